This design comes from an exercise in tuning for small area, a short achievable clock period and few clock cycles on the open sky130 flow, not from production work.
Function was checked by simulation only, so behaviour that the tests miss may differ from the original.
Order is by start time. A run may have started before the one above it ended, and the first run may already hold edits.
Some runs may be left out. An edit can pass the tests and still lose a function that they never use.
No activity file was given, so power comes from the tool's default toggle rates.

==> flow/design.v <==
module kaq_div (
    input  wire               clk,
    input  wire               rst,
    input  wire               start,
    input  wire               long_op,    
    input  wire signed [63:0] num,
    input  wire signed [31:0] den,
    output reg                busy,
    output reg                done,       
    output reg  signed [63:0] q
);
    reg [63:0] dq;         
    reg [32:0] rem;
    reg [31:0] dmag;
    reg        neg;
    reg [6:0]  cnt;
    wire [63:0] num_mag = num[63] ? -num : num;
    wire [31:0] den_mag = den[31] ? -den : den;
    wire [33:0] rem_sh  = {rem, dq[63]};
    wire [33:0] rem_sub = rem_sh - {2'b00, dmag};
    wire        qbit    = ~rem_sub[33];
    always @(posedge clk) begin
        if (rst) begin
            busy <= 1'b0;
            done <= 1'b0;
            q    <= 64'sd0;
            dq   <= 64'd0;
            rem  <= 33'd0;
            dmag <= 32'd0;
            neg  <= 1'b0;
            cnt  <= 7'd0;
        end else begin
            done <= 1'b0;
            if (start && !busy) begin
                busy <= 1'b1;
                dq   <= long_op ? num_mag : {num_mag[31:0], 32'd0};
                rem  <= 33'd0;
                dmag <= den_mag;
                neg  <= num[63] ^ den[31];
                cnt  <= long_op ? 7'd64 : 7'd32;
            end else if (busy) begin
                rem <= qbit ? rem_sub[32:0] : rem_sh[32:0];
                dq  <= {dq[62:0], qbit};
                cnt <= cnt - 7'd1;
                if (cnt == 7'd1) begin
                    busy <= 1'b0;
                    done <= 1'b1;
                    q    <= neg ? -{dq[62:0], qbit} : {dq[62:0], qbit};
                end
            end
        end
    end
endmodule
module kaq_comp (
    input  wire         clk,
    input  wire         rst,
    input  wire         start,
    input  wire [247:0] cal,       
    input  wire [19:0]  raw_t,
    input  wire [19:0]  raw_p,
    input  wire [15:0]  raw_h,
    input  wire [9:0]   raw_g,
    input  wire [3:0]   raw_gr,
    input  wire [223:0] aqb,       
    input  wire [2:0]   aqn,
    output reg          busy,
    output reg          valid,
    output reg  [31:0]  t_fine,
    output reg  [31:0]  out_t,
    output reg  [31:0]  out_p,
    output reg  [31:0]  out_h,
    output reg  [31:0]  out_g,
    output reg  [2:0]   out_aq,
    output reg          p_err
);
    wire        [15:0] t1  = {cal[8*1 +: 8],  cal[8*0 +: 8]};
    wire signed [15:0] t2  = {cal[8*3 +: 8],  cal[8*2 +: 8]};
    wire signed [7:0]  t3  = cal[8*4 +: 8];
    wire        [15:0] p1  = {cal[8*6 +: 8],  cal[8*5 +: 8]};
    wire signed [15:0] p2  = {cal[8*8 +: 8],  cal[8*7 +: 8]};
    wire signed [7:0]  p3  = cal[8*9 +: 8];
    wire signed [15:0] p4  = {cal[8*11 +: 8], cal[8*10 +: 8]};
    wire signed [15:0] p5  = {cal[8*13 +: 8], cal[8*12 +: 8]};
    wire signed [7:0]  p6  = cal[8*14 +: 8];
    wire signed [7:0]  p7  = cal[8*15 +: 8];
    wire signed [15:0] p8  = {cal[8*17 +: 8], cal[8*16 +: 8]};
    wire signed [15:0] p9  = {cal[8*19 +: 8], cal[8*18 +: 8]};
    wire        [7:0]  p10 = cal[8*20 +: 8];
    wire        [15:0] h1  = {cal[8*22 +: 8], cal[8*21 +: 8]};
    wire        [15:0] h2  = {cal[8*24 +: 8], cal[8*23 +: 8]};
    wire signed [7:0]  h3  = cal[8*25 +: 8];
    wire signed [7:0]  h4  = cal[8*26 +: 8];
    wire signed [7:0]  h5  = cal[8*27 +: 8];
    wire        [7:0]  h6  = cal[8*28 +: 8];
    wire signed [7:0]  h7  = cal[8*29 +: 8];
    wire signed [7:0]  rse = cal[8*30 +: 8];
    reg [31:0] lut1;
    reg [31:0] lut2;
    always @(*) begin
        case (raw_gr)
            4'd5, 4'd13: lut1 = 32'd2126008810;
            4'd7:        lut1 = 32'd2130303777;
            4'd10:       lut1 = 32'd2143188679;
            4'd11:       lut1 = 32'd2136746228;
            default:     lut1 = 32'd2147483647;
        endcase
        case (raw_gr)
            4'd0:  lut2 = 32'd4096000000;
            4'd1:  lut2 = 32'd2048000000;
            4'd2:  lut2 = 32'd1024000000;
            4'd3:  lut2 = 32'd512000000;
            4'd4:  lut2 = 32'd255744255;
            4'd5:  lut2 = 32'd127110228;
            4'd6:  lut2 = 32'd64000000;
            4'd7:  lut2 = 32'd32258064;
            4'd8:  lut2 = 32'd16016016;
            4'd9:  lut2 = 32'd8000000;
            4'd10: lut2 = 32'd4000000;
            4'd11: lut2 = 32'd2000000;
            4'd12: lut2 = 32'd1000000;
            4'd13: lut2 = 32'd500000;
            4'd14: lut2 = 32'd250000;
            default: lut2 = 32'd125000;
        endcase
    end
    localparam [5:0]
        S_IDLE = 6'd0,
        S_T0   = 6'd1,  S_T1  = 6'd2,  S_T2  = 6'd3,  S_T3  = 6'd4,  S_T4  = 6'd5,
        S_P0   = 6'd6,  S_P1  = 6'd7,  S_P2  = 6'd8,  S_P3  = 6'd9,  S_P4  = 6'd10,
        S_P5   = 6'd11, S_P6  = 6'd12, S_P7  = 6'd13, S_P8  = 6'd14, S_P9  = 6'd15,
        S_P10  = 6'd16, S_P11 = 6'd17, S_P12 = 6'd18, S_P13 = 6'd19, S_P14 = 6'd20,
        S_P15  = 6'd21, S_P16 = 6'd22, S_P17 = 6'd23,
        S_H0   = 6'd24, S_H1  = 6'd25, S_H2  = 6'd26, S_H3  = 6'd27, S_H4  = 6'd28,
        S_H5   = 6'd29, S_H6  = 6'd30, S_H7  = 6'd31, S_H8  = 6'd32, S_H9  = 6'd33,
        S_H10  = 6'd34, S_H11 = 6'd35, S_H12 = 6'd36, S_H13 = 6'd37, S_H14 = 6'd38,
        S_G0   = 6'd39, S_G1  = 6'd40, S_G2  = 6'd41, S_G3  = 6'd42,
        S_AQ   = 6'd43;
    reg [5:0] step;
    reg       div_wait;    
    reg signed [31:0] r_a;       
    reg signed [31:0] r_b;       
    reg signed [31:0] r_c;       
    reg signed [31:0] r_d;       
    reg signed [31:0] r_pc;      
    reg signed [31:0] r_tf;      
    reg signed [31:0] r_ts;      
    reg signed [63:0] r_w;       
    reg  signed [32:0] ma, mb;
    wire signed [65:0] prod  = ma * mb;
    wire signed [31:0] prod32 = prod[31:0];
    reg                div_start;
    reg                div_long;
    reg  signed [63:0] div_num;
    reg  signed [31:0] div_den;
    wire               div_busy, div_done;
    wire signed [63:0] div_q;
    wire signed [31:0] div_q32 = div_q[31:0];
    kaq_div u_div (
        .clk(clk), .rst(rst), .start(div_start), .long_op(div_long),
        .num(div_num), .den(div_den),
        .busy(div_busy), .done(div_done), .q(div_q)
    );
    function signed [32:0] sx(input signed [31:0] v);
        sx = {v[31], v};
    endfunction
    function [2:0] bucket(input [31:0] x);
        integer i;
        begin
            bucket = 3'd0;
            for (i = 0; i < 7; i = i + 1)
                if (i < aqn && x >= aqb[32*i +: 32])
                    bucket = bucket + 3'd1;
        end
    endfunction
    wire signed [31:0] t3_x16    = $signed({{20{t3[7]}}, t3, 4'd0});
    wire signed [31:0] p3_x32    = $signed({{19{p3[7]}}, p3, 5'd0});
    wire signed [31:0] rse_scale = 32'sd1340 + 32'sd5 * rse;
    wire signed [31:0] g_var2    = $signed({7'd0, raw_g, 15'd0}) - 32'sd16777216 + r_a;
    wire signed [31:0] h_sum     = r_b + r_d + 32'sd16384;
    wire signed [31:0] p_base    = 32'sd1048576 - $signed({12'd0, raw_p}) - (r_b >>> 12);
    wire signed [31:0] p_sum     = r_a + r_b + r_c + ($signed({{24{p7[7]}}, p7}) <<< 7);
    wire signed [31:0] h_tot     = r_c + r_d;
    always @(*) begin
        ma = 33'sd0;
        mb = 33'sd0;
        case (step)
            S_T1:  begin ma = sx(r_a);          mb = sx({{16{t2[15]}}, t2}); end
            S_T2:  begin ma = sx(r_a >>> 1);    mb = sx(r_a >>> 1); end
            S_T3:  begin ma = sx(r_c);          mb = sx(t3_x16); end
            S_P1:  begin ma = sx(r_a >>> 2);    mb = sx(r_a >>> 2); end
            S_P2:  begin ma = sx(r_d >>> 11);   mb = sx({{24{p6[7]}}, p6}); end
            S_P3:  begin ma = sx(r_a);          mb = sx({{16{p5[15]}}, p5}); end
            S_P5:  begin ma = sx(r_d >>> 13);   mb = sx(p3_x32); end
            S_P6:  begin ma = sx({{16{p2[15]}}, p2});           mb = sx(r_a); end
            S_P7:  begin ma = sx(32'sd32768 + r_a); mb = {17'd0, p1}; end
            S_P8:  begin ma = sx(p_base);       mb = 33'sd3125; end
            S_P11: begin ma = sx(r_pc >>> 3);   mb = sx(r_pc >>> 3); end
            S_P12: begin ma = sx({{16{p9[15]}}, p9});           mb = sx(r_c >>> 13); end
            S_P13: begin ma = sx(r_pc >>> 2);   mb = sx({{16{p8[15]}}, p8}); end
            S_P14: begin ma = sx(r_pc >>> 8);   mb = sx(r_pc >>> 8); end
            S_P15: begin ma = sx(r_c);          mb = sx(r_pc >>> 8); end
            S_P16: begin ma = sx(r_c);          mb = {25'd0, p10}; end
            S_H0:  begin ma = sx(r_ts);         mb = sx({{24{h3[7]}}, h3}); end
            S_H2:  begin ma = sx(r_ts);         mb = sx({{24{h4[7]}}, h4}); end
            S_H4:  begin ma = sx(r_ts);         mb = sx({{24{h5[7]}}, h5}); end
            S_H6:  begin ma = sx(r_ts);         mb = sx(r_d); end
            S_H8:  begin ma = {17'd0, h2};      mb = sx(h_sum); end
            S_H9:  begin ma = sx(r_a);          mb = sx(r_b); end
            S_H10: begin ma = sx(r_ts);         mb = sx({{24{h7[7]}}, h7}); end
            S_H12: begin ma = sx(r_c >>> 14);   mb = sx(r_c >>> 14); end
            S_H13: begin ma = sx(r_b);          mb = sx(r_d); end
            S_H14: begin ma = sx(h_tot >>> 10); mb = 33'sd1000; end
            S_G0:  begin ma = sx(rse_scale);    mb = {1'b0, lut1}; end
            S_G1:  begin ma = {1'b0, lut2};     mb = sx(r_a); end
            default: ;
        endcase
    end
    always @(*) begin
        div_start = 1'b0;
        div_long  = 1'b0;
        div_num   = 64'sd0;
        div_den   = 32'sd100;
        case (step)
            S_P9: begin
                div_den = r_a;
                if (r_pc >= 32'sh40000000) div_num = {{32{r_pc[31]}}, r_pc};
                else                       div_num = {{32{r_pc[30]}}, r_pc <<< 1};
            end
            S_H1, S_H3, S_H5, S_H11: div_num = {{32{r_d[31]}}, r_d};
            S_H7:  div_num = {{32{r_c[31]}}, r_c >>> 6};
            S_G3: begin
                div_long = 1'b1;
                div_num  = r_w + (r_b >>> 1);
                div_den  = r_b;
            end
            default: ;
        endcase
        if (!div_wait && (step == S_P9 || step == S_H1 || step == S_H3 ||
                          step == S_H5 || step == S_H7 || step == S_H11 ||
                          step == S_G3))
            div_start = 1'b1;
    end
    wire [31:0] h_clamped = (prod32 >>> 12) < 0          ? 32'd0 :
                            (prod32 >>> 12) > 32'sd100000 ? 32'd100000 :
                                                            prod32 >>> 12;
    always @(posedge clk) begin
        if (rst) begin
            step     <= S_IDLE;
            div_wait <= 1'b0;
            busy     <= 1'b0;
            valid    <= 1'b0;
            t_fine   <= 32'd0;
            out_t    <= 32'd0;
            out_p    <= 32'd0;
            out_h    <= 32'd0;
            out_g    <= 32'd0;
            out_aq   <= 3'd0;
            p_err    <= 1'b0;
            r_a      <= 32'sd0;
            r_b      <= 32'sd0;
            r_c      <= 32'sd0;
            r_d      <= 32'sd0;
            r_pc     <= 32'sd0;
            r_tf     <= 32'sd0;
            r_ts     <= 32'sd0;
            r_w      <= 64'sd0;
        end else begin
            if (div_start) div_wait <= 1'b1;
            case (step)
                S_IDLE: if (start) begin
                    busy  <= 1'b1;
                    valid <= 1'b0;
                    step  <= S_T0;
                end
                S_T0: begin
                    r_a  <= $signed({12'd0, raw_t} >> 3) - $signed({15'd0, t1, 1'b0});
                    step <= S_T1;
                end
                S_T1: begin r_b <= prod >>> 11; step <= S_T2; end
                S_T2: begin r_c <= prod >>> 12; step <= S_T3; end
                S_T3: begin r_tf <= r_b + (prod >>> 14); step <= S_T4; end
                S_T4: begin
                    r_ts   <= (r_tf * 32'sd5 + 32'sd128) >>> 8;
                    t_fine <= r_tf;
                    out_t  <= (r_tf * 32'sd5 + 32'sd128) >>> 8;
                    step   <= S_P0;
                end
                S_P0: begin r_a <= (r_tf >>> 1) - 32'sd64000; step <= S_P1; end
                S_P1: begin r_d <= prod32; step <= S_P2; end
                S_P2: begin r_b <= prod32 >>> 2; step <= S_P3; end
                S_P3: begin r_b <= r_b + (prod32 <<< 1); step <= S_P4; end
                S_P4: begin
                    r_b  <= (r_b >>> 2) + ($signed({{16{p4[15]}}, p4}) <<< 16);
                    step <= S_P5;
                end
                S_P5: begin r_c <= prod32 >>> 3; step <= S_P6; end
                S_P6: begin r_a <= (r_c + (prod32 >>> 1)) >>> 18; step <= S_P7; end
                S_P7: begin r_a <= prod32 >>> 15; step <= S_P8; end
                S_P8: begin
                    r_pc <= prod32;
                    if (r_a == 32'sd0) begin
                        p_err <= 1'b1;
                        out_p <= 32'd0;
                        step  <= S_H0;
                    end else begin
                        p_err <= 1'b0;
                        step  <= S_P9;
                    end
                end
                S_P9: if (div_done) begin
                    div_wait <= 1'b0;
                    if (r_pc >= 32'sh40000000) r_pc <= div_q32 <<< 1;
                    else                       r_pc <= div_q32;
                    step <= S_P11;
                end
                S_P11: begin r_c <= prod32; step <= S_P12; end
                S_P12: begin r_a <= prod32 >>> 12; step <= S_P13; end
                S_P13: begin r_b <= prod32 >>> 13; step <= S_P14; end
                S_P14: begin r_c <= prod32; step <= S_P15; end
                S_P15: begin r_c <= prod32; step <= S_P16; end
                S_P16: begin r_c <= prod32 >>> 17; step <= S_P17; end
                S_P17: begin
                    out_p <= r_pc + (p_sum >>> 4);
                    step  <= S_H0;
                end
                S_H0: begin r_d <= prod32; step <= S_H1; end
                S_H1: if (div_done) begin
                    div_wait <= 1'b0;
                    r_a  <= $signed({16'd0, raw_h}) - $signed({12'd0, h1, 4'd0}) - (div_q32 >>> 1);
                    step <= S_H2;
                end
                S_H2: begin r_d <= prod32; step <= S_H3; end
                S_H3: if (div_done) begin
                    div_wait <= 1'b0;
                    r_b  <= div_q32;
                    step <= S_H4;
                end
                S_H4: begin r_d <= prod32; step <= S_H5; end
                S_H5: if (div_done) begin
                    div_wait <= 1'b0;
                    r_d  <= div_q32;
                    step <= S_H6;
                end
                S_H6: begin r_c <= prod32; step <= S_H7; end
                S_H7: if (div_done) begin
                    div_wait <= 1'b0;
                    r_d  <= div_q32;
                    step <= S_H8;
                end
                S_H8: begin r_b <= prod32 >>> 10; step <= S_H9; end
                S_H9: begin r_c <= prod32; step <= S_H10; end
                S_H10: begin r_d <= prod32; step <= S_H11; end
                S_H11: if (div_done) begin
                    div_wait <= 1'b0;
                    r_b  <= (($signed({16'd0, h6, 7'd0})) + div_q32) >>> 4;
                    step <= S_H12;
                end
                S_H12: begin r_d <= prod32 >>> 10; step <= S_H13; end
                S_H13: begin r_d <= prod32 >>> 1; step <= S_H14; end
                S_H14: begin out_h <= h_clamped; step <= S_G0; end
                S_G0: begin r_a <= prod >>> 16; step <= S_G1; end
                S_G1: begin r_w <= prod >>> 9; r_b <= g_var2; step <= S_G3; end
                S_G3: if (div_done) begin
                    div_wait <= 1'b0;
                    out_g <= div_q32;
                    step  <= S_AQ;
                end
                S_AQ: begin
                    out_aq <= bucket(out_g);
                    busy   <= 1'b0;
                    valid  <= 1'b1;
                    step   <= S_IDLE;
                end
                default: step <= S_IDLE;
            endcase
        end
    end
endmodule
==> flow/run.sh <==
#!/bin/bash
# synth_recipe.tcl (not shown) runs the flow's synth.tcl, then flattens the netlist and writes it again
# the make line also repeats each setting of config.mk as NAME=value (left out here)
make -C /OpenROAD-flow-scripts/flow DESIGN_CONFIG=/design/flow/config.mk WORK_HOME=/design/flow/orfs CLKGATE_MAP_FILE= SYNTH_SCRIPT=/design/flow/synth_recipe.tcl finish
==> flow/config.mk <==
export PLATFORM = sky130hd
export DESIGN_NAME = kaq_comp
export DESIGN_NICKNAME = kaq_comp
export VERILOG_FILES = /design/flow/design.v
export SDC_FILE = /design/flow/constraint.sdc
export NUM_CORES = 4
export LEC_CHECK = 0
export CAP_MARGIN = 20
export CELL_PAD_IN_SITES_DETAIL_PLACEMENT = 1
export CELL_PAD_IN_SITES_GLOBAL_PLACEMENT = 2
export CORE_MARGIN = 2
export CORE_UTILIZATION = 35
export SLEW_MARGIN = 20
==> flow/constraint.sdc <==
create_clock -name core_clock -period 18.0 [get_ports {clk}]
set_input_delay 3.6000 -clock core_clock [delete_from_list [all_inputs] [get_ports {clk}]]
set_output_delay 3.6000 -clock core_clock [all_outputs]
set_load 0.01 [all_outputs]
==> impl_metrics.json, run 1 <==
{
  "cts_htree_levels": 3,
  "cts_hold_buf": 0,
  "cts-buffers-inserted": 82,
  "ys_seq_area_share_pct": 11.0,
  "multi_input_area_um2": 84100,
  "rsz0062_at_grt": "false",
  "cp.required_ns": 18.72,
  "critPathSlowestCell": "clkdlybuf4s50_1",
  "cts.repair.resized": 0,
  "coreArea_um2": 294000,
  "slew_headroom_pct": 5.61,
  "clock-root-buffer": "clkbuf_16",
  "pwr-share-comb_pct": 77.5,
  "grt_pass1_wl_mm": 928,
  "p_clk_share_pct": 12.0,
  "globalplace.congestion": 1.11,
  "clkTransAtPathRegs_ns": 0.06,
  "viasPerCell": 6.25,
  "initial_core_util_pct": 35.2,
  "min_path_type": "register to register",
  "seq_area_um2": 11500,
  "die_h_um": 548,
  "max_stage_delay_ns": 0.75,
  "firstDrtPassIters": 10,
  "critical_path_class": "input port to register",
  "wl_mm": 676,
  "dp_worst_setup_slack_ns": 0.193,
  "post_cts_buffers": 0,
  "pwr-share-seq_pct": 10.5,
  "start_kind": "input port",
  "syn2layout_area_growth_pct": 18.9,
  "max_freq_ghz": 0.0579,
  "drt-initial-drc-count": 13122,
  "wl_per_cell_um": 37.3,
  "leakage_nw": 55.9,
  "antenna_found_initial": 140,
  "tightestPinTransition_ns": 1.42,
  "ys_ff_latch": 572,
  "final.setup.worst_slack_ns": 0.721,
  "final_nets": 16806,
  "finalClockSkew_ns": 0.0592,
  "cts_tree": "done",
  "switching_power_mw": 8.87,
  "layout_commonest_cell": "inv_1",
  "p_int_mw": 5.91,
  "hold_viol": 0,
  "instances_no_fill": 18119,
  "crit_fanout": 12,
  "fin_tns_setup_ns": 0,
  "cp-end-kind": "register",
  "syn_inst": 13171,
  "ys.flop_type": "dfxtp_1",
  "cp_common_cell": "fa_1",
  "die_x_um": 548,
  "dp.cells": 17851,
  "layout_min_cycle_time_ns": 17.28,
  "ir_drop_mv": 0.196,
  "grt_util_all_layers_pct": 44.1,
  "utilization_pct": 41.9,
  "synth_edf_count": 0,
  "grt_max_degree": 100,
  "slew_viol_final": 0,
  "ys_async_sr_fraction_pct": 0,
  "outcome": "no timing/DRC/antenna violations",
  "cts_buffer_depth": 3,
  "dieArea_um2": 301000,
  "setup_viol": 0,
  "final_cell_mix": "1,582 x inv_1, 1,504 x nand2_1, 1,220 x nor2_1, 1,220 x fa_1, 1,013 x ha_1",
  "top_regs": "u_div.dq (64), r_w (57), u_div.rem (33)",
  "row_count": 199,
  "synth.avg_cell_area_um2": 7.87,
  "portBuffers": 697,
  "vias": 113162,
  "io_pins": 714,
  "largest_reg_flops": 64,
  "worst-path-buf-inv": 9,
  "cap_violations": 0,
  "clock_sinks": 572,
  "yosysWarnings": 2,
  "ys_types": 116,
  "regMostFlops": "u_div.dq",
  "dp_hpwl_mm": 535,
  "clk_latency_ns": 0.77,
  "drc_errors": 0,
  "drive_gt1_share_pct": 9.07,
  "period_share_pct": 96.0,
  "grt_pass1_vias": 114214,
  "grt.overflow.total": 0,
  "netlist_area_um2": 104000,
  "cellPowerDensity_nw_per_um2": 120,
  "n_fill_cell": 35160,
  "sw_frac_of_total_pct": 60.0,
  "ant_nets": 0,
  "worstPathArrival_ns": 18.00,
  "path_delay_family": "adder cells"
}
-- metal layers --
layer | up-vias | global-route usage (%) | share of wire, %
met5 | - | 0.317 | 0.070
met1 | 57556 | 53.2 | 38
met2 | 6699 | 64.2 | 42
li1 | 46782 | - | -
met4 | 42 | 34.8 | 9.4
met3 | 2083 | 14.8 | 11
-- stage by stage --
step           area (µm²)  hold WS [ns]  total power [mW]
2_1_floorplan      104000         0.429              6.36
3_5_place_dp       120000         0.446              12.3
3_3_place_gp       120000         0.443              12.2
4_1_cts            123000         0.455              14.2
6_report           123000         0.448              14.8
5_1_grt            123000         0.464              15.1
-- power groups by stage --
stage / Clock (mW) / Combinational, mW / Sequential (mW)
2_1_floorplan: 0 / 4.87 / 1.49
3_3_place_gp: 0 / 10.7 / 1.55
3_5_place_dp: 0 / 10.8 / 1.55
4_1_cts: 1.78 / 10.9 / 1.53
5_1_grt: 1.82 / 11.7 / 1.54
6_report: 1.77 / 11.5 / 1.55
-- tightest hold or removal path: stages (launching register included) --
cell and delay, ns:
dfxtp_1 0.31, nand2_1 0.05, o21ai_1 0.05
-- path summary, 6_finish.rpt --
path,slack (ns),start,depth (start not counted),endpoint
setup / recovery,0.72,cal[241],51,r_a[15]
hold / removal,0.45,out_h[14],2,out_h[14]
setup reg to reg,2.79,step[3],48,r_a[15]
hold reg to reg,0.45,out_h[14],2,out_h[14]
-- cell usage after synthesis, types with 75 or more instances --
cell type / n / area (µm²)
a211oi_1: 126 / 946
a21o_1: 280 / 2100
a21oi_1: 1009 / 5050
a221oi_1: 193 / 1690
a222oi_1: 81 / 811
a22oi_1: 170 / 1280
a31oi_1: 96 / 601
and2_1: 75 / 469
and3_1: 110 / 688
clkbuf_1: 622 / 2330
dfxtp_1: 572 / 11500
fa_1: 1220 / 24400
ha_1: 1013 / 12700
inv_1: 1583 / 5940
nand2_1: 1507 / 5660
nand2b_1: 223 / 1400
nand3_1: 229 / 1150
nand4_1: 125 / 782
nor2_1: 1248 / 4680
nor2b_1: 108 / 676
nor3_1: 178 / 891
o211ai_1: 77 / 578
o21a_1: 78 / 586
o21ai_0: 484 / 2420
xnor2_1: 370 / 3240
xor2_1: 191 / 1670
-- cells by family after synthesis --
group	after synthesis	synth area share, %
flops	572	11.0
mux	52	0.520
other cells	1	0.00362
simple gates	4110	18.0
buf+inv	2364	8.76
fa+ha+maj	2233	35.8
compound gates	3277	21.2
xor+xnor	562	4.75
-- layout make-up --
class                           count  area share (%)
Inverter                         1587            4.83
Clock inverter                     39           0.445
Timing Repair Buffer             1535            11.1
Sequential cell                   572            9.32
Multi-Input combinational cell  10247            68.3
Tap cell                         3919            3.98
Antenna cell                      113           0.229
Clock buffer                      107            1.81
Testbench counts, summed over its fixed seeds: cycles 117,120.
## Run 2: large edit since run 1, in outline
flow/design.v: 378 -> 3227 lines; modules unchanged: 0
  kaq_mul: new, 2935 lines, shown in part
  kaq_comp: edited, 325 -> 292 lines
  removed: kaq_div
==> module kaq_mul as of run 2, first 150 of 2935 lines <==
module kaq_mul(input wire [32:0] a, input wire [26:0] b, input wire [35:0] c, output wire [59:0] p);
wire one1;
wire two2;
wire neg3;
wire pp4;
wire pp5;
wire pp6;
wire pp7;
wire pp8;
wire pp9;
wire pp10;
wire pp11;
wire pp12;
wire pp13;
wire pp14;
wire pp15;
wire pp16;
wire pp17;
wire pp18;
wire pp19;
wire pp20;
wire pp21;
wire pp22;
wire pp23;
wire pp24;
wire pp25;
wire pp26;
wire pp27;
wire pp28;
wire pp29;
wire pp30;
wire pp31;
wire pp32;
wire pp33;
wire pp34;
wire pp35;
wire pp36;
wire pp37;
wire pn38;
wire one39;
wire two40;
wire neg41;
wire pp42;
wire pp43;
wire pp44;
wire pp45;
wire pp46;
wire pp47;
wire pp48;
wire pp49;
wire pp50;
wire pp51;
wire pp52;
wire pp53;
wire pp54;
wire pp55;
wire pp56;
wire pp57;
wire pp58;
wire pp59;
wire pp60;
wire pp61;
wire pp62;
wire pp63;
wire pp64;
wire pp65;
wire pp66;
wire pp67;
wire pp68;
wire pp69;
wire pp70;
wire pp71;
wire pp72;
wire pp73;
wire pp74;
wire pp75;
wire pn76;
wire one77;
wire two78;
wire neg79;
wire pp80;
wire pp81;
wire pp82;
wire pp83;
wire pp84;
wire pp85;
wire pp86;
wire pp87;
wire pp88;
wire pp89;
wire pp90;
wire pp91;
wire pp92;
wire pp93;
wire pp94;
wire pp95;
wire pp96;
wire pp97;
wire pp98;
wire pp99;
wire pp100;
wire pp101;
wire pp102;
wire pp103;
wire pp104;
wire pp105;
wire pp106;
wire pp107;
wire pp108;
wire pp109;
wire pp110;
wire pp111;
wire pp112;
wire pp113;
wire pn114;
wire one115;
wire two116;
wire neg117;
wire pp118;
wire pp119;
wire pp120;
wire pp121;
wire pp122;
wire pp123;
wire pp124;
wire pp125;
wire pp126;
wire pp127;
wire pp128;
wire pp129;
wire pp130;
wire pp131;
wire pp132;
wire pp133;
wire pp134;
wire pp135;
wire pp136;
wire pp137;
wire pp138;
wire pp139;
wire pp140;
wire pp141;
wire pp142;
wire pp143;
wire pp144;
wire pp145;
wire pp146;
wire pp147;
wire pp148;
wire pp149;
==> module kaq_comp as of run 2 <==
module kaq_comp (
    input  wire         clk,
    input  wire         rst,
    input  wire         start,
    input  wire [247:0] cal,
    input  wire [19:0]  raw_t,
    input  wire [19:0]  raw_p,
    input  wire [15:0]  raw_h,
    input  wire [9:0]   raw_g,
    input  wire [3:0]   raw_gr,
    input  wire [223:0] aqb,
    input  wire [2:0]   aqn,
    output reg          busy,
    output reg          valid,
    output wire [31:0]  t_fine,
    output wire [31:0]  out_t,
    output wire [31:0]  out_p,
    output wire [31:0]  out_h,
    output wire [31:0]  out_g,
    output reg  [2:0]   out_aq,
    output reg          p_err
);
    wire        [15:0] t1  = {cal[8*1 +: 8],  cal[8*0 +: 8]};
    wire signed [15:0] t2  = {cal[8*3 +: 8],  cal[8*2 +: 8]};
    wire signed [7:0]  t3  = cal[8*4 +: 8];
    wire        [15:0] p1  = {cal[8*6 +: 8],  cal[8*5 +: 8]};
    wire signed [15:0] p2  = {cal[8*8 +: 8],  cal[8*7 +: 8]};
    wire signed [7:0]  p3  = cal[8*9 +: 8];
    wire signed [15:0] p4  = {cal[8*11 +: 8], cal[8*10 +: 8]};
    wire signed [15:0] p5  = {cal[8*13 +: 8], cal[8*12 +: 8]};
    wire signed [7:0]  p6  = cal[8*14 +: 8];
    wire signed [7:0]  p7  = cal[8*15 +: 8];
    wire signed [15:0] p8  = {cal[8*17 +: 8], cal[8*16 +: 8]};
    wire signed [15:0] p9  = {cal[8*19 +: 8], cal[8*18 +: 8]};
    wire        [7:0]  p10 = cal[8*20 +: 8];
    wire        [15:0] h1  = {cal[8*22 +: 8], cal[8*21 +: 8]};
    wire        [15:0] h2  = {cal[8*24 +: 8], cal[8*23 +: 8]};
    wire signed [7:0]  h3  = cal[8*25 +: 8];
    wire signed [7:0]  h4  = cal[8*26 +: 8];
    wire signed [7:0]  h5  = cal[8*27 +: 8];
    wire        [7:0]  h6  = cal[8*28 +: 8];
    wire signed [7:0]  h7  = cal[8*29 +: 8];
    wire signed [7:0]  rse = cal[8*30 +: 8];
    reg [30:0] lut1;
    reg [31:0] lut2;
    always @(*) begin
        case (raw_gr)
            4'd5, 4'd13: lut1 = 31'd2126008810;
            4'd7:        lut1 = 31'd2130303777;
            4'd10:       lut1 = 31'd2143188679;
            4'd11:       lut1 = 31'd2136746228;
            default:     lut1 = 31'd2147483647;
        endcase
        case (raw_gr)
            4'd0:  lut2 = 32'd4096000000;
            4'd1:  lut2 = 32'd2048000000;
            4'd2:  lut2 = 32'd1024000000;
            4'd3:  lut2 = 32'd512000000;
            4'd4:  lut2 = 32'd255744255;
            4'd5:  lut2 = 32'd127110228;
            4'd6:  lut2 = 32'd64000000;
            4'd7:  lut2 = 32'd32258064;
            4'd8:  lut2 = 32'd16016016;
            4'd9:  lut2 = 32'd8000000;
            4'd10: lut2 = 32'd4000000;
            4'd11: lut2 = 32'd2000000;
            4'd12: lut2 = 32'd1000000;
            4'd13: lut2 = 32'd500000;
            4'd14: lut2 = 32'd250000;
            default: lut2 = 32'd125000;
        endcase
    end
    reg  [4:0]         st;           
    reg  signed [32:0] opA;
    reg  signed [26:0] opB;
    reg  signed [35:0] opC;
    reg  signed [59:0] P;
    wire        [59:0] prod;
    wire signed [31:0] PL = P[31:0];
    kaq_mul u_mul (.a(opA), .b(opB), .c(opC), .p(prod));
    reg  signed [22:0] tf;           
    reg  signed [16:0] ot;           
    reg  signed [31:0] op;           
    reg         [16:0] oh;           
    reg  signed [31:0] S1;           
    reg         [15:0] prem;
    reg         [16:0] pdiv;         
    reg         [31:0] pq;           
    reg                pbig, pneg, dsgn;
    reg         [26:0] grem;
    reg         [26:0] gdiv;
    reg         [25:0] gq;           
    assign t_fine = {{9{tf[22]}}, tf};
    assign out_t  = {{15{ot[16]}}, ot};
    assign out_p  = op;
    assign out_h  = {15'd0, oh};
    assign out_g  = {7'd0, gq[24:0]};
    wire signed [16:0] vh    = $signed({1'b0, raw_t[19:4]}) - $signed({1'b0, t1});    
    wire signed [17:0] v1    = {vh, raw_t[3]};
    wire signed [22:0] tf_n  = S1[22:0] + P[36:14];
    wire signed [22:0] a0src = (st == 5'd4) ? tf_n : tf;
    wire signed [21:0] a0    = (a0src >>> 1) - 22'sd64000;
    wire signed [31:0] a3    = ($signed(pq) + (PL >>> 3)) >>> 18;
    wire signed [16:0] a4    = PL[31:15];
    wire        [19:0] bsh   = {{2{PL[31]}}, PL[31:14]} + {p4, 4'd0};               
    wire signed [21:0] base  = 22'sd1048576 - $signed({2'd0, raw_p}) - $signed(bsh);
    wire               big_n = ~PL[31] & PL[30];
    wire        [31:0] pnum  = big_n ? PL : {PL[30:0], 1'b0};
    wire        [31:0] ngin  = (st == 5'd12) ? pnum : pq;
    wire               ngdo  = (st == 5'd12) ? pnum[31] : pneg;
    wire        [31:0] ngout = ngdo ? -ngin : ngin;
    wire signed [31:0] pc1   = pbig ? {ngout[30:0], 1'b0} : ngout;
    wire signed [31:0] xs    = op >>> 3;
    wire        [7:0]  ext   = xs[7:0] * xs[31:24];
    wire signed [31:0] cx    = PL + {ext, 24'd0};
    reg  signed [7:0]  hsel;
    always @(*) begin
        case (st)
            5'd12:   hsel = h5;
            5'd15:   hsel = h4;
            5'd17:   hsel = h3;
            default: hsel = h7;
        endcase
    end
    wire signed [31:0] hM    = hsel * $signed(25'sd10737419);
    wire               qneg  = (ot[16] ^ hsel[7]) & (ot != 17'sd0) & (hsel != 8'sd0);
    wire signed [17:0] q30   = P[47:30];
    wire signed [31:0] x6    = PL >>> 6;
    wire signed [20:0] hsum  = $signed(S1[17:0]) + $signed(P[50:31]) + 21'sd16384;
    wire signed [22:0] hh1   = $signed({7'd0, raw_h}) - $signed({3'd0, h1, 4'd0}) - (q30 >>> 1);
    wire signed [17:0] hh4s  = $signed({2'd0, h6, 7'd0}) + q30;
    wire signed [31:0] hy    = (S1 + (PL >>> 1)) >>> 10;
    wire        [26:0] h125  = {hy[18:0], 7'd0} - {hy[18:0], 2'd0} + hy[18:0];
    wire        [10:0] rsc   = 11'd1340 + {{3{rse[7]}}, rse} + {rse[7], rse, 2'd0};
    wire        [26:0] g2    = {raw_g, 15'd0} - 27'd16777216 + {1'b0, P[41:16]};
    function [2:0] bucket(input [24:0] x);
        integer i;
        begin
            bucket = 3'd0;
            for (i = 0; i < 7; i = i + 1)
                if (i < aqn && aqb[32*i+25 +: 7] == 7'd0 && x >= aqb[32*i +: 25])
                    bucket = bucket + 3'd1;
        end
    endfunction
    reg [15:0] npr;
    reg [31:0] npq;
    reg [17:0] pt;
    reg [16:0] psh;
    reg [26:0] ngr;
    reg [25:0] ngq;
    reg [28:0] gt;
    reg [27:0] gsh;
    integer k;
    always @(*) begin
        npr = prem;
        npq = pq;
        for (k = 0; k < 4; k = k + 1) begin
            psh = {npr, npq[31]};
            pt  = {1'b0, psh} - {1'b0, pdiv};
            npr = pt[17] ? psh[15:0] : pt[15:0];
            npq = {npq[30:0], ~pt[17]};
        end
        ngr = grem;
        ngq = gq;
        for (k = 0; k < 2; k = k + 1) begin
            gsh = {ngr, ngq[25]};
            gt  = {1'b0, gsh} - {2'b0, gdiv};
            ngr = gt[28] ? gsh[26:0] : gt[26:0];
            ngq = {ngq[24:0], ~gt[28]};
        end
    end
    reg signed [32:0] opA_n;
    reg signed [26:0] opB_n;
    reg signed [35:0] opC_n;
    always @(*) begin
        opA_n = vh;
        opB_n = vh;
        opC_n = 36'sd0;
        if (busy) begin
            case (st)
                5'd1:  begin opA_n = v1;                opB_n = t2; end
                5'd2:  begin opA_n = $signed({1'b0, P[32:12]}); opB_n = $signed({t3, 4'd0}); end
                5'd4:  begin opA_n = a0 >>> 2;          opB_n = a0 >>> 2; end
                5'd5:  begin opA_n = a0;                opB_n = p2; end
                5'd6:  begin opA_n = PL >>> 11;         opB_n = p6; end
                5'd7:  begin opA_n = S1 >>> 13;         opB_n = $signed({p3, 5'd0}); end
                5'd8:  begin opA_n = a0;                opB_n = $signed({p5, 1'b0}); opC_n = PL >>> 2; end
                5'd9:  begin opA_n = 33'sd32768 + a3;   opB_n = $signed({1'b0, p1}); end
                5'd10: begin opA_n = base;              opB_n = 27'sd3125; end
                5'd11: begin opA_n = $signed({2'd0, lut1}); opB_n = $signed({1'b0, rsc}); end
                5'd12, 5'd15, 5'd17, 5'd19:
                       begin opA_n = hM;                opB_n = ot;
                             opC_n = qneg ? 36'sd1073741824 : 36'sd0; end
                5'd13: begin opA_n = $signed({1'b0, lut2}); opB_n = $signed({1'b0, P[41:16]});
                             opC_n = $signed({1'b0, g2[26:1], 9'd0}); end
                5'd14: begin opA_n = ot;                opB_n = q30; end
                5'd16: begin opA_n = x6;                opB_n = 27'sd21474837;
                             opC_n = x6[31] ? 36'sd2147483648 : 36'sd0; end
                5'd18: begin opA_n = hsum;              opB_n = $signed({1'b0, h2}); end
                5'd20: begin opA_n = S1;                opB_n = PL >>> 10; end
                5'd21: begin opA_n = pc1 >>> 8;         opB_n = pc1 >>> 8; end
                5'd22: begin opA_n = PL >>> 14;         opB_n = PL >>> 14; end
                5'd23: begin opA_n = xs;                opB_n = $signed({3'd0, xs[23:0]}); end
                5'd24: begin opA_n = PL >>> 10;         opB_n = $signed(pdiv); end
                5'd25: begin opA_n = cx >>> 13;         opB_n = p9; end
                5'd26: begin opA_n = $signed(pq);       opB_n = op >>> 8; end
                5'd27: begin opA_n = op >>> 2;          opB_n = p8; end
                5'd28: begin opA_n = PL;                opB_n = $signed({1'b0, p10}); end
                default: ;
            endcase
        end
    end
    always @(posedge clk) begin
        opA <= opA_n;
        opB <= opB_n;
        opC <= opC_n;
        P   <= prod;
    end
    always @(posedge clk) begin
        if (rst) begin
            busy  <= 1'b0;
            valid <= 1'b0;
            st    <= 5'd0;
        end else if (!busy) begin
            if (start) begin
                busy  <= 1'b1;
                valid <= 1'b0;
                st    <= 5'd1;
            end
        end else begin
            st <= st + 5'd1;
            if (st == 5'd30) begin
                busy  <= 1'b0;
                valid <= 1'b1;
                st    <= 5'd0;
            end
        end
    end
    wire signed [31:0] xacc = ((st == 5'd27) ? $signed({{17{p7[7]}}, p7, 7'd0}) : $signed(pq))
                            + ((st == 5'd27) ? (PL >>> 12) : (PL >>> 13));
    always @(posedge clk) begin
        if (busy) begin
            case (st)
                5'd3:  S1 <= P >>> 11;                        
                5'd4:  tf <= tf_n;
                5'd5:  ot <= (tf * 5 + 23'sd128) >>> 8;
                5'd6:  S1 <= PL;                              
                5'd7:  pq <= PL >>> 1;                        
                5'd11: begin
                    pdiv  <= a4[16] ? -a4 : a4;
                    dsgn  <= a4[16];
                    p_err <= (a4 == 17'sd0);
                end
                5'd12: begin
                    pbig <= big_n;
                    pneg <= pnum[31] ^ dsgn;
                    prem <= 16'd0;
                    pq   <= ngout;
                end
                5'd13: gdiv <= g2;
                5'd15: begin
                    grem <= {3'd0, P[58:35]};
                    gq   <= P[34:9];
                end
                5'd17: S1 <= q30;                             
                5'd19: S1 <= hh1;                             
                5'd21: begin
                    op   <= pc1;
                    pdiv <= hh4s >>> 4;                       
                end
                5'd22: S1 <= PL;                              
                5'd23: pq <= PL;
                5'd26: oh <= hy[31] ? 17'd0 : (hy >= 32'sd409604) ? 17'd100000 : h125[25:9];
                5'd27: pq <= xacc;
                5'd29: begin
                    pq     <= xacc;
                    out_aq <= bucket(gq[24:0]);
                end
                5'd30: op <= p_err ? 32'sd0 : op + (($signed(pq) + (PL >>> 17)) >>> 4);
                default: ;
            endcase
            if (st >= 5'd13 && st <= 5'd20) begin
                prem <= npr;
                pq   <= npq;
            end
            if (st >= 5'd16 && st <= 5'd28) begin
                grem <= ngr;
                gq   <= ngq;
            end
        end
    end
endmodule
==> run 2 against run 1 <==
Net effect: clock skew barely moved; cell area fell by 20%; critical path type is now register to register; die area fell by 16%; setup slack improved by 3.4 ns; count of clock-buffer cells in the layout fell by 24; hold slack improved by 0.020 ns; synthesized cell count fell by 13%; global-route usage fell by 6.3 points; maximum frequency rose by 25%.
==> impl_metrics.json, run 2 <==
{
  "row_count": 182,
  "synth_largest_area_cell": "ha_1",
  "firstDrtPassIters": 9,
  "hold_viol": 0,
  "grt_pass1_wl_mm": 693,
  "syn_inst": 11401,
  "n_fill_cell": 29722,
  "vias": 93554,
  "viasPerCell": 6.29,
  "fin_tns_setup_ns": 0,
  "coreArea_um2": 246000,
  "ys.flop_type": "edfxtp_1",
  "period_share_pct": 77.0,
  "final_nets": 13541,
  "syn2layout_area_growth_pct": 14.5,
  "wl_per_cell_um": 33.0,
  "rsz0062_at_grt": "false",
  "cts_tree": "done",
  "cts_hold_buf": 0,
  "synth_edf_count": 273,
  "worst-path-buf-inv": 4,
  "drc_errors": 0,
  "synth.avg_cell_area_um2": 7.60,
  "cts_buffer_depth": 3,
  "cp_common_cell": "o21ai_0",
  "largest_reg_flops": 59,
  "clk_latency_ns": 0.75,
  "setup_viol": 0,
  "r2r_cells": 47,
  "drt-initial-drc-count": 8828,
  "worstReg2RegEnd": "prem[14]",
  "worstPathArrival_ns": 14.36,
  "initial_core_util_pct": 35.2,
  "r2r_slack_ns": 4.15,
  "slew_headroom_pct": 8.54,
  "seq_area_um2": 11600,
  "outcome": "no timing/DRC/antenna violations",
  "tightestPinTransition_ns": 1.33,
  "clock_sinks": 435,
  "worstHoldStart": "opC[0]",
  "stdcell_area_um2": 99200,
  "globalplace.congestion": 1.04,
  "yosysWarnings": 1,
  "critPathSlowestCell": "nor2_1",
  "cp-end-kind": "register",
  "r2r_start": "pdiv[1]",
  "ys_ff_latch": 435,
  "cp.required_ns": 18.51,
  "ant_nets": 0,
  "ys_top_cells_by_count": "1,160 x nand2_1, 1,081 x inv_1, 964 x ha_1, 928 x a21oi_1, 783 x nor2_1",
  "worstHoldPathCells": 1,
  "min_path_type": "register to register",
  "antenna_found_initial": 72,
  "path_delay_family": "compound AO/OA/AOI/OAI gates",
  "ys_seq_area_share_pct": 13.2,
  "critical_path_class": "register to register",
  "cts_htree_levels": 3,
  "die_x_um": 501,
  "grt_pass1_vias": 94174,
  "post_cts_buffers": 0,
  "grt_util_all_layers_pct": 37.9,
  "max_freq_ghz": 0.0722,
  "drive_gt1_share_pct": 5.80,
  "crit_fanout": 26,
  "wl_mm": 490,
  "portBuffers": 688,
  "placed_area_um2": 96500,
  "start_kind": "register",
  "synth_most_common_cell": "nand2_1",
  "grt_max_degree": 100,
  "max_stage_delay_ns": 0.71,
  "yosysTopAreaCellShare_pct": 13.9,
  "cts.repair.resized": 0,
  "ys_async_sr_fraction_pct": 0,
  "layout_commonest_cell": "nand2_1",
  "top_regs": "P (59), opC (36), opA (33)",
  "grt.overflow.total": 0,
  "final_cell_mix": "1,159 x nand2_1, 1,081 x inv_1, 964 x ha_1, 924 x a21oi_1, 752 x nor2_1",
  "die_h_um": 501,
  "netlist_top_cells_area": "ha_1 14%, fa_1 11%, edfxtp_1 9.5%, a21oi_1 5.4%, nand2_1 5.0%",
  "cap_violations": 0,
  "layout_min_cycle_time_ns": 13.85,
  "multi_input_area_um2": 67700,
  "io_pins": 714,
  "regMostFlops": "P",
  "cts-buffers-inserted": 67,
  "clock-root-buffer": "clkbuf_16",
  "netlist_area_um2": 86600,
  "whs_endpoint": "P[0]",
  "finalClockSkew_ns": 0.0595,
  "slew_viol_final": 0,
  "dieArea_um2": 251000,
  "clkTransAtPathRegs_ns": 0.06,
  "crit_start": "pdiv[1]",
  "ys_types": 102,
  "dp_hpwl_mm": 373
}
[run 2: changes by cell type after synthesis, moves of 273 or more]
| cell | before | now |
|---|---|---|
| inv_1 | 1583 | 1081 |
| fa_1 | 1220 | 488 |
| edfxtp_1 | 0 | 273 |
| nor2_1 | 1248 | 783 |
| nand2_1 | 1507 | 1160 |
| dfxtp_1 | 572 | 162 |
[run 2: how the worst max path moves through the flow]
stage	endpoint	slack (ns)	cells past startpoint
finish	prem[14]	4.15	47
global route	prem[14]	3.19	47
CTS	prem[14]	3.84	47
detailed placement	prem[14]	3.90	47
global placement	prem[14]	4.03	47
floorplan	prem[13]	7.64	47
[run 2: cell type report]
type / instances / share of cell area (%)
multi-input combinational: 8954 / 68.2
sequential: 435 / 11.7
timing repair buffer: 995 / 9.33
inverter: 1088 / 4.12
tap: 3220 / 4.06
clock buffer: 83 / 1.88
clock inverter: 39 / 0.575
antenna: 56 / 0.141
[run 2: cells by family after synthesis]
family,Yosys count,synth area share [%]
AOI/OAI and AO/OA,3730,28.3
xor gates and xnor gates,515,5.22
adders and majority gates,1606,27.0
buffers and inverters,2033,9.16
DFF,435,13.2
muxes,147,1.77
other,1,0.00433
and+or+nand+nor,2934,15.4
[run 2: per-stage QoR]
stage / std cells / util [%] / worst slack [ns] / hold WS, ns
after detailed placement: 14685 / 39.2 / 3.90 / 0.447
final: 14870 / 40.3 / 4.15 / 0.468
after floorplan: 11422 / - / 7.64 / 0.432
after CTS: 14807 / 40.2 / 3.84 / 0.468
after global routing: 14837 / 40.3 / 3.19 / 0.480
after global placement: 14684 / 39.2 / 4.03 / 0.447
[run 2: per-layer routing]
layer | wire, µm | vias to the layer above | part of all wire [%] | GRT usage [%]
met5 | 266 | - | 0.054 | 0.212
met4 | 37500 | 24 | 7.6 | 25.2
met3 | 37400 | 1196 | 7.6 | 7.84
met2 | 224000 | 4046 | 46 | 61.0
met1 | 191000 | 47185 | 39 | 45.4
li1 | - | 41103 | - | -
Testbench counts for the RTL of run 2, summed over its fixed seeds: cycles 11,904.
Power of run 2 is left out: the tool's default activity adds up to more than one toggle a clock period on the data nets, which glitch-free logic cannot reach.
==> run 3: changes to the inputs <==
--- a/flow/design.v
+++ b/flow/design.v
@@ -3020,5 +3020,6 @@
     reg  signed [31:0] S1;           
-    reg         [15:0] prem;
+    reg         [15:0] prem;         
     reg         [16:0] pdiv;         
-    reg         [31:0] pq;           
+    reg         [35:0] pq;           
+    reg  signed [7:0]  hsel;         
     reg                pbig, pneg, dsgn;
@@ -3037,3 +3038,3 @@
     wire signed [21:0] a0    = (a0src >>> 1) - 22'sd64000;
-    wire signed [31:0] a3    = ($signed(pq) + (PL >>> 3)) >>> 18;
+    wire signed [31:0] a3    = ($signed(pq[31:0]) + (PL >>> 3)) >>> 18;
     wire signed [16:0] a4    = PL[31:15];
@@ -3043,3 +3044,3 @@
     wire        [31:0] pnum  = big_n ? PL : {PL[30:0], 1'b0};
-    wire        [31:0] ngin  = (st == 5'd12) ? pnum : pq;
+    wire        [31:0] ngin  = (st == 5'd12) ? pnum : pq[31:0];
     wire               ngdo  = (st == 5'd12) ? pnum[31] : pneg;
@@ -3050,11 +3051,2 @@
     wire signed [31:0] cx    = PL + {ext, 24'd0};
-    reg  signed [7:0]  hsel;
-    always @(*) begin
-        case (st)
-            5'd12:   hsel = h5;
-            5'd15:   hsel = h4;
-            5'd17:   hsel = h3;
-            default: hsel = h7;
-        endcase
-    end
     wire signed [31:0] hM    = hsel * $signed(25'sd10737419);
@@ -3069,16 +3061,18 @@
     wire        [10:0] rsc   = 11'd1340 + {{3{rse[7]}}, rse} + {rse[7], rse, 2'd0};
-    wire        [26:0] g2    = {raw_g, 15'd0} - 27'd16777216 + {1'b0, P[41:16]};
-    function [2:0] bucket(input [24:0] x);
-        integer i;
-        begin
-            bucket = 3'd0;
-            for (i = 0; i < 7; i = i + 1)
-                if (i < aqn && aqb[32*i+25 +: 7] == 7'd0 && x >= aqb[32*i +: 25])
-                    bucket = bucket + 3'd1;
-        end
-    endfunction
+    wire        [26:0] g2    = {raw_g, 15'd0} - 27'd16777216 + {1'b0, P[41:16]};    
+    reg [6:0] aqge;      
+    reg [2:0] aqcnt;
+    integer i;
+    always @(*) begin
+        for (i = 0; i < 7; i = i + 1)
+            aqge[i] = (aqb[32*i+25 +: 7] == 7'd0) && (gq[24:0] >= aqb[32*i +: 25]);
+        aqcnt = 3'd0;
+        for (i = 0; i < 7; i = i + 1)
+            if (i < aqn && prem[i])
+                aqcnt = aqcnt + 3'd1;
+    end
     reg [15:0] npr;
-    reg [31:0] npq;
-    reg [17:0] pt;
-    reg [16:0] psh;
+    reg [35:0] npq;
+    reg [17:0] px;
+    reg [19:0] pt1, pt2, pt3;
     reg [26:0] ngr;
@@ -3091,7 +3085,9 @@
         npq = pq;
-        for (k = 0; k < 4; k = k + 1) begin
-            psh = {npr, npq[31]};
-            pt  = {1'b0, psh} - {1'b0, pdiv};
-            npr = pt[17] ? psh[15:0] : pt[15:0];
-            npq = {npq[30:0], ~pt[17]};
+        for (k = 0; k < 3; k = k + 1) begin
+            px  = {npr, npq[35:34]};
+            pt1 = {2'b0, px} - {3'b0, pdiv};
+            pt2 = {2'b0, px} - {2'b0, pdiv, 1'b0};
+            pt3 = {2'b0, px} - {1'b0, op[18:0]};
+            npq = {npq[33:0], ~pt3[19] | ~pt2[19], ~pt3[19] | (pt2[19] & ~pt1[19])};
+            npr = ~pt3[19] ? pt3[15:0] : ~pt2[19] ? pt2[15:0] : ~pt1[19] ? pt1[15:0] : px[15:0];
         end
@@ -3117,2 +3113,3 @@
                 5'd2:  begin opA_n = $signed({1'b0, P[32:12]}); opB_n = $signed({t3, 4'd0}); end
+                5'd3:  begin opA_n = $signed({2'd0, lut1}); opB_n = $signed({1'b0, rsc}); end
                 5'd4:  begin opA_n = a0 >>> 2;          opB_n = a0 >>> 2; end
@@ -3124,21 +3121,20 @@
                 5'd10: begin opA_n = base;              opB_n = 27'sd3125; end
-                5'd11: begin opA_n = $signed({2'd0, lut1}); opB_n = $signed({1'b0, rsc}); end
-                5'd12, 5'd15, 5'd17, 5'd19:
+                5'd11, 5'd14, 5'd16, 5'd18:
                        begin opA_n = hM;                opB_n = ot;
                              opC_n = qneg ? 36'sd1073741824 : 36'sd0; end
-                5'd13: begin opA_n = $signed({1'b0, lut2}); opB_n = $signed({1'b0, P[41:16]});
-                             opC_n = $signed({1'b0, g2[26:1], 9'd0}); end
-                5'd14: begin opA_n = ot;                opB_n = q30; end
-                5'd16: begin opA_n = x6;                opB_n = 27'sd21474837;
+                5'd12: begin opA_n = $signed({1'b0, lut2}); opB_n = $signed({1'b0, grem[25:0]});
+                             opC_n = $signed({1'b0, gdiv[26:1], 9'd0}); end
+                5'd13: begin opA_n = ot;                opB_n = q30; end
+                5'd15: begin opA_n = x6;                opB_n = 27'sd21474837;
                              opC_n = x6[31] ? 36'sd2147483648 : 36'sd0; end
-                5'd18: begin opA_n = hsum;              opB_n = $signed({1'b0, h2}); end
-                5'd20: begin opA_n = S1;                opB_n = PL >>> 10; end
-                5'd21: begin opA_n = pc1 >>> 8;         opB_n = pc1 >>> 8; end
-                5'd22: begin opA_n = PL >>> 14;         opB_n = PL >>> 14; end
-                5'd23: begin opA_n = xs;                opB_n = $signed({3'd0, xs[23:0]}); end
-                5'd24: begin opA_n = PL >>> 10;         opB_n = $signed(pdiv); end
-                5'd25: begin opA_n = cx >>> 13;         opB_n = p9; end
-                5'd26: begin opA_n = $signed(pq);       opB_n = op >>> 8; end
-                5'd27: begin opA_n = op >>> 2;          opB_n = p8; end
-                5'd28: begin opA_n = PL;                opB_n = $signed({1'b0, p10}); end
+                5'd17: begin opA_n = hsum;              opB_n = $signed({1'b0, h2}); end
+                5'd19: begin opA_n = S1;                opB_n = PL >>> 10; end
+                5'd20: begin opA_n = op >>> 8;          opB_n = op >>> 8; end
+                5'd21: begin opA_n = PL >>> 14;         opB_n = PL >>> 14; end
+                5'd22: begin opA_n = PL;                opB_n = op >>> 8; end
+                5'd23: begin opA_n = PL >>> 10;         opB_n = $signed(pdiv); end
+                5'd24: begin opA_n = PL;                opB_n = $signed({1'b0, p10}); end
+                5'd25: begin opA_n = xs;                opB_n = $signed({3'd0, xs[23:0]}); end
+                5'd26: begin opA_n = op >>> 2;          opB_n = p8; end
+                5'd27: begin opA_n = cx >>> 13;         opB_n = p9; end
                 default: ;
@@ -3166,3 +3162,3 @@
             st <= st + 5'd1;
-            if (st == 5'd30) begin
+            if (st == 5'd29) begin
                 busy  <= 1'b0;
@@ -3173,4 +3169,2 @@
     end
-    wire signed [31:0] xacc = ((st == 5'd27) ? $signed({{17{p7[7]}}, p7, 7'd0}) : $signed(pq))
-                            + ((st == 5'd27) ? (PL >>> 12) : (PL >>> 13));
     always @(posedge clk) begin
@@ -3180,7 +3174,13 @@
                 5'd4:  tf <= tf_n;
-                5'd5:  ot <= (tf * 5 + 23'sd128) >>> 8;
+                5'd5:  begin
+                    ot   <= (tf * 5 + 23'sd128) >>> 8;
+                    grem <= {1'b0, P[41:16]};                 
+                    gdiv <= g2;
+                end
                 5'd6:  S1 <= PL;                              
-                5'd7:  pq <= PL >>> 1;                        
+                5'd7:  pq <= {4'd0, PL >>> 1};                
+                5'd10: hsel <= h5;
                 5'd11: begin
                     pdiv  <= a4[16] ? -a4 : a4;
+                    op    <= (a4[16] ? -a4 : a4) * 3;
                     dsgn  <= a4[16];
@@ -3192,6 +3192,6 @@
                     prem <= 16'd0;
-                    pq   <= ngout;
+                    pq   <= {4'd0, ngout};
                 end
-                5'd13: gdiv <= g2;
-                5'd15: begin
+                5'd13: hsel <= h4;
+                5'd14: begin
                     grem <= {3'd0, P[58:35]};
@@ -3199,20 +3199,22 @@
                 end
-                5'd17: S1 <= q30;                             
-                5'd19: S1 <= hh1;                             
-                5'd21: begin
-                    op   <= pc1;
-                    pdiv <= hh4s >>> 4;                       
-                end
-                5'd22: S1 <= PL;                              
-                5'd23: pq <= PL;
-                5'd26: oh <= hy[31] ? 17'd0 : (hy >= 32'sd409604) ? 17'd100000 : h125[25:9];
-                5'd27: pq <= xacc;
+                5'd15: hsel <= h3;
+                5'd16: S1 <= q30;                             
+                5'd17: hsel <= h7;
+                5'd18: S1 <= hh1;                             
+                5'd19: op <= pc1;
+                5'd20: pdiv <= hh4s >>> 4;                    
+                5'd21: S1 <= PL;                              
+                5'd25: oh <= hy[31] ? 17'd0 : (hy >= 32'sd409604) ? 17'd100000 : h125[25:9];
+                5'd26: pq <= {4'd0, (PL >>> 17) + $signed({{17{p7[7]}}, p7, 7'd0})};
+                5'd28: begin
+                    pq   <= {4'd0, $signed(pq[31:0]) + (PL >>> 13)};
+                    prem <= {9'd0, aqge};
+                end
                 5'd29: begin
-                    pq     <= xacc;
-                    out_aq <= bucket(gq[24:0]);
+                    op     <= p_err ? 32'sd0 : op + (($signed(pq[31:0]) + (PL >>> 12)) >>> 4);
+                    out_aq <= aqcnt;
                 end
-                5'd30: op <= p_err ? 32'sd0 : op + (($signed(pq) + (PL >>> 17)) >>> 4);
                 default: ;
             endcase
-            if (st >= 5'd13 && st <= 5'd20) begin
+            if (st >= 5'd13 && st <= 5'd18) begin
                 prem <= npr;
@@ -3220,3 +3222,3 @@
             end
-            if (st >= 5'd16 && st <= 5'd28) begin
+            if (st >= 5'd15 && st <= 5'd27) begin
                 grem <= ngr;
==> run 3 against run 2 <==
Net effect: sequential cell count is 12 higher; utilization is 0.20 points lower; non-clock buffer count is 28 higher; cell count is 6.3% higher; die area is 6.3% higher; largest cell class unchanged.
==> impl_metrics.json, run 3 <==
{
  "syn2layout_area_growth_pct": 14.1,
  "layout_commonest_cell": "nand2_1",
  "clk_latency_ns": 0.76,
  "yosys.area_share.xor_xnor_pct": 5.70,
  "rsz0062_at_grt": "false",
  "drc_errors": 0,
  "critical_path_class": "register to register",
  "synth_simple_gate_area_share_pct": 15.2,
  "drive_gt1_share_pct": 5.53,
  "dp_worst_setup_slack_ns": 6.50,
  "grt.overflow.total": 0,
  "cts_hold_buf": 0,
  "synth_largest_area_cell": "ha_1",
  "yosysTopAreaCellShare_pct": 14.9,
  "row_count": 188,
  "wl_mm": 535,
  "ys_seq_area_share_pct": 12.8,
  "cts_htree_levels": 2,
  "cts_tree": "done",
  "cp_common_cell": "o21ai_0",
  "io_pins": 714,
  "final_nets": 14345,
  "worstHoldPathCells": 1,
  "ys.flop_type": "edfxtp_1",
  "synth_comb_area_leader": "compound AO/OA/AOI/OAI gates",
  "dieArea_um2": 267000,
  "netlist_area_um2": 92100,
  "seq_area_um2": 11900,
  "grt_pass1_vias": 98966,
  "layout_min_cycle_time_ns": 11.75,
  "ys_types": 112,
  "synth_most_common_cell": "nand2_1",
  "critPathSlowestCell": "o21ai_0",
  "setup_viol": 0,
  "min_path_type": "register to register",
  "clock-root-buffer": "clkbuf_16",
  "clkTransAtPathRegs_ns": 0.06,
  "grt_util_all_layers_pct": 38.7,
  "max_stage_delay_ns": 0.86,
  "ys_async_sr_fraction_pct": 0,
  "period_share_pct": 65.3,
  "cap_violations": 0,
  "slew_viol_final": 0,
  "post_cts_buffers": 0,
  "crit_fanout": 19,
  "cts.repair.resized": 0,
  "n_fill_cell": 31558,
  "globalplace.congestion": 1.05,
  "final_cell_mix": "1,183 x nand2_1, 1,103 x inv_1, 1,099 x ha_1, 980 x a21oi_1, 764 x o21ai_0",
  "synth-compound-area-share_pct": 28.5,
  "synth_edf_count": 285,
  "portBuffers": 688,
  "drt-initial-drc-count": 10298,
  "largest_reg_flops": 59,
  "initial_core_util_pct": 35.2,
  "coreArea_um2": 262000,
  "ys_top_cells_by_count": "1,184 x nand2_1, 1,103 x inv_1, 1,100 x ha_1, 983 x a21oi_1, 766 x o21ai_0",
  "dp_hpwl_mm": 413,
  "slew_headroom_pct": 12.1,
  "synth_fa_ha_area_share_pct": 27.5,
  "grt_pass1_wl_mm": 748,
  "worstPathArrival_ns": 12.25,
  "final.setup.worst_slack_ns": 6.25,
  "viasPerCell": 6.31,
  "vias": 99782,
  "cp.required_ns": 18.50,
  "regMostFlops": "P",
  "finalClockSkew_ns": 0.0397,
  "top_regs": "P (59), opC (36), pq (36)",
  "die_x_um": 517,
  "yosysWarnings": 1,
  "fin_tns_setup_ns": 0,
  "cp-end-kind": "register",
  "max_freq_ghz": 0.0851,
  "synth.mux.area_fraction_pct": 1.66,
  "hold_viol": 0,
  "ys_ff_latch": 447,
  "firstDrtPassIters": 8,
  "antenna_found_initial": 68,
  "netlist_top_cells_area": "ha_1 15%, fa_1 11%, edfxtp_1 9.3%, a21oi_1 5.3%, nand2_1 4.8%",
  "clock_sinks": 447,
  "cts_buffer_depth": 3,
  "wl_per_cell_um": 33.8,
  "start_kind": "register",
  "die_h_um": 517,
  "cts-buffers-inserted": 57,
  "syn_inst": 12018,
  "outcome": "no timing/DRC/antenna violations",
  "tightestPinTransition_ns": 1.32,
  "r2r_cells": 32,
  "synth.avg_cell_area_um2": 7.67,
  "multi_input_area_um2": 72800,
  "ant_nets": 0,
  "grt_max_degree": 121
}
## run 3: changes by cell type after synthesis, moves of 25 or more
cell / change
a22oi_1: -28
a211oi_1: +29
a21oi_1: +55
ha_1: +136
nor2_1: -33
nor2b_1: +45
xnor2_1: +65
o311a_1: +25
nor3_1: +28
## run 3: per-stage QoR
stage                     utilization, %  hold slack [ns]  cell area, µm²  instances
after CTS                           40.1            0.469          105000      15763
after floorplan                        -            0.432           92300      12057
after global routing                40.1            0.498          105000      15780
after detailed placement            39.2            0.461          103000      15655
after global placement              39.2            0.454          103000      15654
final                               40.1            0.471          105000      15808
## run 3: layer usage
metal / routed length [µm] / track usage [%] / up-vias
li1: - / - / 43624
met1: 222000 / 49.7 / 50618
met2: 233000 / 59.5 / 4401
met3: 43100 / 8.39 / 1117
met4: 36500 / 23.0 / 22
met5: 154 / 0 / -
## run 3: worst max-delay path: cells and delay by family (launching register included)
kind / cells / cell delay (ns)
fa+ha+maj: 3 / 1.08
buf+inv: 3 / 0.78
compound gates: 18 / 6.69
flops: 1 / 0.67
simple gates: 8 / 2.22
## run 3: kinds of logic after synthesis
kind of cell    count (synthesis)
flops                         447
mux                           147
buf+inv                      2043
xor+xnor                      599
fa+ha+maj                    1761
other cells                     2
simple gates                 3052
compound gates               3967
## run 3: final timing paths
kind / end / slack, ns / from
max: prem[15] / 6.25 / op[1]
min: P[0] / 0.47 / opC[0]
max reg2reg: prem[15] / 6.25 / op[1]
min reg2reg: P[0] / 0.47 / opC[0]
## run 3: final cells by class
cell class / instances / area share (%)
diodes: 41 / 0.0976
clock buffers: 64 / 1.41
clock inverters: 44 / 0.735
inverters: 1107 / 3.95
multi-input cells: 9567 / 69.3
flip-flops and latches: 447 / 11.3
well taps: 3515 / 4.18
repair buffers: 1023 / 9.01
Testbench counts for the RTL of run 3, summed over its fixed seeds: cycles 11,520.
Power of run 3 is left out for the same reason.
==> run 4: changes to the inputs <==
--- a/flow/design.v
+++ b/flow/design.v
@@ -3022,3 +3022,3 @@
     reg         [16:0] pdiv;         
-    reg         [35:0] pq;           
+    reg         [31:0] pq;           
     reg  signed [7:0]  hsel;         
@@ -3038,9 +3038,13 @@
     wire signed [21:0] a0    = (a0src >>> 1) - 22'sd64000;
-    wire signed [31:0] a3    = ($signed(pq[31:0]) + (PL >>> 3)) >>> 18;
+    wire signed [31:0] a3    = ($signed(pq) + (PL >>> 3)) >>> 18;
     wire signed [16:0] a4    = PL[31:15];
-    wire        [19:0] bsh   = {{2{PL[31]}}, PL[31:14]} + {p4, 4'd0};               
-    wire signed [21:0] base  = 22'sd1048576 - $signed({2'd0, raw_p}) - $signed(bsh);
+    wire        [21:0] bk    = 22'h200001 - {2'd0, raw_p} - {{2{p4[15]}}, p4, 4'd0};
+    wire        [21:0] bx    = {{4{PL[31]}}, PL[31:14]};
+    wire        [21:0] bsum  = bx + {{2{p4[15]}}, p4, 4'd0};
+    wire        [21:0] bnw   = gq[21:0] + ~bx;
+    wire        [1:0]  bfix  = bsum[21:20] - {2{bsum[19]}};
+    wire        [21:0] basep = {bnw[21:20] + bfix, bnw[19:0]};
     wire               big_n = ~PL[31] & PL[30];
     wire        [31:0] pnum  = big_n ? PL : {PL[30:0], 1'b0};
-    wire        [31:0] ngin  = (st == 5'd12) ? pnum : pq[31:0];
+    wire        [31:0] ngin  = (st == 5'd12) ? pnum : pq;
     wire               ngdo  = (st == 5'd12) ? pnum[31] : pneg;
@@ -3049,2 +3053,4 @@
     wire signed [31:0] xs    = op >>> 3;
+    wire signed [21:0] xsb   = (st == 5'd28) ? $signed(PL[31:12]) : (st == 5'd29) ? $signed(PL[31:17]) : $signed(PL[31:13]);
+    wire signed [21:0] xsum  = $signed(pq[21:0]) + xsb;
     wire        [7:0]  ext   = xs[7:0] * xs[31:24];
@@ -3056,3 +3062,11 @@
     wire signed [20:0] hsum  = $signed(S1[17:0]) + $signed(P[50:31]) + 21'sd16384;
-    wire signed [22:0] hh1   = $signed({7'd0, raw_h}) - $signed({3'd0, h1, 4'd0}) - (q30 >>> 1);
+    wire        [22:0] ha    = {7'd0, raw_h};
+    wire        [22:0] hb    = ~{3'd0, h1, 4'd0};
+    wire        [22:0] hc    = ~{{6{P[47]}}, P[47:31]};
+    wire        [22:0] hs1   = ha ^ hb ^ hc;
+    wire        [22:0] hc1   = {(ha[21:0] & hb[21:0]) | (ha[21:0] & hc[21:0]) | (hb[21:0] & hc[21:0]), 1'b0};
+    wire        [22:0] hk    = 23'd2;
+    wire        [22:0] hs2   = hs1 ^ hc1 ^ hk;
+    wire        [22:0] hc2   = {(hs1[21:0] & hc1[21:0]) | (hs1[21:0] & hk[21:0]) | (hc1[21:0] & hk[21:0]), 1'b0};
+    wire signed [22:0] hh1   = hs2 + hc2;
     wire signed [17:0] hh4s  = $signed({2'd0, h6, 7'd0}) + q30;
@@ -3074,3 +3088,3 @@
     reg [15:0] npr;
-    reg [35:0] npq;
+    reg [31:0] npq;
     reg [17:0] px;
@@ -3085,4 +3099,4 @@
         npq = pq;
-        for (k = 0; k < 3; k = k + 1) begin
-            px  = {npr, npq[35:34]};
+        for (k = 0; k < 2; k = k + 1) begin
+            px  = {npr, npq[31:30]};
             pt1 = {2'b0, px} - {3'b0, pdiv};
@@ -3090,3 +3104,3 @@
             pt3 = {2'b0, px} - {1'b0, op[18:0]};
-            npq = {npq[33:0], ~pt3[19] | ~pt2[19], ~pt3[19] | (pt2[19] & ~pt1[19])};
+            npq = {npq[29:0], ~pt3[19] | ~pt2[19], ~pt3[19] | (pt2[19] & ~pt1[19])};
             npr = ~pt3[19] ? pt3[15:0] : ~pt2[19] ? pt2[15:0] : ~pt1[19] ? pt1[15:0] : px[15:0];
@@ -3120,3 +3134,3 @@
                 5'd9:  begin opA_n = 33'sd32768 + a3;   opB_n = $signed({1'b0, p1}); end
-                5'd10: begin opA_n = base;              opB_n = 27'sd3125; end
+                5'd10: begin opA_n = $signed({11'd0, basep}); opB_n = 27'sd3125; opC_n = -36'sd3276800000; end
                 5'd11, 5'd14, 5'd16, 5'd18:
@@ -3131,10 +3145,10 @@
                 5'd19: begin opA_n = S1;                opB_n = PL >>> 10; end
-                5'd20: begin opA_n = op >>> 8;          opB_n = op >>> 8; end
                 5'd21: begin opA_n = PL >>> 14;         opB_n = PL >>> 14; end
-                5'd22: begin opA_n = PL;                opB_n = op >>> 8; end
+                5'd22: begin opA_n = op >>> 8;          opB_n = op >>> 8; end
                 5'd23: begin opA_n = PL >>> 10;         opB_n = $signed(pdiv); end
-                5'd24: begin opA_n = PL;                opB_n = $signed({1'b0, p10}); end
-                5'd25: begin opA_n = xs;                opB_n = $signed({3'd0, xs[23:0]}); end
-                5'd26: begin opA_n = op >>> 2;          opB_n = p8; end
-                5'd27: begin opA_n = cx >>> 13;         opB_n = p9; end
+                5'd24: begin opA_n = xs;                opB_n = $signed({3'd0, xs[23:0]}); end
+                5'd25: begin opA_n = $signed(pq);       opB_n = op >>> 8; end
+                5'd26: begin opA_n = cx >>> 13;         opB_n = p9; end
+                5'd27: begin opA_n = PL;                opB_n = $signed({1'b0, p10}); end
+                5'd28: begin opA_n = op >>> 2;          opB_n = p8; end
                 default: ;
@@ -3162,3 +3176,3 @@
             st <= st + 5'd1;
-            if (st == 5'd29) begin
+            if (st == 5'd30) begin
                 busy  <= 1'b0;
@@ -3180,3 +3194,4 @@
                 5'd6:  S1 <= PL;                              
-                5'd7:  pq <= {4'd0, PL >>> 1};                
+                5'd7:  pq <= PL >>> 1;                        
+                5'd9:  gq <= {4'd0, bk};
                 5'd10: hsel <= h5;
@@ -3192,3 +3207,3 @@
                     prem <= 16'd0;
-                    pq   <= {4'd0, ngout};
+                    pq   <= ngout;
                 end
@@ -3203,9 +3218,12 @@
                 5'd18: S1 <= hh1;                             
-                5'd19: op <= pc1;
                 5'd20: pdiv <= hh4s >>> 4;                    
-                5'd21: S1 <= PL;                              
+                5'd21: begin
+                    S1 <= PL;                                 
+                    op <= pc1;
+                end
+                5'd24: pq <= PL;                              
                 5'd25: oh <= hy[31] ? 17'd0 : (hy >= 32'sd409604) ? 17'd100000 : h125[25:9];
-                5'd26: pq <= {4'd0, (PL >>> 17) + $signed({{17{p7[7]}}, p7, 7'd0})};
+                5'd26: pq <= $signed({p7, 7'd0});
                 5'd28: begin
-                    pq   <= {4'd0, $signed(pq[31:0]) + (PL >>> 13)};
+                    pq   <= xsum;                             
                     prem <= {9'd0, aqge};
@@ -3213,8 +3231,9 @@
                 5'd29: begin
-                    op     <= p_err ? 32'sd0 : op + (($signed(pq[31:0]) + (PL >>> 12)) >>> 4);
+                    pq     <= xsum;                           
                     out_aq <= aqcnt;
                 end
+                5'd30: op <= p_err ? 32'sd0 : op + (xsum >>> 4);    
                 default: ;
             endcase
-            if (st >= 5'd13 && st <= 5'd18) begin
+            if (st >= 5'd13 && st <= 5'd20) begin
                 prem <= npr;
--- a/flow/config.mk
+++ b/flow/config.mk
@@ -11,3 +11,4 @@
 export CORE_MARGIN = 2
-export CORE_UTILIZATION = 35
+export CORE_UTILIZATION = 55
+export PLACE_DENSITY = 0.7
 export SLEW_MARGIN = 20
==> run 4 against run 3 <==
Net effect: the flow now stops in 3_1_place_gp_skip_io; synthesized area decreased by 3.3%; synthesized cell count is 2.5% lower.
==> impl_metrics.json, run 4 <==
{
  "outcome": "did not finish",
  "stop_stage": "3_1_place_gp_skip_io",
  "stop_error": "[ERROR GPL-0301] Utilization 103.628 % exceeds 100%.",
  "ys.flop_type": "edfxtp_1",
  "die_h_um": 407,
  "die_x_um": 407,
  "ys_async_sr_fraction_pct": 0,
  "ys_types": 115,
  "netlist_top_cells_area": "ha_1 15%, fa_1 11%, edfxtp_1 9.5%, a21oi_1 5.7%, inv_1 5.1%",
  "ys_ff_latch": 443,
  "yosysWarnings": 1,
  "synth_comb_area_leader": "compound AO/OA/AOI/OAI gates",
  "synth_fa_ha_area_share_pct": 27.4,
  "row_count": 147,
  "synth_largest_area_cell": "ha_1",
  "initial_core_util_pct": 55.4,
  "synth_most_common_cell": "inv_1",
  "synth_edf_count": 281,
  "yosys.area_share.xor_xnor_pct": 5.16,
  "synth.mux.area_fraction_pct": 1.86,
  "synth.avg_cell_area_um2": 7.61,
  "netlist_area_um2": 89100,
  "yosysTopAreaCellShare_pct": 14.7,
  "synth-compound-area-share_pct": 28.0,
  "syn_inst": 11717,
  "ys_seq_area_share_pct": 13.1,
  "ys_top_cells_by_count": "1,208 x inv_1, 1,096 x nand2_1, 1,049 x ha_1, 1,009 x a21oi_1, 859 x nor2_1",
  "synth_simple_gate_area_share_pct": 15.0
}
-- run 4: cell count changes after synthesis, moves of 45 or more --
cell | previous run | this run
a21o_1 | 261 | 216
nor2b_1 | 231 | 176
o311a_1 | 105 | 59
ha_1 | 1100 | 1049
xnor2_1 | 396 | 348
nor2_1 | 750 | 859
inv_1 | 1103 | 1208
nand2_1 | 1184 | 1096
a221oi_1 | 162 | 218
-- run 4: kinds of logic after synthesis --
logic type	Yosys count
buffers and inverters	2156
and+or+nand+nor	2967
adders and majority gates	1678
AOI/OAI and AO/OA	3790
muxes	159
xor gates and xnor gates	522
other	2
DFF	443
Testbench counts for the RTL of run 4, summed over its fixed seeds: cycles 11,904.
==> run 5: changes to the inputs <==
--- a/flow/design.v
+++ b/flow/design.v
@@ -3016,3 +3016,2 @@
     reg  signed [22:0] tf;           
-    reg  signed [16:0] ot;           
     reg  signed [31:0] op;           
@@ -3035,6 +3034,22 @@
     wire signed [17:0] v1    = {vh, raw_t[3]};
-    wire signed [22:0] tf_n  = S1[22:0] + P[36:14];
+    wire signed [16:0] ot    = (tf * 5 + 23'sd128) >>> 8;    
+    reg  signed [31:0] ady;
+    always @(*) begin
+        case (st)
+            5'd4:    ady = P[45:14];                        
+            5'd9:    ady = PL >>> 3;                        
+            5'd10:   ady = ~{{14{PL[31]}}, PL[31:14]};      
+            5'd17:   ady = {{3{P[59]}}, P[59:31]};          
+            5'd25:   ady = PL >>> 1;                        
+            5'd28:   ady = PL >>> 12;                       
+            5'd29:   ady = PL >>> 17;                       
+            default: ady = PL >>> 13;                       
+        endcase
+    end
+    wire signed [31:0] adx   = (st >= 5'd26) ? $signed(pq) : S1;
+    wire signed [31:0] ads   = adx + ady;
+    wire signed [22:0] tf_n  = ads[22:0];
     wire signed [22:0] a0src = (st == 5'd4) ? tf_n : tf;
     wire signed [21:0] a0    = (a0src >>> 1) - 22'sd64000;
-    wire signed [31:0] a3    = ($signed(pq) + (PL >>> 3)) >>> 18;
+    wire signed [31:0] a3    = ads >>> 18;
     wire signed [16:0] a4    = PL[31:15];
@@ -3043,3 +3058,3 @@
     wire        [21:0] bsum  = bx + {{2{p4[15]}}, p4, 4'd0};
-    wire        [21:0] bnw   = gq[21:0] + ~bx;
+    wire        [21:0] bnw   = ads[21:0];
     wire        [1:0]  bfix  = bsum[21:20] - {2{bsum[19]}};
@@ -3053,4 +3068,8 @@
     wire signed [31:0] xs    = op >>> 3;
-    wire signed [21:0] xsb   = (st == 5'd28) ? $signed(PL[31:12]) : (st == 5'd29) ? $signed(PL[31:17]) : $signed(PL[31:13]);
-    wire signed [21:0] xsum  = $signed(pq[21:0]) + xsb;
+    wire        [35:0] fa    = {op, 4'd0};
+    wire        [35:0] fb    = {{4{pq[31]}}, pq};
+    wire        [35:0] fc    = {{17{PL[31]}}, PL[31:13]};
+    wire        [35:0] fs    = fa ^ fb ^ fc;
+    wire        [35:0] fcy   = {(fa[34:0] & fb[34:0]) | (fa[34:0] & fc[34:0]) | (fb[34:0] & fc[34:0]), 1'b0};
+    wire        [35:0] fsum  = fs + fcy;
     wire        [7:0]  ext   = xs[7:0] * xs[31:24];
@@ -3061,3 +3080,3 @@
     wire signed [31:0] x6    = PL >>> 6;
-    wire signed [20:0] hsum  = $signed(S1[17:0]) + $signed(P[50:31]) + 21'sd16384;
+    wire signed [20:0] hsum  = ads[20:0];
     wire        [22:0] ha    = {7'd0, raw_h};
@@ -3072,4 +3091,4 @@
     wire signed [17:0] hh4s  = $signed({2'd0, h6, 7'd0}) + q30;
-    wire signed [31:0] hy    = (S1 + (PL >>> 1)) >>> 10;
-    wire        [26:0] h125  = {hy[18:0], 7'd0} - {hy[18:0], 2'd0} + hy[18:0];
+    wire signed [31:0] hy    = ads >>> 10;
+    wire        [26:0] h125  = {S1[18:0], 7'd0} - {S1[18:0], 2'd0} + S1[18:0];
     wire        [10:0] rsc   = 11'd1340 + {{3{rse[7]}}, rse} + {rse[7], rse, 2'd0};
@@ -3188,4 +3207,4 @@
                 5'd4:  tf <= tf_n;
+                5'd7:  S1 <= PL >>> 1;                        
                 5'd5:  begin
-                    ot   <= (tf * 5 + 23'sd128) >>> 8;
                     grem <= {1'b0, P[41:16]};                 
@@ -3194,4 +3213,3 @@
                 5'd6:  S1 <= PL;                              
-                5'd7:  pq <= PL >>> 1;                        
-                5'd9:  gq <= {4'd0, bk};
+                5'd9:  S1 <= {10'd0, bk};
                 5'd10: hsel <= h5;
@@ -3215,3 +3233,3 @@
                 5'd15: hsel <= h3;
-                5'd16: S1 <= q30;                             
+                5'd16: S1 <= q30 + 32'sd16384;                
                 5'd17: hsel <= h7;
@@ -3224,6 +3242,9 @@
                 5'd24: pq <= PL;                              
-                5'd25: oh <= hy[31] ? 17'd0 : (hy >= 32'sd409604) ? 17'd100000 : h125[25:9];
-                5'd26: pq <= $signed({p7, 7'd0});
+                5'd25: S1 <= hy;                              
+                5'd26: begin
+                    oh <= S1[31] ? 17'd0 : (S1 >= 32'sd409604) ? 17'd100000 : h125[25:9];
+                    pq <= $signed({p7, 7'd0});                
+                end
                 5'd28: begin
-                    pq   <= xsum;                             
+                    pq   <= ads;                              
                     prem <= {9'd0, aqge};
@@ -3231,6 +3252,6 @@
                 5'd29: begin
-                    pq     <= xsum;                           
+                    pq     <= ads;                            
                     out_aq <= aqcnt;
                 end
-                5'd30: op <= p_err ? 32'sd0 : op + (xsum >>> 4);    
+                5'd30: op <= p_err ? 32'sd0 : fsum[35:4];      
                 default: ;
--- a/flow/config.mk
+++ b/flow/config.mk
@@ -11,4 +11,3 @@
 export CORE_MARGIN = 2
-export CORE_UTILIZATION = 55
-export PLACE_DENSITY = 0.7
+export CORE_UTILIZATION = 35
 export SLEW_MARGIN = 20
==> run 5 against run 4 <==
Net effect: the run now finishes clean; synthesized cell count shrank 4.0%; synthesized area shrank 4.2%.
==> impl_metrics.json, run 5 <==
{
  "drt-initial-drc-count": 10939,
  "ys_seq_area_share_pct": 13.1,
  "wl_per_cell_um": 35.6,
  "synth_fa_ha_area_share_pct": 26.7,
  "synth-compound-area-share_pct": 28.8,
  "path_delay_family": "compound AO/OA/AOI/OAI gates",
  "largest_reg_flops": 60,
  "rsz0062_at_grt": "false",
  "cts_hold_buf": 0,
  "r2r_start": "opB[5]",
  "synth_largest_area_cell": "ha_1",
  "synth_most_common_cell": "inv_1",
  "setup_viol": 0,
  "ys_types": 93,
  "crit_fanout": 51,
  "io_pins": 714,
  "grt_max_degree": 71,
  "grt_use_met1_pct": 50.3,
  "worst-path-buf-inv": 4,
  "syn2layout_area_growth_pct": 14.8,
  "hold_viol": 0,
  "clock_sinks": 427,
  "netlist_top_cells_area": "ha_1 14%, fa_1 12%, edfxtp_1 9.3%, a21oi_1 5.7%, inv_1 4.9%",
  "r2r_cells": 27,
  "globalplace.congestion": 1.02,
  "fin_tns_setup_ns": 0,
  "layout_min_cycle_time_ns": 9.88,
  "finalClockSkew_ns": 0.106,
  "synth.avg_cell_area_um2": 7.59,
  "layout_commonest_cell": "inv_1",
  "clkTransAtPathRegs_ns": 0.07,
  "top_regs": "P (60), opC (36), opA (33)",
  "cp-end-kind": "register",
  "syn_inst": 11248,
  "r2r_slack_ns": 8.12,
  "portBuffers": 688,
  "max_stage_delay_ns": 0.78,
  "grt.overflow.total": 0,
  "tightestPinTransition_ns": 1.29,
  "cts_buffer_depth": 3,
  "worstHoldStart": "gdiv[3]",
  "wl_mm": 523,
  "synth_simple_gate_area_share_pct": 14.8,
  "whs_endpoint": "opC[11]",
  "ys_async_sr_fraction_pct": 0,
  "grt_pass1_wl_mm": 730,
  "ant_nets": 0,
  "outcome": "no timing/DRC/antenna violations",
  "final_nets": 13411,
  "viasPerCell": 6.47,
  "worstPathArrival_ns": 10.49,
  "worstReg2RegEnd": "P[59]",
  "dieArea_um2": 248000,
  "netlist_area_um2": 85400,
  "top_usage_layer": "met2",
  "cts-buffers-inserted": 58,
  "ys_ff_latch": 427,
  "cts_htree_levels": 2,
  "final_cell_mix": "1,125 x inv_1, 966 x a21oi_1, 942 x nand2_1, 923 x ha_1, 861 x nor2_1",
  "clk_latency_ns": 0.79,
  "crit_cells": 27,
  "coreArea_um2": 243000,
  "cap_violations": 0,
  "regMostFlops": "P",
  "cp_common_cell": "fa_1",
  "critPathSlowestCell": "a221oi_1",
  "cts.repair.resized": 0,
  "use_met2_pct": 61.3,
  "clock-root-buffer": "clkbuf_16",
  "max_freq_ghz": 0.101,
  "dp_hpwl_mm": 403,
  "yosysWarnings": 1,
  "cp.required_ns": 18.61,
  "slew_viol_final": 0,
  "ys.flop_type": "edfxtp_1",
  "synth.mux.area_fraction_pct": 2.14,
  "die_h_um": 498,
  "grt_use_met3_pct": 11.0,
  "worstHoldPathCells": 1,
  "row_count": 181,
  "post_cts_buffers": 0,
  "period_share_pct": 54.9,
  "cts_tree": "done",
  "drc_errors": 0,
  "vias": 95149,
  "yosys.area_share.xor_xnor_pct": 4.81,
  "min_path_type": "register to register",
  "grt_util_all_layers_pct": 40.8,
  "grt_pass1_vias": 94056,
  "drive_gt1_share_pct": 6.63,
  "firstDrtPassIters": 9,
  "ys_top_cells_by_count": "1,126 x inv_1, 970 x a21oi_1, 951 x nand2_1, 924 x ha_1, 888 x nor2_1",
  "critical_path_class": "register to register",
  "slew_headroom_pct": 13.7,
  "start_kind": "register",
  "synth_edf_count": 264,
  "antenna_found_initial": 74,
  "initial_core_util_pct": 35.1,
  "die_x_um": 498,
  "synth_comb_area_leader": "compound AO/OA/AOI/OAI gates",
  "yosysTopAreaCellShare_pct": 13.5
}
## run 5: cell types whose count changed after synthesis, sizes merged, moves of 60 or more
cell    before   now
a22oi      306   370
xnor2      349   285
clkbuf     702   764
inv       1210  1127
nand2     1096   951
maj3       129    69
ha        1049   924
## run 5: cell type report
type                            count  area, µm²
Timing Repair Buffer             1052       9670
Antenna cell                       39       97.6
Fill cell                       29390     145000
Multi-Input combinational cell   8744      66700
Clock buffer                       83       1700
Sequential cell                   427      11300
Inverter                         1129       4240
Clock inverter                     27        390
Tap cell                         3202       4010
## run 5: worst max-delay path by stage
| stage | from | endpoint | slack (ns) |
|---|---|---|---|
| after floorplan | opB[1] | P[53] | 10.57 |
| after global placement | opB[5] | P[53] | 8.39 |
| after detailed placement | opB[5] | P[53] | 8.35 |
| after CTS | opB[5] | P[59] | 8.32 |
| after global routing | opB[5] | P[53] | 7.69 |
| final | opB[5] | P[59] | 8.12 |
## run 5: kinds of logic after synthesis
kind of cell             Yosys count
flip-flops                       427
other                              2
AND/OR/NAND/NOR                 2786
multiplexers                     173
XOR/XNOR                         469
AO/OA/AOI/OAI                   3755
buffers and inverters           2116
adder cells (fa/ha/maj)         1520
## run 5: worst reg2reg max path, cell delays in order, from the launching register on
cell       delay, ns
dfxtp_4         0.65
buf_4           0.59
inv_1           0.28
nor2_1          0.66
nand2_1         0.12
a21oi_1         0.16
nor2_1          0.06
a221oi_1        0.36
fa_1            0.50
inv_1           0.10
fa_1            0.53
fa_1            0.48
fa_1            0.51
fa_1            0.55
inv_1           0.05
fa_1            0.39
ha_1            0.41
a21oi_1         0.16
o21ai_0         0.19
a221oi_1        0.38
o21ai_0         0.25
o22ai_1         0.20
o21ai_0         0.28
a221oi_1        0.78
o2111ai_1       0.33
and2_1          0.25
a221o_1         0.32
a21oi_1         0.17
## run 5: metrics by stage
step | area (µm²) | hold WS (ns) | util, % | instances | worst slack [ns]
after floorplan | 85600 | 0.432 | - | 11287 | 10.57
after global placement | 95700 | 0.451 | 39.4 | 14545 | 8.39
after detailed placement | 95700 | 0.472 | 39.4 | 14548 | 8.35
after CTS | 97800 | 0.439 | 40.2 | 14658 | 8.32
after global routing | 98000 | 0.452 | 40.3 | 14673 | 7.69
final | 98100 | 0.452 | 40.4 | 14703 | 8.12
## run 5: metal layers
layer,routed length [µm],vias to the layer above
met3,48700,1400
met2,225000,5013
met1,206000,48007
li1,-,40699
met4,43700,30
met5,240,-
Testbench counts for the RTL of run 5, summed over its fixed seeds: cycles 11,904.
Power of run 5 is left out for the same reason.
==> run 6: changes to the inputs <==
--- a/flow/design.v
+++ b/flow/design.v
@@ -3097,6 +3097,11 @@
     reg [2:0] aqcnt;
-    integer i;
+    reg       aqc;
+    integer i, j;
     always @(*) begin
-        for (i = 0; i < 7; i = i + 1)
-            aqge[i] = (aqb[32*i+25 +: 7] == 7'd0) && (gq[24:0] >= aqb[32*i +: 25]);
+        for (i = 0; i < 7; i = i + 1) begin
+            aqc = 1'b1;
+            for (j = 0; j < 25; j = j + 1)
+                aqc = (gq[j] & ~aqb[32*i+j]) | ((gq[j] | ~aqb[32*i+j]) & aqc);
+            aqge[i] = (aqb[32*i+25 +: 7] == 7'd0) && aqc;
+        end
         aqcnt = 3'd0;
==> run 6 against run 5 <==
Net effect: hold slack gained 0.027 ns; register-to-register slack gained 0.28 ns; die area shrank 5.5%; via count shrank 5.4%; cell count shrank 5.6%; synthesized cell count shrank 5.8%; highest routed layer unchanged; critical path depth shrank 12; global-route usage grew 0.44 points; critical endpoint is now out_t[8]; largest cell class unchanged; maximum frequency shrank 0.80%.
==> impl_metrics.json, run 6 <==
{
  "outcome": "no timing/DRC/antenna violations",
  "min_path_type": "register to register",
  "cap_violations": 0,
  "clock_sinks": 427,
  "post_cts_buffers": 0,
  "utilization_pct": 40.5,
  "synth_most_common_cell": "a21oi_1",
  "grt_pass1_vias": 89383,
  "cts-buffers-inserted": 60,
  "layout_min_cycle_time_ns": 9.96,
  "grt_use_met1_pct": 52.4,
  "cts_buffer_depth": 3,
  "finalClockSkew_ns": 0.0684,
  "wl_per_cell_um": 36.0,
  "cp_common_cell": "ha_1",
  "syn_inst": 10592,
  "cts.repair.resized": 0,
  "netlist_top_cells_area": "fa_1 13%, ha_1 12%, edfxtp_1 9.8%, a21oi_1 6.2%, o21ai_0 4.6%",
  "critical_path_class": "register to output port",
  "clk_latency_ns": 0.79,
  "drt-initial-drc-count": 10377,
  "top_regs": "P (60), opC (36), opA (33)",
  "use_met2_pct": 61.3,
  "die_h_um": 484,
  "start_kind": "register",
  "ys_ff_latch": 427,
  "fin_hold_ws_ns": 0.480,
  "hold_viol": 0,
  "ys_async_sr_fraction_pct": 0,
  "netlist_area_um2": 80700,
  "cts_hold_buf": 0,
  "vias": 90056,
  "drc_errors": 0,
  "wl_mm": 499,
  "max_stage_delay_ns": 0.83,
  "grt_max_degree": 91,
  "clock-root-buffer": "clkbuf_16",
  "die_x_um": 484,
  "worstPathArrival_ns": 6.36,
  "ant_nets": 0,
  "n_fill_cell": 27621,
  "yosysTopAreaCellShare_pct": 13.1,
  "max_freq_ghz": 0.100,
  "row_count": 176,
  "yosysWarnings": 1,
  "coreArea_um2": 229000,
  "cp.required_ns": 14.40,
  "dieArea_um2": 234000,
  "cp-end-kind": "output port",
  "largest_reg_flops": 60,
  "viasPerCell": 6.49,
  "drive_gt1_share_pct": 6.71,
  "worst-path-buf-inv": 1,
  "path_delay_family": "compound AO/OA/AOI/OAI gates",
  "regMostFlops": "P",
  "setup_viol": 0,
  "final_nets": 12565,
  "critPathSlowestCell": "xor2_1",
  "cts_htree_levels": 2,
  "ys_top_cells_by_count": "1,001 x a21oi_1, 959 x inv_1, 904 x nand2_1, 858 x nor2_1, 767 x clkbuf_1",
  "synth_edf_count": 264,
  "tightestPinTransition_ns": 1.38,
  "rsz0062_at_grt": "false",
  "fin_tns_setup_ns": 0,
  "cp_cell_sequence": "ha_1 > ha_1 > ha_1 > and3_1 > a31o_2 > a21o_1 > a21oi_1 > o21bai_1 > a31oi_1 > a211oi_1 > o21a_1 > o21ai_0 > nand2b_1 > xor2_1 > clkdlybuf4s50_1",
  "grt_pass1_wl_mm": 698,
  "layout_commonest_cell": "a21oi_1",
  "grt.overflow.total": 0,
  "top_usage_layer": "met2",
  "clkTransAtPathRegs_ns": 0.07,
  "synth.avg_cell_area_um2": 7.62,
  "final_cell_mix": "998 x a21oi_1, 959 x inv_1, 893 x nand2_1, 821 x nor2_1, 747 x ha_1",
  "ys_seq_area_share_pct": 13.9,
  "firstDrtPassIters": 11,
  "slew_viol_final": 0,
  "dp_hpwl_mm": 382,
  "cts_tree": "done",
  "initial_core_util_pct": 35.2,
  "ys_types": 104,
  "ys.flop_type": "edfxtp_1",
  "period_share_pct": 55.3,
  "grt_use_met3_pct": 12.2,
  "portBuffers": 688,
  "globalplace.congestion": 1.03,
  "slew_headroom_pct": 7.72,
  "io_pins": 714,
  "syn2layout_area_growth_pct": 15.3,
  "crit_fanout": 5,
  "antenna_found_initial": 86,
  "synth_largest_area_cell": "fa_1",
  "grt_util_all_layers_pct": 41.2
}
==> run 6: layer usage <==
| metal | vias to the layer above | part of all wire, % |
|---|---|---|
| met2 | 4975 | 42 |
| met1 | 45501 | 40 |
| li1 | 38214 | - |
| met5 | - | 0.093 |
| met3 | 1320 | 10 |
| met4 | 46 | 6.9 |
==> run 6: cell type report <==
| type | count | area (µm²) | share of cell area (%) |
|---|---|---|---|
| clock buffer | 78 | 1760 | 1.89 |
| antenna | 55 | 138 | 0.148 |
| multi-input combinational | 8274 | 62500 | 67.2 |
| inverter | 968 | 3630 | 3.91 |
| sequential | 427 | 11300 | 12.1 |
| clock inverter | 36 | 480 | 0.517 |
| timing repair buffer | 1010 | 9380 | 10.1 |
| tap | 3026 | 3790 | 4.07 |
==> run 6: logic make-up (layout without fill, tap and decap cells) <==
group / Yosys count / count (layout) / synth area share, %
xor gates and xnor gates: 459 / 459 / 4.99
adders and majority gates: 1333 / 1333 / 25.4
other: 2 / 96 / 0.00931
DFF: 427 / 427 / 13.9
and+or+nand+nor: 2528 / 2528 / 13.9
muxes: 205 / 205 / 2.67
AOI/OAI and AO/OA: 3708 / 3708 / 29.8
buffers and inverters: 1930 / 2092 / 9.37
==> run 6: through the flow <==
stage,area [µm²],setup slack [ns],instances
floorplan,80800,10.51,10631
global placement,90400,8.22,13695
detailed placement,90400,8.64,13698
CTS,92700,8.08,13812
global route,92900,7.86,13839
finish,93000,8.04,13874
==> run 6: path summary, 6_finish.rpt <==
| check | slack (ns) | startpoint | to | cells past startpoint |
|---|---|---|---|---|
| max | 8.04 | tf[5] | out_t[8] | 15 |
| min | 0.48 | opC[0] | P[0] | 1 |
| max reg2reg | 8.40 | pdiv[2] | prem[4] | 31 |
| min reg2reg | 0.48 | opC[0] | P[0] | 1 |
Testbench counts for the RTL of run 6, summed over its fixed seeds: cycles 11,904.
Power of run 6 is left out for the same reason.

static timing again, ports no longer ideal:
In the flow no input, the clock included, has a driving cell. The finished layouts below were timed again as built, in two steps. Step 1: set_driving_cell puts a clkbuf_16 on clk and a buf_2 on each other input, an assumption about the parent block. Step 2 moves the port delays by t, midway between the first and last clock arrival at a register: inputs arrive t later, outputs are due t later. That takes back most of the time a late clock gives input paths. a / b / c = no drivers / after step 1 / after step 2; a / b = the first two.
run | shift t [ns] | setup slack, ns | worst setup path at the end | worst slew at a driven data input, ns
run 1 | 0.860 | 0.721 / 0.815 / -0.045 | input to register | 0.22
run 2 | 0.834 | 4.146 / 4.146 / 4.146 | register to register | 0.20
run 3 | 0.839 | 6.247 / 6.247 / 6.247 | register to register | 0.13
run 5 | 0.841 | 8.123 / 8.123 / 8.123 | register to register | 0.15
run 6 | 0.833 | 8.044 / 7.967 / 8.399 | register to register | 0.22
With both steps, setup timing fails in run 1, where it was met with ideal ports. For run 1, which loses most, drivers alone change the setup slack by +0.094 ns; drivers and shift together by -0.766 ns.
